From an optimization exercise on the open Yosys and OpenROAD flow, aimed at a short achievable clock period and few clock cycles; shortcuts taken in it are not production practice.
Only simulation tests tie the RTL to the original design; equivalence was not proved.
The runs stand in the order in which they began. Some may have run side by side, so a run need not build on the results above it, and the first need not be the original design.
Not every run is shown, and edits may drop behaviour that the tests do not exercise.

`design.v`:
```
module simplecvm_decode (
    input  wire [7:0] op,
    output reg        legal,
    output reg  [2:0] fmt,      
    output reg  [2:0] len       
);
    localparam FMT_F1  = 3'd0;
    localparam FMT_F2R = 3'd1;
    localparam FMT_F2P = 3'd2;
    localparam FMT_F4R = 3'd3;
    localparam FMT_F4X = 3'd4;
    always @(*) begin
        legal = 1'b1;
        fmt   = FMT_F1;
        len   = 3'd1;
        case (op)
            8'h00: begin fmt = FMT_F1;  len = 3'd1; end             
            8'h01, 8'h03, 8'h09, 8'h0B:
                   begin fmt = FMT_F4R; len = 3'd4; end             
            8'h02, 8'h04, 8'h0A, 8'h0C:
                   begin fmt = FMT_F2P; len = 3'd2; end             
            8'h05, 8'h06, 8'h07, 8'h08, 8'h0D, 8'h0E:
                   begin fmt = FMT_F4X; len = 3'd4; end             
            8'h0F, 8'h10, 8'h11, 8'h12:
                   begin fmt = FMT_F2R; len = 3'd2; end             
            default: legal = 1'b0;
        endcase
    end
endmodule
module simplecvm_alu (
    input  wire [15:0] a,
    input  wire [15:0] b,
    input  wire        sub,
    output wire [15:0] r,
    output wire        z,
    output wire        n,
    output wire        o
);
    assign r = sub ? (a - b) : (a + b);
    assign z = (r == 16'h0000);
    assign n = r[15];
    assign o = sub ? ((a[15] != b[15]) && (r[15] != a[15]))
                   : ((a[15] == b[15]) && (r[15] != a[15]));
endmodule
module simplecvm_core (
    input  wire        clk,
    input  wire        rst,
    output reg         mem_req,
    input  wire        mem_gnt,
    output reg         mem_we,
    output reg         mem_wide,
    output reg  [14:0] mem_addr,
    output reg  [15:0] mem_wdata,
    input  wire        mem_rvalid,
    input  wire [15:0] mem_rdata,
    output reg         out_valid,
    output reg         out_chr,
    output reg  [15:0] out_data,
    output wire        halted,
    output wire        faulted,
    output reg  [2:0]  fault_cause,
    output reg  [15:0] fault_pc,
    output reg  [15:0] fault_info
);
    localparam OP_HALT   = 8'h00;
    localparam OP_LOAD   = 8'h01;
    localparam OP_LOADI  = 8'h02;
    localparam OP_STORE  = 8'h03;
    localparam OP_STOREI = 8'h04;
    localparam OP_JMP    = 8'h05;
    localparam OP_JMPZ   = 8'h06;
    localparam OP_JMPN   = 8'h07;
    localparam OP_JMPO   = 8'h08;
    localparam OP_ADD    = 8'h09;
    localparam OP_ADDR   = 8'h0A;
    localparam OP_SUB    = 8'h0B;
    localparam OP_SUBR   = 8'h0C;
    localparam OP_OUT    = 8'h0D;
    localparam OP_OUTC   = 8'h0E;
    localparam OP_OUTR   = 8'h0F;
    localparam OP_OUTRC  = 8'h10;
    localparam OP_OUTI   = 8'h11;
    localparam OP_OUTIC  = 8'h12;
    localparam FMT_F2P   = 3'd2;
    localparam C_MEM     = 3'd1;
    localparam C_REG     = 3'd2;
    localparam C_JUMP    = 3'd3;
    localparam C_ILLEGAL = 3'd4;
    localparam S_FETCH = 3'd0;    
    localparam S_FWAIT = 3'd1;    
    localparam S_EXEC  = 3'd2;    
    localparam S_MEM   = 3'd3;    
    localparam S_MWAIT = 3'd4;    
    localparam S_HALT  = 3'd5;
    localparam S_FAULT = 3'd6;
    reg  [2:0]  state;
    reg  [15:0] pc;
    reg  [15:0] p;                
    reg  [15:0] x [0:3];          
    reg         fz, fn, fo;
    reg  [1:0]  nb;               
    reg  [7:0]  ib0, ib1, ib2, ib3;
    reg  [1:0]  dreg;             
    assign halted  = (state == S_HALT);
    assign faulted = (state == S_FAULT);
    wire        new_legal;
    wire [2:0]  new_fmt, new_len;
    simplecvm_decode u_dec_new (.op(mem_rdata[7:0]), .legal(new_legal), .fmt(new_fmt), .len(new_len));
    wire        cur_legal;
    wire [2:0]  cur_fmt, cur_len;
    simplecvm_decode u_dec_cur (.op(ib0), .legal(cur_legal), .fmt(cur_fmt), .len(cur_len));
    wire [15:0] w    = {ib2, ib3};
    wire [1:0]  rlo  = ib1[1:0];
    wire [1:0]  rhi  = ib1[7:6];
    wire        packed_bad = (ib1[5:2] != 4'd0);
    wire        single_bad = (ib1[7:2] != 6'd0);
    wire        alu_sub = (ib0 == OP_SUB) || (ib0 == OP_SUBR);
    wire [15:0] alu_b   = (cur_fmt == FMT_F2P) ? x[rhi] : w;
    wire [15:0] alu_r;
    wire        alu_z, alu_n, alu_o;
    simplecvm_alu u_alu (.a(x[rlo]), .b(alu_b), .sub(alu_sub),
                         .r(alu_r), .z(alu_z), .n(alu_n), .o(alu_o));
    function word_oob(input [15:0] a);
        word_oob = a[15] || (a[14:0] == 15'h7FFF);
    endfunction
    reg  [15:0] daddr;            
    reg         dwe;
    always @(*) begin
        mem_req   = 1'b0;
        mem_we    = 1'b0;
        mem_wide  = 1'b0;
        mem_addr  = pc[14:0];
        mem_wdata = 16'h0000;
        if (state == S_FETCH && !pc[15]) begin
            mem_req = 1'b1;
        end else if (state == S_MEM) begin
            mem_req   = 1'b1;
            mem_we    = dwe;
            mem_wide  = 1'b1;
            mem_addr  = daddr[14:0];
            mem_wdata = x[rlo];           
        end
    end
    integer i;
    task do_fault(input [2:0] cause, input [15:0] info);
        begin
            state       <= S_FAULT;
            fault_cause <= cause;
            fault_pc    <= p;
            fault_info  <= info;
        end
    endtask
    always @(posedge clk) begin
        if (rst) begin
            state     <= S_FETCH;
            pc        <= 16'h0000;
            p         <= 16'h0000;
            for (i = 0; i < 4; i = i + 1) x[i] <= 16'h0000;
            fz        <= 1'b0;
            fn        <= 1'b0;
            fo        <= 1'b0;
            nb        <= 2'd0;
            out_valid <= 1'b0;
            out_chr   <= 1'b0;
            out_data  <= 16'h0000;
        end else begin
            out_valid <= 1'b0;
            case (state)
                S_FETCH: begin
                    if (nb == 2'd0) p <= pc;
                    if (pc[15]) begin
                        state       <= S_FAULT;
                        fault_cause <= C_MEM;
                        fault_pc    <= (nb == 2'd0) ? pc : p;
                        fault_info  <= pc;
                    end else if (mem_gnt) begin
                        state <= S_FWAIT;
                    end
                end
                S_FWAIT: begin
                    if (mem_rvalid) begin
                        pc <= pc + 16'd1;
                        nb <= nb + 2'd1;
                        case (nb)
                            2'd0: ib0 <= mem_rdata[7:0];
                            2'd1: ib1 <= mem_rdata[7:0];
                            2'd2: ib2 <= mem_rdata[7:0];
                            default: ib3 <= mem_rdata[7:0];
                        endcase
                        if (nb == 2'd0) begin
                            if (!new_legal) begin
                                do_fault(C_ILLEGAL, {8'h00, mem_rdata[7:0]});
                            end else if (new_len == 3'd1) begin
                                state <= S_HALT;      
                            end else begin
                                state <= S_FETCH;
                            end
                        end else if ({1'b0, nb} + 3'd1 == cur_len) begin
                            state <= S_EXEC;
                        end else begin
                            state <= S_FETCH;
                        end
                    end
                end
                S_EXEC: begin
                    nb    <= 2'd0;
                    state <= S_FETCH;
                    case (ib0)
                        OP_LOAD: begin
                            if (single_bad) do_fault(C_REG, {8'h00, ib1});
                            else begin
                                x[rlo] <= w;
                                if (!rlo[1]) begin fz <= (w == 16'h0000); fn <= w[15]; end
                            end
                        end
                        OP_STORE: begin
                            if (single_bad || rlo[1]) do_fault(C_REG, {8'h00, ib1});
                            else if (word_oob(w)) do_fault(C_MEM, w);
                            else begin daddr <= w; dwe <= 1'b1; state <= S_MEM; end
                        end
                        OP_LOADI, OP_STOREI: begin
                            if (packed_bad || !rhi[1]) do_fault(C_REG, {8'h00, ib1});
                            else if (word_oob(x[rhi])) do_fault(C_MEM, x[rhi]);
                            else begin
                                daddr <= x[rhi];
                                dwe   <= (ib0 == OP_STOREI);
                                dreg  <= rlo;
                                state <= S_MEM;
                            end
                        end
                        OP_ADD, OP_SUB: begin
                            if (single_bad || rlo[1]) do_fault(C_REG, {8'h00, ib1});
                            else begin
                                x[rlo] <= alu_r;
                                fz <= alu_z; fn <= alu_n; fo <= alu_o;
                            end
                        end
                        OP_ADDR, OP_SUBR: begin
                            if (packed_bad || rlo[1] || rhi[1]) do_fault(C_REG, {8'h00, ib1});
                            else begin
                                x[rlo] <= alu_r;
                                fz <= alu_z; fn <= alu_n; fo <= alu_o;
                            end
                        end
                        OP_JMP, OP_JMPZ, OP_JMPN, OP_JMPO: begin
                            if (w[15]) do_fault(C_JUMP, w);
                            else if ((ib0 == OP_JMP) ||
                                     (ib0 == OP_JMPZ && fz) ||
                                     (ib0 == OP_JMPN && fn) ||
                                     (ib0 == OP_JMPO && fo))
                                pc <= w;
                        end
                        OP_OUT, OP_OUTC: begin
                            out_valid <= 1'b1;
                            out_chr   <= (ib0 == OP_OUTC);
                            out_data  <= (ib0 == OP_OUTC) ? {8'h00, w[7:0]} : w;
                        end
                        OP_OUTR, OP_OUTRC: begin
                            if (single_bad || rlo[1]) do_fault(C_REG, {8'h00, ib1});
                            else begin
                                out_valid <= 1'b1;
                                out_chr   <= (ib0 == OP_OUTRC);
                                out_data  <= (ib0 == OP_OUTRC) ? {8'h00, x[rlo][7:0]} : x[rlo];
                            end
                        end
                        OP_OUTI, OP_OUTIC: begin
                            if (single_bad || !rlo[1]) do_fault(C_REG, {8'h00, ib1});
                            else if (word_oob(x[rlo])) do_fault(C_MEM, x[rlo]);
                            else begin daddr <= x[rlo]; dwe <= 1'b0; state <= S_MEM; end
                        end
                        default: ;
                    endcase
                end
                S_MEM: begin
                    if (mem_gnt) state <= dwe ? S_FETCH : S_MWAIT;
                end
                S_MWAIT: begin
                    if (mem_rvalid) begin
                        state <= S_FETCH;
                        if (ib0 == OP_LOADI) begin
                            x[dreg] <= mem_rdata;
                            if (!dreg[1]) begin fz <= (mem_rdata == 16'h0000); fn <= mem_rdata[15]; end
                        end else begin
                            out_valid <= 1'b1;
                            out_chr   <= (ib0 == OP_OUTIC);
                            out_data  <= (ib0 == OP_OUTIC) ? {8'h00, mem_rdata[7:0]} : mem_rdata;
                        end
                    end
                end
                default: ;    
            endcase
        end
    end
endmodule
```
`run.sh`:
```
#!/bin/bash
# synth_recipe.tcl (not shown) runs the flow's synth.tcl, then flattens the netlist and writes it again
# the make line also repeats each setting of config.mk as NAME=value (left out here)
make -C /OpenROAD-flow-scripts/flow DESIGN_CONFIG=/design/flow/config.mk WORK_HOME=/design/flow/orfs CLKGATE_MAP_FILE= SYNTH_SCRIPT=/design/flow/synth_recipe.tcl finish
```
`config.mk`:
```
export PLATFORM = sky130hd
export DESIGN_NAME = simplecvm_core
export DESIGN_NICKNAME = simplecvm_core
export VERILOG_FILES = /design/flow/design.v
export SDC_FILE = /design/flow/constraint.sdc
export NUM_CORES = 4
export LEC_CHECK = 0
export CAP_MARGIN = 20
export CORE_MARGIN = 2
export CORE_UTILIZATION = 40
export SLEW_MARGIN = 20
```
`constraint.sdc`:
```
create_clock -name core_clock -period 8.0 [get_ports {clk}]
set_input_delay 1.6000 -clock core_clock [delete_from_list [all_inputs] [get_ports {clk}]]
set_output_delay 1.6000 -clock core_clock [all_outputs]
set_load 0.01 [all_outputs]
```
==> results of run 1 <==
==> cell families (layout without fill, tap and decap cells) <==
family / Yosys count / count (layout) / synth area share [%]
compound gates: 342 / 342 / 16.62
xor+xnor: 31 / 31 / 2.288
fa+ha+maj: 34 / 34 / 3.245
buf+inv: 138 / 228 / 4.277
flops: 217 / 217 / 43.74
mux: 85 / 85 / 9.960
other cells: 0 / 1 / 0
simple gates: 574 / 574 / 19.87
==> cell type report <==
class                           instances  area (um^2)
Clock buffer                           37        742.0
Antenna cell                            1        2.502
Timing Repair Buffer                  141         1324
Fill cell                            3117        17020
Sequential cell                       217         5836
Tap cell                              442        553.0
Inverter                               41        153.9
Multi-Input combinational cell       1066         6979
Clock inverter                          9        88.84
==> how the worst max path moves through the flow <==
stage / endpoint / slack [ns] / depth (start not counted) / startpoint
global placement: fz / 2.23 / 18 / register
finish: fz / 1.94 / 18 / register
detailed placement: fz / 2.12 / 18 / register
floorplan: fz / 2.59 / 22 / ib0[5]
CTS: fz / 2.08 / 18 / register
global route: fz / 1.55 / 18 / register
==> routing by layer <==
layer | global-route usage [%] | share of wire (%) | vias up
li1 | - | - | 5388
met1 | 38.14 | 42 | 5836
met2 | 42.49 | 44 | 716
met3 | 5.492 | 9.9 | 123
met4 | 11.08 | 4.1 | 0
met5 | 0 | 0 | -
==> cell usage in the layout (no fill, tap or decap), types with 5 or more instances in the layout <==
master                              n
sky130_fd_sc_hd__xor2_1             8
sky130_fd_sc_hd__ha_1              33
sky130_fd_sc_hd__a22o_1             8
sky130_fd_sc_hd__and3_1            18
sky130_fd_sc_hd__nor3_1            55
sky130_fd_sc_hd__a31oi_1           12
sky130_fd_sc_hd__nor4_1             5
sky130_fd_sc_hd__nand2_1          210
sky130_fd_sc_hd__inv_1             41
sky130_fd_sc_hd__clkbuf_8           5
sky130_fd_sc_hd__clkbuf_1           6
sky130_fd_sc_hd__a21o_1            10
sky130_fd_sc_hd__a221oi_1          19
sky130_fd_sc_hd__nand4_1           16
sky130_fd_sc_hd__o22ai_1            6
sky130_fd_sc_hd__a21oi_1          104
sky130_fd_sc_hd__a211oi_1          16
sky130_fd_sc_hd__a22oi_1           30
sky130_fd_sc_hd__dfxtp_1           68
sky130_fd_sc_hd__o211ai_1           5
sky130_fd_sc_hd__clkdlybuf4s50_1  107
sky130_fd_sc_hd__mux4_1            14
sky130_fd_sc_hd__mux2_2            20
sky130_fd_sc_hd__mux2i_1           33
sky130_fd_sc_hd__buf_4             33
sky130_fd_sc_hd__nand3_1           23
sky130_fd_sc_hd__a222oi_1           8
sky130_fd_sc_hd__mux4_2            18
sky130_fd_sc_hd__or2_2              6
sky130_fd_sc_hd__and2_1            27
sky130_fd_sc_hd__nor2_1           149
sky130_fd_sc_hd__edfxtp_1         149
sky130_fd_sc_hd__o31ai_1            6
sky130_fd_sc_hd__nor2b_1           18
sky130_fd_sc_hd__nand2b_1          13
sky130_fd_sc_hd__o21ai_0           71
sky130_fd_sc_hd__clkbuf_16         26
sky130_fd_sc_hd__xnor2_1           21
==> worst max-delay path, delay by kind of cell (launching register included) <==
kind                     cells  cell delay [ns]
AO/OA/AOI/OAI                7             1.80
AND/OR/NAND/NOR              5             1.41
multiplexers                 2             1.03
flip-flops                   1             0.96
adder cells (fa/ha/maj)      2             0.57
XOR/XNOR                     2             0.20
==> metrics by stage <==
stage	cell area, um^2	util, %	setup slack, ns	hold WS [ns]	std cells
final	15680	47.95	1.939	0.4515	1954
after global routing	15680	47.94	1.546	0.4714	1953
after CTS	15670	47.93	2.075	0.4545	1953
after detailed placement	14840	45.39	2.117	0.4466	1907
after global placement	14840	45.39	2.231	0.4379	1907
after floorplan	13340	-	2.594	0.4312	1421
==> results.txt, run 1 <==
- STA classifies the critical path startpoint as a register.
- The hold-fix buffer count after cts is 0.
- The maximum number of pins on one net before global-route repair is 48.
- The total CTS buffers is 25.
- The endpoint identified for the worst register-to-register timing path is fz.
- Setup repair after global routing left no endpoint under its margin.
- For this configuration, the core starts out at a cell density of 40.80%.
- In this run, synthesis produced a sequential element count of 217.
- The flip-flop count of the largest register after layout is 64.
- The number of max-cap violations is 0.
- Among all cell types in the netlist, the one instantiated most often is sky130_fd_sc_hd__nand2_1.
- The post-cts sizing count is 0.
- For this run, the post-layout net count is 1546.
- The violation count after the first detailed-route iteration is approximately 1500.
- The tightest slew margin relative to the limit is 32.46%.
- The worst path required time is 8.47 ns.
- The final global-route overflow total is 0.
- The critical path goes through mux4_1 > mux2i_1 > ha_1 > o21ai_0 > o21ai_0 > o21ai_0 > a21oi_1 > xnor2_1 > ha_1 > and3_1 > a221o_1 > a22oi_1 > nor2b_1 > xnor2_1 > nand4b_1 > or4_1 > or4_1 > a31oi_1.
- The hold path depth is 2.
- Synthesis produced a netlist whose cell count is 1421.
- The count of final max-slew check failures is 0.
- The arrival time at the worst endpoint is 6.53 ns.
- The depth of the most critical reg-to-reg path is 18.
- The type of destination of the critical path is a register.
- Clock latency on the worst-skew pair, taken at its later pin, is 0.54 ns.
- The warning count from the yosys run is 2.
- In this run the worst path has a maximum fanout of 16.
- The cell occurring most often along the worst timing path is sky130_fd_sc_hd__o21ai_0.
- The number of nets in the synthesized netlist is 1475.
- The final critical-path required period is 6.061 ns.
- The via density per instance is 6.173.
- The final-layout setup total negative slack is 0 ns.
- The async set-reset flop share out of synthesis is 0%.
- Routability-driven placement finished with a final weighted congestion of 0.9935.
- During I/O placement, the number of pins put on the boundary was 109.
- The routed wirelength normalized by instance count is 25.35 um.
- The area overhead of the layout relative to synthesis is 17.52%.
- The number of global-route vias before repair is 11350.
- Buffers added to address setup during post-CTS repair amount to 0.
- sky130_fd_sc_hd__edfxtp_1 takes more of the synthesized area than any other cell.
- By count the netlist is led by 210 x sky130_fd_sc_hd__nand2_1, 151 x sky130_fd_sc_hd__nor2_1, 149 x sky130_fd_sc_hd__edfxtp_1, 107 x sky130_fd_sc_hd__a21oi_1, 77 x sky130_fd_sc_hd__clkbuf_1.
- The worst setup slack for register-to-register paths is just under 2 ns.
- The final critical path takes up between 70% and 80% of the cycle.
- The average instance in the mapped netlist occupies roughly 9.4 um^2.
- After detailed routing, the number of remaining DRC violations is 0.
- The total length of routed wires is 49530 um.
- The global-route usage over all layers is 27.59%.
- The number of nets with antenna violations after detailed routing is 0.
- After floorplanning, the core was divided into 66 placement rows.
- In the post-synthesis netlist, the biggest area contributors are sky130_fd_sc_hd__edfxtp_1 34%, sky130_fd_sc_hd__dfxtp_1 10%, sky130_fd_sc_hd__nand2_1 5.9%.
- The flow ran to the end and the layout has no timing, DRC or antenna violations.
- The largest incremental delay on the critical path is 0.96 ns.
- In this run the tool buffered the top-level ports with 108 buffer cells.
- Clock-pin slew was measured on the worst setup and hold paths at 0.06 ns.
- The height of the die is approximately 190 um.
- The pin slew with the least headroom to its limit is 1.012 ns.
- The number of endpoints failing setup at the final stage is 0.
- The share of synthesized area occupied by flip-flops and latches is a little over two fifths.
- The deepest clock path buffer count is 3.
- The clock tree root driver cell is sky130_fd_sc_hd__clkbuf_16.
- The critical path's slowest cell is sky130_fd_sc_hd__dfxtp_1.
- The netlist uses between 80 and 90 different library cells.
- The first global-routing pass estimated 73520 um of wire.
- The top flip-flop cell by instance count after synthesis is sky130_fd_sc_hd__edfxtp_1.
- The final count of hold timing violations is 0.
- Counting flops with a built-in enable in the synthesized netlist gives about 150.
- The core region is 32700 um^2.
- TritonCTS built the clock tree.
- The mapped netlist covers between 10000 and 15000 um^2.
- The worst hold path begins at p[6].
- The placed wire-length estimate is 34750 um.
- The share of cells above drive strength 1 is 9.265%.
- The setup path with the least slack is of type reg -> reg.
- The CTS sink count is ~220.
- The initial antenna violation count is 0.
- The number of iterations in the first detailed-routing pass is 8.
- Summing over every cut layer, the via total after detailed routing is 12060.
- In this run the biggest area consumer among cell types represents about a third of the synthesized area.
- The sink of the worst hold path is p[6].
- The worst hold-check path type is reg -> reg.
- CTS built an H-tree with a depth of 1.
- The die is 186.6 um wide.
- The die outline area is 34830 um^2.
- The setup clock skew after layout is ~0.014 ns.
- Static timing analysis puts the maximum clock frequency at ~170 MHz.
Testbench counts, summed over its fixed seeds: cycles 226,709.
Power of run 1 is not shown: the default activity estimate is doubtful for this run.
==> run 2: changes to the inputs <==
==> design.v (replaced) <==
module simplecvm_decode (
    input  wire [7:0] op,
    output reg        legal,
    output reg  [2:0] fmt,      
    output reg  [2:0] len       
);
    localparam FMT_F1  = 3'd0;
    localparam FMT_F2R = 3'd1;
    localparam FMT_F2P = 3'd2;
    localparam FMT_F4R = 3'd3;
    localparam FMT_F4X = 3'd4;
    always @(*) begin
        legal = 1'b1;
        fmt   = FMT_F1;
        len   = 3'd1;
        case (op)
            8'h00: begin fmt = FMT_F1;  len = 3'd1; end             
            8'h01, 8'h03, 8'h09, 8'h0B:
                   begin fmt = FMT_F4R; len = 3'd4; end             
            8'h02, 8'h04, 8'h0A, 8'h0C:
                   begin fmt = FMT_F2P; len = 3'd2; end             
            8'h05, 8'h06, 8'h07, 8'h08, 8'h0D, 8'h0E:
                   begin fmt = FMT_F4X; len = 3'd4; end             
            8'h0F, 8'h10, 8'h11, 8'h12:
                   begin fmt = FMT_F2R; len = 3'd2; end             
            default: legal = 1'b0;
        endcase
    end
endmodule
module simplecvm_alu (
    input  wire [15:0] a,
    input  wire [15:0] b,
    input  wire        sub,
    output wire [15:0] r,
    output wire        z,
    output wire        n,
    output wire        o
);
    assign r = sub ? (a - b) : (a + b);
    assign z = (r == 16'h0000);
    assign n = r[15];
    assign o = sub ? ((a[15] != b[15]) && (r[15] != a[15]))
                   : ((a[15] == b[15]) && (r[15] != a[15]));
endmodule
module simplecvm_core (
    input  wire        clk,
    input  wire        rst,
    output reg         mem_req,
    input  wire        mem_gnt,
    output reg         mem_we,
    output reg         mem_wide,
    output reg  [14:0] mem_addr,
    output reg  [15:0] mem_wdata,
    input  wire        mem_rvalid,
    input  wire [15:0] mem_rdata,
    output reg         out_valid,
    output reg         out_chr,
    output reg  [15:0] out_data,
    output wire        halted,
    output wire        faulted,
    output reg  [2:0]  fault_cause,
    output reg  [15:0] fault_pc,
    output reg  [15:0] fault_info
);
    localparam OP_HALT   = 8'h00;
    localparam OP_LOAD   = 8'h01;
    localparam OP_LOADI  = 8'h02;
    localparam OP_STORE  = 8'h03;
    localparam OP_STOREI = 8'h04;
    localparam OP_JMP    = 8'h05;
    localparam OP_JMPZ   = 8'h06;
    localparam OP_JMPN   = 8'h07;
    localparam OP_JMPO   = 8'h08;
    localparam OP_ADD    = 8'h09;
    localparam OP_ADDR   = 8'h0A;
    localparam OP_SUB    = 8'h0B;
    localparam OP_SUBR   = 8'h0C;
    localparam OP_OUT    = 8'h0D;
    localparam OP_OUTC   = 8'h0E;
    localparam OP_OUTR   = 8'h0F;
    localparam OP_OUTRC  = 8'h10;
    localparam OP_OUTI   = 8'h11;
    localparam OP_OUTIC  = 8'h12;
    localparam C_MEM     = 3'd1;
    localparam C_REG     = 3'd2;
    localparam C_JUMP    = 3'd3;
    localparam C_ILLEGAL = 3'd4;
    localparam WIN = 15'd6;       
    integer i, j;
    function [3:0] pdec(input [7:0] op);
        case (op)
            OP_HALT:                                   pdec = 4'b0001;
            OP_LOAD, OP_STORE, OP_ADD, OP_SUB,
            OP_JMPZ, OP_JMPN, OP_JMPO, OP_OUT, OP_OUTC: pdec = 4'b0101;
            OP_JMP:                                    pdec = 4'b1101;
            OP_LOADI, OP_STOREI, OP_ADDR, OP_SUBR,
            OP_OUTR, OP_OUTRC, OP_OUTI, OP_OUTIC:      pdec = 4'b0011;
            default:                                   pdec = 4'b0000;
        endcase
    endfunction
    reg  [15:0] x [0:3];          
    reg  [1:0]  aoob;             
    reg         fz, fn, fo;
    reg         st_halt, st_fault;
    wire        stopped = st_halt | st_fault;
    reg  [15:0] cdat [0:63];
    reg  [7:0]  cpd  [0:63];      
    reg  [7:0]  ctag [0:63];      
    reg  [63:0] cval;
    reg         q_fill [0:3];     
    reg         q_disc [0:3];     
    reg  [13:0] q_word [0:3];     
    reg         q_pois [0:3];     
    reg  [1:0]  q_head, q_tail;
    reg  [2:0]  q_cnt;
    reg  [15:0] fpc;              
    reg  [14:0] pf;               
    reg  [13:0] cmax;             
    reg         fill_en;          
    reg         ex_v;
    reg  [7:0]  ex_b1;
    reg  [15:0] ex_w;
    reg  [15:0] ex_pc;
    reg         ex_halt, ex_load, ex_loadi, ex_store, ex_storei, ex_outi;
    reg         ex_jmp, ex_jz, ex_jn, ex_jo, ex_alu, ex_alur, ex_sub;
    reg         ex_out, ex_outr, ex_chr;
    reg         ex_sf;            
    reg  [2:0]  ex_sc;
    reg  [15:0] ex_si;
    reg         ex_preg;          
    reg         lw_v;
    reg         lw_wr;            
    reg  [1:0]  lw_reg;
    reg         lw_zn;            
    reg         lw_ev;            
    reg         lw_chr;
    reg  [14:0] lw_addr;
    reg         lw_sa;            
    reg         dv [0:3];
    reg  [14:0] da [0:3];
    reg  [15:0] dd [0:3];
    reg  [1:0]  dptr;
    function [47:0] fsel(input [15:0] c);
        integer m;
        reg         cc;
        begin
            fsel = 48'd0;
            for (m = 0; m < 4; m = m + 1) begin
                cc = (m < c[2:1]);
                fsel[m*4 +: 4] = c[6:3] + {3'd0, cc};
                fsel[16 + m*8 +: 8] = (cc && c[6:3] == 4'hF) ? c[14:7] + 8'd1 : c[14:7];
            end
        end
    endfunction
    reg  [47:0] fs;               
    wire [13:0] fw0 = fpc[14:1];
    wire [1:0]  fb  = fw0[1:0];
    wire [3:0]  fe  = fw0[5:2];
    reg  [15:0] bd [0:3];
    reg  [7:0]  bp [0:3];
    reg         bh [0:3];
    reg  [3:0]  bk;
    always @(*) begin
        for (j = 0; j < 4; j = j + 1) begin
            bk = fs[j*4 +: 4];
            bd[j] = cdat[{bk, j[1:0]}];
            bp[j] = cpd[{bk, j[1:0]}];
            bh[j] = cval[{bk, j[1:0]}] && (ctag[{bk, j[1:0]}] == fs[16 + j*8 +: 8]);
        end
    end
    wire [1:0]  s1 = fb + 2'd1;
    wire [1:0]  s2 = fb + 2'd2;
    wire [15:0] d0 = bd[fb], d1 = bd[s1], d2 = bd[s2];
    wire        h0 = bh[fb], h1 = bh[s1], h2 = bh[s2];
    wire [3:0]  p0 = fpc[0] ? bp[fb][3:0] : bp[fb][7:4];
    wire [7:0]  fb0 = fpc[0] ? d0[7:0]  : d0[15:8];
    wire [7:0]  fb1 = fpc[0] ? d1[15:8] : d0[7:0];
    wire [7:0]  fb2 = fpc[0] ? d1[7:0]  : d1[15:8];
    wire [7:0]  fb3 = fpc[0] ? d2[15:8] : d1[7:0];
    wire [15:0] fwv = {fb2, fb3};
    wire        f_legal = p0[0];
    wire        f_len2  = p0[1];
    wire        f_len4  = p0[2];
    wire        f_isjmp = p0[3];
    wire        f_opnd_oob = (f_len2 && fpc[14:0] == 15'h7FFF) ||
                             (f_len4 && fpc[14:0] >= 15'h7FFD);
    wire        f_need = f_len2 ? (!fpc[0] || h1)
                       : f_len4 ? (h1 && (!fpc[0] || h2))
                       :          1'b1;
    wire        f_ok = fpc[15] || (h0 && (!f_legal || f_opnd_oob || f_need));
    wire        f_ff = fpc[15] || !f_legal || f_opnd_oob;
    wire        f_jmp = !fpc[15] && f_isjmp && !f_opnd_oob && !fb2[7];
    wire [15:0] f_seq = fpc + {13'd0, f_len4, f_len2, !f_len2 && !f_len4};
    wire [15:0] f_next = f_jmp ? fwv : f_seq;
    wire [47:0] fs_seq = f_len4 ? fsel(fpc + 16'd4) : f_len2 ? fsel(fpc + 16'd2) : fsel(fpc + 16'd1);
    wire [47:0] fs_next = f_jmp ? fsel(fwv) : fs_seq;
    wire [1:0]  frlo = fb1[1:0];
    wire [1:0]  frhi = fb1[7:6];
    wire        fsbad = (fb1[7:2] != 6'd0);
    wire        fpbad = (fb1[5:2] != 4'd0);
    wire        f_load   = (fb0 == OP_LOAD);
    wire        f_loadi  = (fb0 == OP_LOADI);
    wire        f_store  = (fb0 == OP_STORE);
    wire        f_storei = (fb0 == OP_STOREI);
    wire        f_alu    = (fb0 == OP_ADD) || (fb0 == OP_SUB);
    wire        f_alur   = (fb0 == OP_ADDR) || (fb0 == OP_SUBR);
    wire        f_outr   = (fb0 == OP_OUTR) || (fb0 == OP_OUTRC);
    wire        f_outi   = (fb0 == OP_OUTI) || (fb0 == OP_OUTIC);
    wire        f_anyj   = (fb0 == OP_JMP) || (fb0 == OP_JMPZ) ||
                           (fb0 == OP_JMPN) || (fb0 == OP_JMPO);
    wire        f_rbad = (f_load && fsbad) ||
                         ((f_store || f_alu || f_outr) && (fsbad || frlo[1])) ||
                         ((f_loadi || f_storei) && (fpbad || !frhi[1])) ||
                         (f_alur && (fpbad || frlo[1] || frhi[1])) ||
                         (f_outi && (fsbad || !frlo[1]));
    wire        f_stoob = f_store && (fwv[15] || fwv[14:0] == 15'h7FFF);
    wire        f_joob  = f_anyj && fwv[15];
    wire        f_sf = f_ff || f_rbad || f_stoob || f_joob;
    wire [2:0]  f_sc = fpc[15] ? C_MEM : !f_legal ? C_ILLEGAL : f_opnd_oob ? C_MEM :
                       f_rbad ? C_REG : f_stoob ? C_MEM : C_JUMP;
    wire [15:0] f_si = fpc[15] ? fpc : !f_legal ? {8'h00, fb0} : f_opnd_oob ? 16'h8000 :
                       f_rbad ? {8'h00, fb1} : fwv;
    wire [1:0]  rlo = ex_b1[1:0];
    wire [1:0]  rhi = ex_b1[7:6];
    wire        e_act = ex_v && !stopped;
    wire        head_fill = q_fill[q_head];
    wire        lw_resp = lw_v && mem_rvalid && !head_fill && !q_disc[q_head];
    wire        fwd_lo = lw_v && lw_wr && (lw_reg == rlo);
    wire        fwd_hi = lw_v && lw_wr && (lw_reg == rhi);
    wire [15:0] xa = fwd_lo ? mem_rdata : x[rlo];
    wire [15:0] xb = fwd_hi ? mem_rdata : x[rhi];
    wire        fz_f = (lw_v && lw_zn) ? (mem_rdata == 16'h0000) : fz;
    wire        fn_f = (lw_v && lw_zn) ? mem_rdata[15] : fn;
    wire        e_ptr   = ex_loadi || ex_storei || ex_outi;
    wire        e_rd    = ex_loadi || ex_outi;
    wire        e_wr    = ex_store || ex_storei;
    wire        e_mem   = e_rd || e_wr;
    wire [15:0] e_pv    = ex_preg ? x[3] : x[2];
    wire        e_dfault = e_ptr && (ex_preg ? aoob[1] : aoob[0]);
    wire        e_fault = ex_sf || e_dfault;
    wire [15:0] e_da    = ex_store ? ex_w : e_pv;
    wire        e_mstall = lw_v && lw_wr &&
                           ((e_ptr && lw_reg == {1'b1, ex_preg}) || (e_wr && lw_reg == rlo));
    reg         d_hit;
    reg  [15:0] d_data;
    always @(*) begin
        d_hit  = 1'b0;
        d_data = 16'h0000;
        for (j = 0; j < 4; j = j + 1)
            if (dv[j] && da[j] == e_pv[14:0]) begin
                d_hit  = 1'b1;
                d_data = dd[j];
            end
    end
    wire        d_fwd = !d_hit && lw_resp && lw_sa && (lw_addr == e_pv[14:0]);
    wire        d_in  = d_hit || d_fwd;
    wire [15:0] r_data = d_hit ? d_data : mem_rdata;
    wire        e_want = e_act && e_mem && !ex_sf && !e_dfault && !e_mstall;
    wire        e_req  = e_want && (e_wr || q_cnt != 3'd4);
    wire        e_acc  = e_req && mem_gnt;
    wire        e_done = e_act && (
                    e_fault ? !lw_v :
                    e_rd    ? (e_acc && (!lw_v || (lw_resp && !(lw_ev && ex_outi)))) :
                    e_mem   ? e_acc :
                    ex_halt ? !lw_v :
                    (ex_out || ex_outr) ? (!lw_v || (lw_resp && !lw_ev)) :
                              (!lw_v || lw_resp));
    wire        halt_now = e_act && ex_halt && !ex_sf && !lw_v;
    wire [15:0] alu_a = xa;
    wire [15:0] alu_b = (ex_alur ? xb : ex_w) ^ {16{ex_sub}};
    wire [16:0] alu_s = {1'b0, alu_a} + {1'b0, alu_b} + {16'd0, ex_sub};
    wire [15:0] alu_r = alu_s[15:0];
    wire        alu_o = (alu_a[15] == alu_b[15]) && (alu_r[15] != alu_a[15]);
    wire        e_taken = (ex_jz && fz_f) || (ex_jn && fn_f) || (ex_jo && fo);
    wire        e_redir = e_done && !e_fault && e_taken;
    wire        e_cstore = e_acc && e_wr && (e_da[14:1] <= cmax);
    wire        fill_req = fill_en && !e_want && !halt_now && !stopped;
    wire        fill_acc = fill_req && mem_gnt;
    always @(*) begin
        mem_req   = e_req || fill_req;
        mem_we    = e_want && e_wr;
        mem_wide  = 1'b1;
        mem_addr  = e_want ? e_da[14:0] : {pf[13:0], 1'b0};
        mem_wdata = x[rlo];
    end
    assign halted  = st_halt || halt_now;
    assign faulted = st_fault;
    wire        push = mem_gnt && (e_want ? (e_rd && e_req) : fill_req);
    wire        pop  = mem_rvalid && (q_cnt != 3'd0);
    wire        fill_wr = pop && head_fill && !q_pois[q_head] && !e_cstore;
    wire [13:0] fill_word = q_word[q_head];
    wire [2:0]  q_cnt_n = q_cnt + {2'd0, push} - {2'd0, pop};
    wire [15:0] ia1 = e_da + 16'd1;
    reg         s_match;
    always @(*) begin
        s_match = 1'b0;
        for (j = 0; j < 4; j = j + 1)
            if (dv[j] && da[j] == e_da[14:0]) s_match = 1'b1;
    end
    wire        f_take = !ex_v || e_done;    
    wire [14:0] pf_inc = pf + {14'd0, fill_acc};
    wire [14:0] pf_s = (pf_inc < {1'b0, fw0}) ? {1'b0, fw0} : pf_inc;
    wire        pf_s_ok = !pf_s[14] && (pf_s < {1'b0, fw0} + WIN);
    wire        redir_f = f_take && f_ok && f_jmp;
    wire        redir_any = e_redir || e_cstore || redir_f;
    wire [14:0] pf_n = e_redir ? {1'b0, ex_w[14:1]} :
                       e_cstore ? {1'b0, fpc[14:1]} :
                       redir_f ? {1'b0, fwv[14:1]} : pf_s;
    always @(posedge clk) begin
        if (rst) begin
            for (i = 0; i < 4; i = i + 1) x[i] <= 16'h0000;
            aoob <= 2'b00;
            fz <= 1'b0; fn <= 1'b0; fo <= 1'b0;
            st_halt <= 1'b0; st_fault <= 1'b0;
            cval <= 64'd0;
            q_head <= 2'd0; q_tail <= 2'd0; q_cnt <= 3'd0;
            fpc <= 16'h0000;
            fs  <= fsel(16'h0000);
            pf <= 15'd0;
            cmax <= 14'd0;
            fill_en <= 1'b1;
            ex_v <= 1'b0;
            lw_v <= 1'b0;
            for (i = 0; i < 4; i = i + 1) dv[i] <= 1'b0;
            dptr <= 2'd0;
            out_valid <= 1'b0;
            out_chr <= 1'b0;
            out_data <= 16'h0000;
            fault_cause <= 3'd0;
            fault_pc <= 16'h0000;
            fault_info <= 16'h0000;
        end else begin
            out_valid <= 1'b0;
            if (push) begin
                q_fill[q_tail] <= !e_want;
                q_disc[q_tail] <= !(e_done && !d_in);
                q_word[q_tail] <= pf[13:0];
                q_pois[q_tail] <= 1'b0;
                q_tail <= q_tail + 2'd1;
            end
            if (pop) q_head <= q_head + 2'd1;
            q_cnt <= q_cnt_n;
            if (fill_wr) begin
                cdat[fill_word[5:0]] <= mem_rdata;
                cpd[fill_word[5:0]]  <= {pdec(mem_rdata[15:8]), pdec(mem_rdata[7:0])};
                ctag[fill_word[5:0]] <= fill_word[13:6];
                cval[fill_word[5:0]] <= 1'b1;
            end
            if (fill_acc && pf[13:0] > cmax) cmax <= pf[13:0];
            if (e_acc && e_wr) begin
                lw_sa <= 1'b0;
                for (i = 0; i < 4; i = i + 1) begin
                    if (dv[i] && da[i] == e_da[14:0]) dd[i] <= x[rlo];
                    else if (dv[i] && (da[i] == ia1[14:0] || da[i] + 15'd1 == e_da[14:0])) dv[i] <= 1'b0;
                end
                if (ex_store && !s_match) begin
                    dv[dptr] <= 1'b1;
                    da[dptr] <= e_da[14:0];
                    dd[dptr] <= x[rlo];
                    dptr <= dptr + 2'd1;
                end
            end
            if (e_cstore) begin
                for (i = 0; i < 4; i = i + 1) q_pois[i] <= 1'b1;
                cval[e_da[6:1]] <= 1'b0;
                cval[ia1[6:1]] <= 1'b0;
            end
            pf <= pf_n;
            fill_en <= (redir_any || pf_s_ok) && (q_cnt_n != 3'd4);
            if (lw_resp) begin
                lw_v <= 1'b0;
                if (lw_wr) begin
                    x[lw_reg] <= mem_rdata;
                    if (lw_zn) begin fz <= (mem_rdata == 16'h0000); fn <= mem_rdata[15]; end
                    if (lw_reg[1])
                        aoob[lw_reg[0]] <= mem_rdata[15] || (mem_rdata[14:0] == 15'h7FFF);
                end
                if (lw_ev) begin
                    out_valid <= 1'b1;
                    out_chr   <= lw_chr;
                    out_data  <= lw_chr ? {8'h00, mem_rdata[7:0]} : mem_rdata;
                end
            end
            if (e_done) begin
                if (e_fault) begin
                    st_fault    <= 1'b1;
                    fault_cause <= ex_sf ? ex_sc : C_MEM;
                    fault_pc    <= ex_pc;
                    fault_info  <= ex_sf ? ex_si : e_pv;
                end else if (ex_halt) begin
                    st_halt <= 1'b1;
                end else if (ex_load) begin
                    x[rlo] <= ex_w;
                    if (!rlo[1]) begin fz <= (ex_w == 16'h0000); fn <= ex_w[15]; end
                    else aoob[rlo[0]] <= ex_w[15] || (ex_w[14:0] == 15'h7FFF);
                end else if (ex_alu || ex_alur) begin
                    x[rlo] <= alu_r;
                    fz <= (alu_r == 16'h0000); fn <= alu_r[15]; fo <= alu_o;
                end else if (ex_out) begin
                    out_valid <= 1'b1;
                    out_chr   <= ex_chr;
                    out_data  <= ex_chr ? {8'h00, ex_w[7:0]} : ex_w;
                end else if (ex_outr) begin
                    out_valid <= 1'b1;
                    out_chr   <= ex_chr;
                    out_data  <= ex_chr ? {8'h00, xa[7:0]} : xa;
                end else if (e_rd && d_in) begin
                    if (ex_loadi) begin
                        x[rlo] <= r_data;
                        if (!rlo[1]) begin fz <= (r_data == 16'h0000); fn <= r_data[15]; end
                        else aoob[rlo[0]] <= r_data[15] || (r_data[14:0] == 15'h7FFF);
                    end else begin
                        out_valid <= 1'b1;
                        out_chr   <= ex_chr;
                        out_data  <= ex_chr ? {8'h00, r_data[7:0]} : r_data;
                    end
                end else if (e_rd) begin
                    lw_v    <= 1'b1;
                    lw_wr   <= ex_loadi;
                    lw_reg  <= rlo;
                    lw_zn   <= ex_loadi && !rlo[1];
                    lw_ev   <= ex_outi;
                    lw_chr  <= ex_chr;
                    lw_addr <= e_pv[14:0];
                    lw_sa   <= 1'b1;
                end
            end
            if (e_redir) begin
                fpc  <= ex_w;
                fs   <= fsel(ex_w);
                ex_v <= 1'b0;
            end else if (e_cstore) begin
                ex_v <= 1'b0;
            end else if (f_take) begin
                ex_v <= f_ok;
                if (f_ok) begin
                    fpc <= f_next;
                    fs  <= fs_next;
                end
            end
            if (f_take) begin
                ex_b1    <= fb1;
                ex_w     <= fwv;
                ex_pc    <= fpc;
                ex_halt  <= (fb0 == OP_HALT);
                ex_load  <= f_load;
                ex_loadi <= f_loadi;
                ex_store <= f_store;
                ex_storei <= f_storei;
                ex_outi  <= f_outi;
                ex_jmp   <= (fb0 == OP_JMP);
                ex_jz    <= (fb0 == OP_JMPZ);
                ex_jn    <= (fb0 == OP_JMPN);
                ex_jo    <= (fb0 == OP_JMPO);
                ex_alu   <= f_alu;
                ex_alur  <= f_alur;
                ex_sub   <= (fb0 == OP_SUB) || (fb0 == OP_SUBR);
                ex_out   <= (fb0 == OP_OUT) || (fb0 == OP_OUTC);
                ex_outr  <= f_outr;
                ex_chr   <= (fb0 == OP_OUTC) || (fb0 == OP_OUTRC) || (fb0 == OP_OUTIC);
                ex_sf    <= f_sf;
                ex_sc    <= f_sc;
                ex_si    <= f_si;
                ex_preg  <= f_outi ? fb1[0] : fb1[6];
            end
        end
    end
endmodule
--- a/config.mk
+++ b/config.mk
@@ -10,2 +10,4 @@
 export CORE_UTILIZATION = 40
+export SETUP_SLACK_MARGIN = 2.5
 export SLEW_MARGIN = 20
+export TNS_END_PERCENT = 10
==> run 2 against run 1 <==
Against the previous run: routed wire length grew to 9.0 times the previous value; critical endpoint is now fill_en; synthesized area grew to 9.2 times the previous value; still clean; clock skew is 0.053 ns higher.
==> results.txt, run 2 <==
- The number of top-level pins is 109 (unchanged).
- Grouping stages by cell kind, the critical path spends the most delay in compound AO/OA/AOI/OAI gates.
- The final critical-path share of the clock period is 70.30% (-5.5 points).
- The hold path startpoint is fault_info[0].
- The routed wirelength normalized by instance count is 34.03 um (+34%).
- The setup clock skew after layout is 0.06664 ns (+0.05250 ns).
- The number of synthesized register bits was 2653 (+1100%).
- The critical path depth in cells came to 28 (+10).
- The number of max-cap violations is 0 (unchanged).
- The height of the die is 558.5 um (+200%).
- The critical path starts at ex_preg.
- The overall via count from detail_route is 81280 (+570%).
- The number of iterations in the first detailed-routing pass came to 7 (-1).
- The number of buffer and inverter stages on the critical path is 2 (+2).
- The cell that appears most often on the critical path is sky130_fd_sc_hd__a21o_1.
- The area of combinational cells with multiple inputs is 44020 um^2 (+530%).
- The total length of routed wires was 446200 um (+800%).
- The total CTS buffers is 294 (+1100%).
- The wire length on met1 came to 178300 um (+760%).
- The category of the worst setup path launch point is a register.
- The worst setup path is captured at a register.
- The wire length of the first global-routing pass is 617100 um (+740%).
- The via density per instance came to 6.200 (+0.42%).
- The number of nets with antenna violations after detailed routing is 0 (unchanged).
- The count of filler cells inserted in the layout came to 26700 (+760%).
- The placed wire-length estimate is 297600 um (+760%).
- Yosys instantiated no cell more often than sky130_fd_sc_hd__edfxtp_1.
- The arrival time at the worst endpoint was 6.43 ns (-0.10 ns).
- The fraction of post-synthesis cell area in the top cell type by area is 58.46% (+25 points).
- The CTS sink count came to 2653 (+1100%).
- The TritonCTS clock tree is done.
- The cell area after synthesis came to 123000 um^2 (+820%).
- The total number of placement rows is 203 (+210%).
- The tightest slew margin relative to the limit is 19.74% (-13 points).
- The count of final max-slew check failures is 0 (unchanged).
- The warning count from the yosys run is 4 (+2).
- The number of flops mapped to enable cells by yosys is 2394 (+1500%).
- Leaving out fill and tap cells, the most frequent cell in the layout is sky130_fd_sc_hd__edfxtp_1.
- The most area-hungry cell type in the Yosys netlist is sky130_fd_sc_hd__edfxtp_1.
- The routed length on met2 is 202700 um (+820%).
- The maximum number of pins on one net before global-route repair is 70 (+46%).
- Counting instances in the post-synthesis netlist gives the leading cell types as 2394 x sky130_fd_sc_hd__edfxtp_1, 535 x sky130_fd_sc_hd__nand2_1, 507 x sky130_fd_sc_hd__mux2i_1, 506 x sky130_fd_sc_hd__nor2_1, 496 x sky130_fd_sc_hd__mux4_2.
- The largest fanout on the critical path came to 4 (-12).
- The share of synthesized area occupied by flip-flops and latches was 62.68% (+19 points).
- After synthesis, the cell types taking the most area are sky130_fd_sc_hd__edfxtp_1 58%, sky130_fd_sc_hd__mux4_2 9.1%, sky130_fd_sc_hd__dfxtp_1 4.2%.
- The flip-flop count of the largest register after layout is 1024 (+1500%).
- The count of port buffers added during placement is 107 (-0.93%).
- Setup repair after global routing could not meet its margin everywhere.
- The worst path required time is 8.80 ns (+0.33 ns).
- The run finished with no timing, DRC or antenna violations.
- The area overhead of the layout relative to synthesis is 15.32%.
- The global-route usage over all layers is 28.03% (+0.43 points).
- The final count of hold timing violations was 0 (unchanged).
- Clock tree synthesis selected as its root buffer the cell sky130_fd_sc_hd__clkbuf_16.
- The synthesized netlist cell count is 8442 (+490%).
- The maximum achievable frequency is 177.8 MHz (+7.8%).
- The deepest clock path buffer count is 4 (+1).
- The worst setup slack for register-to-register paths is 2.38 ns (+0.44 ns).
- In the layout the commonest cells are 2394 x sky130_fd_sc_hd__edfxtp_1, 529 x sky130_fd_sc_hd__nand2_1, 496 x sky130_fd_sc_hd__mux4_2.
- The placeable core region is 305800 um^2 (+840%).
- The depth of the most critical reg-to-reg path came to 28 (+10).
- The post-CTS clock slew at the launch and capture registers of the worst setup and hold paths is 0.06 ns (about the same).
- The global placement routability congestion came to 0.9817 (-1.2%).
- The launch point of the worst reg-to-reg path is ex_preg.
- The post-synthesis cell type count is 115 (+40%).
- The critical path's slowest cell is sky130_fd_sc_hd__edfxtp_1.
- The initial antenna violation count is 26 (+26).
- The area of all sequential standard cells is 77130 um^2 (+1200%).
- The final critical-path required period is 5.624 ns (-0.4363 ns).
- The number of endpoints failing setup at the final stage was 0 (unchanged).
- The worst register-to-register path ends at fill_en.
- The pin slew with the least headroom to its limit is 1.191 ns (+0.1793 ns).
- The largest incremental delay on the critical path is 0.43 ns (-0.53 ns).
- The number of global-route vias before repair is 78620 (+590%).
- The mean post-synth cell area is 14.57 um^2 (+55%).
- The total number of H-tree levels is 5 (+4).
- The source-to-sink clock delay at the later pin of the worst-skew pair is 0.93 ns (+0.39 ns).
- The net count of the finished layout is 8949 (+480%).
- Routed signal wires occupy layers up through met5.
- The die outline area is 311900 um^2 (+800%).
- The top flip-flop cell by instance count after synthesis is sky130_fd_sc_hd__edfxtp_1.
- The critical path endpoint is fill_en.
- The share of cells above drive strength 1 is 19.12% (+9.9 points).
- The critical path is of the reg -> reg type.
- The violation count after the first detailed-route iteration was 11020 (+620%).
- The number of remaining DRC errors came to 0 (unchanged).
- The final-layout setup total negative slack came to 0 ns (unchanged).
- The final global-route overflow total is 0 (unchanged).
- The met3 layer wire length in the routed design is 42150 um (+760%).
- The worst hold-check path type is reg -> reg.
- The number of nets in the synthesized netlist is 8618 (+480%).
- The horizontal extent of the die came to 558.5 um (+200%).
- The initial core utilization is 40.21% (-0.59 points).
- The async set-reset flop share out of synthesis is 0% (unchanged).
-- run 2: cell types whose count changed in the layout (fill, tap and decap cells not counted), sizes merged, moves of 325 or more --
cell / before / now
edfxtp: 149 / 2394
mux2i: 33 / 515
mux4: 32 / 502
buf: 34 / 467
nor2: 151 / 507
xnor2: 22 / 372
nand2: 210 / 535
-- run 2: metrics by stage --
step	util, %	std cells	instance area, um^2	setup slack (ns)	hold WS, ns
2_1_floorplan	-	8442	123000	1.833	0.4064
3_3_place_gp	42.82	12520	131000	0.3477	0.4401
3_5_place_dp	42.83	12520	131000	0.6407	0.4484
4_1_cts	46.13	13060	141100	2.118	0.4557
5_1_grt	46.37	13110	141800	2.042	0.4763
6_report	46.37	13110	141800	2.376	0.4525
-- run 2: cell families after synthesis --
logic type	Yosys count	synth area share (%)
XOR/XNOR	515	3.668
other	1	0.003049
flip-flops	2653	62.68
buffers and inverters	681	2.653
adder cells (fa/ha/maj)	156	1.606
AND/OR/NAND/NOR	1976	7.826
AO/OA/AOI/OAI	1387	7.627
multiplexers	1073	13.94
-- run 2: routing by layer --
layer	track usage (%)	up-vias
li1	-	33850
met1	37.87	41990
met2	43.71	4485
met3	5.606	949
met4	12.63	8
met5	0	-
-- run 2: timing repair --
item                       in CTS  in global routing
setup buffers                  17                 41
setup endpoints to repair     894               1419
pin swaps                      12                 17
gates cloned                    2                  0
hold buffers                    0                  0
hold endpoints to repair        0                  0
gates resized for setup        87                 61
-- run 2: worst min-delay path, cell delays in order, from the launching register on --
cell                      delay [ns]
sky130_fd_sc_hd__dfxtp_1        0.31
sky130_fd_sc_hd__nand2_1        0.05
sky130_fd_sc_hd__a21oi_1        0.05
-- run 2: how the worst min path moves through the flow --
stage | end | slack, ns | depth (start not counted)
after floorplan | ex_pc[10] | 0.41 | 0
after global placement | q_pois[1] | 0.44 | 2
after detailed placement | fault_info[0] | 0.45 | 2
after CTS | fault_pc[4] | 0.46 | 2
after global routing | q_pois[0] | 0.48 | 2
final | fault_info[0] | 0.45 | 2
-- run 2: area by class of cell --
cell class,instances,share of cell area [%]
inverters,157,0.4191
flip-flops and latches,2653,54.39
clock inverters,170,1.233
clock buffers,357,5.461
well taps,4100,3.617
multi-input cells,5109,31.04
diodes,7,0.01235
repair buffers,558,3.827
Testbench counts for the RTL of run 2, summed over its fixed seeds: cycles 29,988.
Power of run 2 is not shown: the default activity estimate is doubtful for this run.
==> run 3: changes to the inputs <==
--- a/design.v
+++ b/design.v
@@ -117,5 +117,6 @@
     reg  [14:0] pf;               
-    reg  [13:0] cmax;             
+    reg  [7:0]  cmax;             
     reg         fill_en;          
     reg         ex_v;
+    reg         ex_ms;            
     reg  [7:0]  ex_b1;
@@ -227,4 +228,3 @@
     wire        lw_resp = lw_v && mem_rvalid && !head_fill && !q_disc[q_head];
-    wire        fwd_lo = lw_v && lw_wr && (lw_reg == rlo);
-    wire        fwd_hi = lw_v && lw_wr && (lw_reg == rhi);
+    reg         fwd_lo, fwd_hi;   
     wire [15:0] xa = fwd_lo ? mem_rdata : x[rlo];
@@ -273,6 +273,8 @@
     wire        alu_o = (alu_a[15] == alu_b[15]) && (alu_r[15] != alu_a[15]);
+    wire [15:0] alu_t = alu_a ^ alu_b;
+    wire        alu_z = (alu_t == {alu_a[14:0] | alu_b[14:0], ex_sub});
     wire        e_taken = (ex_jz && fz_f) || (ex_jn && fn_f) || (ex_jo && fo);
     wire        e_redir = e_done && !e_fault && e_taken;
-    wire        e_cstore = e_acc && e_wr && (e_da[14:1] <= cmax);
-    wire        fill_req = fill_en && !e_want && !halt_now && !stopped;
+    wire        e_cstore = e_acc && e_wr && (e_da[14:7] <= cmax);
+    wire        fill_req = fill_en && !ex_ms && !halt_now && !stopped;
     wire        fill_acc = fill_req && mem_gnt;
@@ -280,5 +282,5 @@
         mem_req   = e_req || fill_req;
-        mem_we    = e_want && e_wr;
+        mem_we    = ex_ms && e_wr;
         mem_wide  = 1'b1;
-        mem_addr  = e_want ? e_da[14:0] : {pf[13:0], 1'b0};
+        mem_addr  = ex_ms ? e_da[14:0] : {pf[13:0], 1'b0};
         mem_wdata = x[rlo];
@@ -289,3 +291,3 @@
     wire        pop  = mem_rvalid && (q_cnt != 3'd0);
-    wire        fill_wr = pop && head_fill && !q_pois[q_head] && !e_cstore;
+    wire        fill_wr = pop && head_fill && !q_pois[q_head];
     wire [13:0] fill_word = q_word[q_head];
@@ -300,5 +302,18 @@
     wire        f_take = !ex_v || e_done;    
-    wire [14:0] pf_inc = pf + {14'd0, fill_acc};
-    wire [14:0] pf_s = (pf_inc < {1'b0, fw0}) ? {1'b0, fw0} : pf_inc;
-    wire        pf_s_ok = !pf_s[14] && (pf_s < {1'b0, fw0} + WIN);
+    wire        lw_new  = e_done && !e_fault && e_rd && !d_in && !ex_halt && !ex_load &&
+                          !ex_alu && !ex_alur && !ex_out && !ex_outr;
+    wire        lw_v_n  = lw_new || (lw_v && !lw_resp);
+    wire        lw_wr_n = lw_new ? ex_loadi : lw_wr;
+    wire [1:0]  lw_reg_n = lw_new ? rlo : lw_reg;
+    wire [7:0]  b1_n = f_take ? fb1 : ex_b1;
+    wire        fwd_lo_n = lw_v_n && lw_wr_n && (lw_reg_n == b1_n[1:0]);
+    wire        fwd_hi_n = lw_v_n && lw_wr_n && (lw_reg_n == b1_n[7:6]);
+    wire [14:0] pf_p1 = pf + 15'd1;
+    wire [14:0] pf_s0 = (pf < {1'b0, fw0}) ? {1'b0, fw0} : pf;
+    wire [14:0] pf_s1 = (pf_p1 < {1'b0, fw0}) ? {1'b0, fw0} : pf_p1;
+    wire [14:0] fwin = {1'b0, fw0} + WIN;
+    wire        pf_ok0 = !pf_s0[14] && (pf_s0 < fwin);
+    wire        pf_ok1 = !pf_s1[14] && (pf_s1 < fwin);
+    wire [14:0] pf_s = fill_acc ? pf_s1 : pf_s0;
+    wire        pf_s_ok = fill_acc ? pf_ok1 : pf_ok0;
     wire        redir_f = f_take && f_ok && f_jmp;
@@ -319,5 +334,8 @@
             pf <= 15'd0;
-            cmax <= 14'd0;
+            cmax <= 8'd0;
+            fwd_lo <= 1'b0;
+            fwd_hi <= 1'b0;
             fill_en <= 1'b1;
             ex_v <= 1'b0;
+            ex_ms <= 1'b0;
             lw_v <= 1'b0;
@@ -348,3 +366,3 @@
             end
-            if (fill_acc && pf[13:0] > cmax) cmax <= pf[13:0];
+            if (fill_acc && pf[13:6] > cmax) cmax <= pf[13:6];
             if (e_acc && e_wr) begin
@@ -397,3 +415,3 @@
                     x[rlo] <= alu_r;
-                    fz <= (alu_r == 16'h0000); fn <= alu_r[15]; fo <= alu_o;
+                    fz <= alu_z; fn <= alu_r[15]; fo <= alu_o;
                 end else if (ex_out) begin
@@ -427,2 +445,4 @@
             end
+            fwd_lo <= fwd_lo_n;
+            fwd_hi <= fwd_hi_n;
             if (e_redir) begin
@@ -431,6 +451,9 @@
                 ex_v <= 1'b0;
+                ex_ms <= 1'b0;
             end else if (e_cstore) begin
                 ex_v <= 1'b0;
+                ex_ms <= 1'b0;
             end else if (f_take) begin
                 ex_v <= f_ok;
+                ex_ms <= f_ok && (f_loadi || f_storei || f_store || f_outi);
                 if (f_ok) begin
--- a/config.mk
+++ b/config.mk
@@ -10,3 +10,3 @@
 export CORE_UTILIZATION = 40
-export SETUP_SLACK_MARGIN = 2.5
+export SETUP_SLACK_MARGIN = 3.0
 export SLEW_MARGIN = 20
==> run 3 against run 2 <==
Against the previous run: register-to-register slack better by 0.48 ns; final cell count up 2.9%; clock skew up 0.025 ns; die area up 1.4%; highest routed layer unchanged; via count up 5.2%; core utilization up 0.15 points; count of clock-buffer cells in the layout unchanged; maximum frequency up 8.1%; critical path depth down 20; still clean.
==> results.txt, run 3 <==
- The adder and majority cell fraction of the synthesized area came to 1.863% (+0.26 points).
- The post-synthesis simple-gate area fraction is 7.724% (-0.10 points).
- The biggest area contributor in the post-synthesis netlist is sky130_fd_sc_hd__edfxtp_1.
- The worst hold slack across all endpoints is 0.4495 ns (-0.002977 ns).
- The total CTS buffers came to 294 (unchanged).
- The maximum number of pins on one net before global-route repair is 85 (+21%).
- The height of the die came to 562.3 um (+0.68%).
- By count the netlist is led by 2394 x sky130_fd_sc_hd__edfxtp_1, 639 x sky130_fd_sc_hd__nand2_1, 565 x sky130_fd_sc_hd__mux2i_1, 460 x sky130_fd_sc_hd__mux4_2, 445 x sky130_fd_sc_hd__nor2_1.
- The number of endpoints failing setup at the final stage is 0 (unchanged).
- The most numerous cell in the Yosys netlist is sky130_fd_sc_hd__edfxtp_1.
- The area overhead of the layout relative to synthesis is 15.44%.
- The wire length of the first global-routing pass came to 659600 um (+6.9%).
- The critical path's slowest cell is sky130_fd_sc_hd__nor2_4.
- The share of the synthesized netlist area taken by xor and xnor gates was 3.602% (-0.066 points).
- The TritonCTS clock tree is done.
- The fraction of post-synthesis cell area in the top cell type by area came to 57.67% (-0.79 points).
- STA classifies the critical path endpoint as a register.
- The path class of the tightest hold or removal check is reg -> reg.
- The arrival time at the worst endpoint is 5.79 ns (-0.64 ns).
- The share of cell area taken by muxes after synthesis is 14.03% (+0.091 points).
- The share of the synthesized area in compound gates (AO/OA/AOI/OAI) is 8.334% (+0.71 points).
- The setup clock skew after layout is 0.09176 ns (+0.02512 ns).
- By area the synthesized netlist is led by sky130_fd_sc_hd__edfxtp_1 58%, sky130_fd_sc_hd__mux4_2 8.3%, sky130_fd_sc_hd__mux2i_1 4.5%.
- The violation count after the first detailed-route iteration is 12280 (+11%).
- Walking the worst path, the cells encountered are clkdlybuf4s50_1 > nand2b_1 > nor3b_1 > buf_4 > and2_1 > nand4_1 > nor2_4 > buf_4.
- The mean post-synth cell area came to 14.22 um^2 (-2.4%).
- The count of final max-slew check failures is 0 (unchanged).
- Leaving out fill and tap cells, the most frequent cells in the layout are 2394 x sky130_fd_sc_hd__edfxtp_1, 634 x sky130_fd_sc_hd__nand2_1, 535 x sky130_fd_sc_hd__mux2i_1.
- The cell area after synthesis is 124700 um^2 (+1.4%).
- The number of iterations in the first detailed-routing pass is 6 (-1).
- The placement-stage worst setup slack came to 1.408 ns (+0.7675 ns).
- The placed wire-length estimate is 323900 um (+8.8%).
- The horizontal extent of the die is 562.3 um (+0.68%).
- The count of port buffers added during placement came to 107 (unchanged).
- The final global-route overflow total is 0 (unchanged).
- The most used flip-flop cell after synthesis is sky130_fd_sc_hd__edfxtp_1.
- The flip-flop count of the largest register after layout was 1024 (unchanged).
- The share of cells above drive strength 1 is 19.82% (+0.69 points).
- The warning count from the yosys run is 4 (unchanged).
- The final cell area excluding filler cells is 143900 um^2 (+1.5%).
- The category of the worst setup path launch point is a primary input.
- The number of remaining DRC errors is 0 (unchanged).
- The final count of hold timing violations is 0 (unchanged).
- The overall via count from detail_route was 85490 (+5.2%).
- The die outline area is 316100 um^2 (+1.4%).
- In this design, the largest share of critical-path delay is due to simple AND/OR/NAND/NOR gates.
- The hold path depth is 2 (unchanged).
- The initial core utilization was 40.30% (+0.084 points).
- The pin slew with the least headroom to its limit was 1.195 ns (+0.003776 ns).
- The net count of the finished layout is 9322 (+4.2%).
- The number of nets with antenna violations after detailed routing was 0 (unchanged).
- The largest fanout on the critical path was 17 (+13).
- The largest family of logic cells by synthesized area is multiplexers.
- For hold timing, the worst endpoint is fault_info[14].
- The post-synthesis cell type count is 116 (+0.87%).
- The number of flops mapped to enable cells by yosys is 2394 (unchanged).
- The total number of H-tree levels is 5 (unchanged).
- The post-CTS clock slew at the launch and capture registers of the worst setup and hold paths came to 0.06 ns (about the same).
- The initial antenna violation count is 32 (+23%).
- The clock tree root driver cell is sky130_fd_sc_hd__clkbuf_16.
- The share of synthesized area occupied by flip-flops and latches is 61.78% (-0.90 points).
- The number of buffer and inverter stages on the critical path is 3 (+1).
- The area of all sequential standard cells is 77110 um^2 (about the same).
- The hold-fix buffer count after cts was 0 (unchanged).
- The placeable core region was 309400 um^2 (+1.2%).
- The run finished with no timing, DRC or antenna violations.
- The maximum achievable frequency is 192.3 MHz (+8.1%).
- The tightest slew margin relative to the limit is 19.59% (-0.15 points).
- By instance count, the cell type seen most on the critical path is sky130_fd_sc_hd__buf_4.
- The final critical-path required period came to 5.200 ns (-0.4238 ns).
- The routed wirelength normalized by instance count was 35.70 um (+4.9%).
- The count of filler cells inserted in the layout is 27020 (+1.2%).
- The depth of the most critical reg-to-reg path is 14 (-50%).
- The startpoint identified for the worst hold timing path is fault_info[14].
- The via density per instance is 6.337 (+2.2%).
- The largest incremental delay on the critical path is 0.94 ns (+0.51 ns).
- The endpoint identified for the worst register-to-register timing path is x[0][4].
- The area of combinational cells with multiple inputs is 46010 um^2 (+4.5%).
- The number of synthesized register bits was 2650 (-0.11%).
- The CTS sink count is 2650 (-0.11%).
- The global placement routability congestion came to 1.033 (+5.2%).
- The commonest non-fill, non-tap cell in the layout is sky130_fd_sc_hd__edfxtp_1.
- The async set-reset flop share out of synthesis is 0% (unchanged).
- The area of placed instances is 131600 um^2 (+0.48%).
- The worst path required time came to 8.59 ns (-0.21 ns).
- The number of top-level pins came to 109 (unchanged).
- The minimum setup slack in the final design was 2.800 ns (+0.4238 ns).
- The final-layout setup total negative slack was 0 ns (unchanged).
- The final critical-path share of the clock period came to 65.01% (-5.3 points).
- The deepest clock path buffer count is 4 (unchanged).
- Setup repair after global routing could not meet its margin everywhere.
- The total number of placement rows was 204 (+0.49%).
- The startpoint identified for the worst register-to-register timing path is ex_preg.
- The worst setup slack for register-to-register paths is 2.86 ns (+0.48 ns).
- The number of global-route vias before repair is 81300 (+3.4%).
- The number of nets in the synthesized netlist is 8969 (+4.1%).
- The total length of routed wires is 481700 um (+8.0%).
- The critical path class is in -> reg.
- The number of max-cap violations is 0 (unchanged).
- The global-route usage over all layers came to 29.61% (+1.6 points).
- The source-to-sink clock delay at the later pin of the worst-skew pair came to 0.96 ns (+0.03 ns).
- The synthesized netlist cell count is 8766 (+3.8%).
## run 3: cell count changes after synthesis, sizes merged, moves of 22 or more
cell / delta
mux2: +58
a22oi: +38
clkbuf: +28
ha: +27
nor4: -22
mux4: -40
o21ai: +71
nor3: -31
o22ai: +65
mux2i: +59
nand2: +105
nand3: +50
a31oi: -22
nor2: -60
## run 3: worst max-delay path by stage
stage / startpoint / endpoint / slack, ns / cells after the start
after floorplan: mem_rdata[2] / cpd[0][1] / 2.54 / 4
after global placement: register / pf[4] / 0.82 / 15
after detailed placement: ex_preg / da[3][10] / 1.41 / 14
after CTS: fpc[1] / ex_sc[1] / 2.86 / 13
after global routing: pf[3] / fill_en / 2.77 / 20
final: mem_rvalid / cdat[4][4] / 2.80 / 8
## run 3: routing by layer
| layer | track usage, % | vias to the layer above | routed length, um |
|---|---|---|---|
| li1 | - | 35090 | - |
| met1 | 40.05 | 44310 | 189700 |
| met2 | 45.87 | 5053 | 218000 |
| met3 | 5.621 | 1025 | 46800 |
| met4 | 14.47 | 18 | 27060 |
| met5 | 0 | - | 125 |
## run 3: worst register-to-register path, delay by kind of cell (launching register included)
| family | cells | cell delay, ns |
|---|---|---|
| and+or+nand+nor | 7 | 2.30 |
| AOI/OAI and AO/OA | 2 | 0.79 |
| buffers and inverters | 3 | 0.71 |
| muxes | 1 | 0.50 |
| DFF | 1 | 0.39 |
| xor gates and xnor gates | 1 | 0.17 |
## run 3: cells by family after synthesis
family | count (synthesis)
flops | 2650
simple gates | 1999
compound gates | 1557
mux | 1150
buf+inv | 714
xor+xnor | 511
fa+ha+maj | 184
other cells | 1
## run 3: what timing repair did
item,in CTS,in global routing
resized for setup,139,140
endpoints found under the setup margin,694,420
gates cloned,4,4
pin swaps,15,7
setup buffers,93,58
## run 3: final cells by class
class	instances	area share (%)
Timing Repair inverter	1	0.003478
Sequential cell	2650	53.58
Inverter	171	0.4652
Clock buffer	357	5.330
Multi-Input combinational cell	5406	31.97
Tap cell	4120	3.582
Clock inverter	176	1.163
Antenna cell	15	0.02608
Timing Repair Buffer	595	3.878
## run 3: stage by stage
step / instances / utilization (%)
2_1_floorplan: 8766 / -
3_3_place_gp: 12770 / 42.48
4_1_cts: 13410 / 46.12
6_report: 13490 / 46.52
3_5_place_dp: 12780 / 42.54
5_1_grt: 13480 / 46.51
Testbench counts for the RTL of run 3, summed over its fixed seeds: cycles 29,988.
Power of run 3 is not shown: the default activity estimate is doubtful for this run.
==> run 4: changes to the inputs <==
--- a/design.v
+++ b/design.v
@@ -143,2 +143,4 @@
     reg  [1:0]  dptr;
+    reg         ev2_v, ev2_c;
+    reg  [15:0] ev2_d;
     function [47:0] fsel(input [15:0] c);
@@ -194,5 +196,19 @@
     wire [15:0] f_seq = fpc + {13'd0, f_len4, f_len2, !f_len2 && !f_len4};
-    wire [15:0] f_next = f_jmp ? fwv : f_seq;
+    reg         bt_v [0:1];
+    reg  [15:0] bt_p [0:1];
+    reg  [15:0] bt_t [0:1];
+    reg  [47:0] bt_fs [0:1];
+    reg         bt_rr;            
+    reg  [15:0] lp;               
+    reg         lp_ok;            
+    wire        bt_h0 = bt_v[0] && (bt_p[0] == fpc);
+    wire        bt_h1 = bt_v[1] && (bt_p[1] == fpc);
+    wire        bt_hit = bt_h0 || bt_h1;
+    wire [15:0] bt_tgt = bt_h0 ? bt_t[0] : bt_t[1];
+    wire [47:0] bt_fsel = bt_h0 ? bt_fs[0] : bt_fs[1];
+    wire        f_go = f_jmp || bt_hit;    
+    wire [15:0] f_tgt = f_jmp ? fwv : bt_tgt;
+    wire [15:0] f_next = f_go ? f_tgt : f_seq;
     wire [47:0] fs_seq = f_len4 ? fsel(fpc + 16'd4) : f_len2 ? fsel(fpc + 16'd2) : fsel(fpc + 16'd1);
-    wire [47:0] fs_next = f_jmp ? fsel(fwv) : fs_seq;
+    wire [47:0] fs_next = f_jmp ? fsel(fwv) : bt_hit ? bt_fsel : fs_seq;
     wire [1:0]  frlo = fb1[1:0];
@@ -261,9 +277,15 @@
     wire        e_done = e_act && (
-                    e_fault ? !lw_v :
-                    e_rd    ? (e_acc && (!lw_v || (lw_resp && !(lw_ev && ex_outi)))) :
+                    e_fault ? (!lw_v && !ev2_v) :
+                    e_rd    ? (e_acc && (!lw_v || (lw_resp && !(ev2_v && lw_ev && ex_outi)))) :
                     e_mem   ? e_acc :
                     ex_halt ? !lw_v :
-                    (ex_out || ex_outr) ? (!lw_v || (lw_resp && !lw_ev)) :
+                    (ex_out || ex_outr) ? (!lw_v || (lw_resp && !(ev2_v && lw_ev))) :
                               (!lw_v || lw_resp));
-    wire        halt_now = e_act && ex_halt && !ex_sf && !lw_v;
+    wire        halt_now = e_act && ex_halt && !ex_sf && !lw_v && !ev2_v;
+    wire        ev_lw  = lw_resp && lw_ev;
+    wire [15:0] ev_lwd = lw_chr ? {8'h00, mem_rdata[7:0]} : mem_rdata;
+    wire        ev_e   = e_done && !e_fault && (ex_out || ex_outr || (e_rd && d_in && ex_outi));
+    wire        ev_ec  = ex_chr;
+    wire [15:0] ev_ev  = ex_out ? ex_w : ex_outr ? xa : r_data;
+    wire [15:0] ev_ed  = ex_chr ? {8'h00, ev_ev[7:0]} : ev_ev;
     wire [15:0] alu_a = xa;
@@ -318,3 +340,3 @@
     wire        pf_s_ok = fill_acc ? pf_ok1 : pf_ok0;
-    wire        redir_f = f_take && f_ok && f_jmp;
+    wire        redir_f = f_take && f_ok && f_go;
     wire        redir_any = e_redir || e_cstore || redir_f;
@@ -322,3 +344,3 @@
                        e_cstore ? {1'b0, fpc[14:1]} :
-                       redir_f ? {1'b0, fwv[14:1]} : pf_s;
+                       redir_f ? {1'b0, f_tgt[14:1]} : pf_s;
     always @(posedge clk) begin
@@ -332,2 +354,6 @@
             fpc <= 16'h0000;
+            lp_ok <= 1'b0;
+            bt_v[0] <= 1'b0;
+            bt_v[1] <= 1'b0;
+            bt_rr <= 1'b0;
             fs  <= fsel(16'h0000);
@@ -346,2 +372,3 @@
             out_data <= 16'h0000;
+            ev2_v <= 1'b0;
             fault_cause <= 3'd0;
@@ -350,3 +377,21 @@
         end else begin
-            out_valid <= 1'b0;
+            if (ev2_v) begin
+                out_valid <= 1'b1;
+                out_chr   <= ev2_c;
+                out_data  <= ev2_d;
+                ev2_v     <= ev_lw || ev_e;
+                ev2_c     <= ev_lw ? lw_chr : ev_ec;
+                ev2_d     <= ev_lw ? ev_lwd : ev_ed;
+            end else if (ev_lw) begin
+                out_valid <= 1'b1;
+                out_chr   <= lw_chr;
+                out_data  <= ev_lwd;
+                ev2_v     <= ev_e;
+                ev2_c     <= ev_ec;
+                ev2_d     <= ev_ed;
+            end else begin
+                out_valid <= ev_e;
+                out_chr   <= ev_ec;
+                out_data  <= ev_ed;
+            end
             if (push) begin
@@ -395,7 +440,2 @@
                 end
-                if (lw_ev) begin
-                    out_valid <= 1'b1;
-                    out_chr   <= lw_chr;
-                    out_data  <= lw_chr ? {8'h00, mem_rdata[7:0]} : mem_rdata;
-                end
             end
@@ -416,10 +456,3 @@
                     fz <= alu_z; fn <= alu_r[15]; fo <= alu_o;
-                end else if (ex_out) begin
-                    out_valid <= 1'b1;
-                    out_chr   <= ex_chr;
-                    out_data  <= ex_chr ? {8'h00, ex_w[7:0]} : ex_w;
-                end else if (ex_outr) begin
-                    out_valid <= 1'b1;
-                    out_chr   <= ex_chr;
-                    out_data  <= ex_chr ? {8'h00, xa[7:0]} : xa;
+                end else if (ex_out || ex_outr) begin
                 end else if (e_rd && d_in) begin
@@ -429,6 +462,2 @@
                         else aoob[rlo[0]] <= r_data[15] || (r_data[14:0] == 15'h7FFF);
-                    end else begin
-                        out_valid <= 1'b1;
-                        out_chr   <= ex_chr;
-                        out_data  <= ex_chr ? {8'h00, r_data[7:0]} : r_data;
                     end
@@ -452,2 +481,3 @@
                 ex_ms <= 1'b0;
+                lp_ok <= 1'b0;
             end else if (e_cstore) begin
@@ -455,2 +485,5 @@
                 ex_ms <= 1'b0;
+                lp_ok <= 1'b0;
+                bt_v[0] <= 1'b0;
+                bt_v[1] <= 1'b0;
             end else if (f_take) begin
@@ -461,2 +494,11 @@
                     fs  <= fs_next;
+                    lp  <= fpc;
+                    lp_ok <= !f_go;
+                    if (f_jmp && lp_ok) begin
+                        bt_v[bt_rr]  <= 1'b1;
+                        bt_p[bt_rr]  <= lp;
+                        bt_t[bt_rr]  <= fwv;
+                        bt_fs[bt_rr] <= fsel(fwv);
+                        bt_rr <= !bt_rr;
+                    end
                 end
==> run 4 against run 3 <==
Against the previous run: still clean on timing, DRC and antenna; count of clock-buffer cells in the layout grew 35; design area grew 4.9%; maximum frequency shrank 0.13%; critical path depth is the same; die area grew 3.9%; final cell count grew 2.9%; synthesized cell count grew 1.7%; via count grew 1.0%; sequential share of layout area grew 0.90 points; routed wire length shrank 1.5%; global-route usage shrank 1.6 points; core utilization grew 0.43 points.
==> results.txt, run 4 <==
- The worst path required time is 6.40 ns (-2.19 ns).
- The final count of hold timing violations is 0 (unchanged).
- The deepest clock path buffer count is 4 (unchanged).
- The number of synthesized register bits came to 2824 (+6.6%).
- The commonest cells after synthesis are 2563 x sky130_fd_sc_hd__edfxtp_1, 589 x sky130_fd_sc_hd__nand2_1, 504 x sky130_fd_sc_hd__nor2_1, 494 x sky130_fd_sc_hd__mux4_2, 484 x sky130_fd_sc_hd__mux2i_1.
- The post-CTS clock slew at the launch and capture registers of the worst setup and hold paths came to 0.07 ns (about the same).
- The total CTS buffers is 309 (+5.1%).
- The number of nets in the synthesized netlist was 9117 (+1.7%).
- The setup clock skew after layout was 0.05717 ns (-0.03459 ns).
- The count of filler cells inserted in the layout is 27830 (+3.0%).
- The final cell area excluding filler cells was 151000 um^2 (+4.9%).
- The flip-flop count of the largest register after layout is 1024 (unchanged).
- The net count of the finished layout is 9521 (+2.1%).
- The total number of placement rows is 208 (+2.0%).
- The critical path class is reg -> out.
- The total length of routed wires is 474600 um (-1.5%).
- The type of destination of the critical path is a primary output.
- The warning count from the yosys run is 4 (unchanged).
- The largest incremental delay on the critical path is 0.57 ns (-0.37 ns).
- The maximum number of pins on one net before global-route repair is 73 (-14%).
- The final-layout setup total negative slack came to 0 ns (unchanged).
- The placement-stage worst setup slack is 1.267 ns (-0.1408 ns).
- Compared with the post-synthesis result, the final layout area differs by 16.59%.
- The number of endpoints failing setup at the final stage was 0 (unchanged).
- The routed wirelength normalized by instance count is 34.20 um (-4.2%).
- The maximum achievable frequency is 192.0 MHz (-0.13%).
- The number of remaining DRC errors came to 0 (unchanged).
- The area of placed instances is 137300 um^2 (+4.4%).
- The number of top-level pins came to 109 (unchanged).
- The category of the worst setup path launch point is a register.
- The TritonCTS clock tree is done.
- The mean post-synth cell area was 14.53 um^2 (+2.2%).
- The placed wire-length estimate is 313500 um (-3.2%).
- The count of port buffers added during placement is 107 (unchanged).
- The final critical-path share of the clock period is 65.09% (+0.084 points).
- The die outline area is 328400 um^2 (+3.9%).
- The kind of cell adding the most delay to the critical path is buffers and inverters.
- The source-to-sink clock delay at the later pin of the worst-skew pair is 0.95 ns (about the same).
- The cell area after synthesis is 129500 um^2 (+3.9%).
- The run finished with no timing, DRC or antenna violations.
- The worst hold slack across all endpoints was 0.4426 ns (-0.006916 ns).
- The synthesized design spends more area on one cell type than any other, namely sky130_fd_sc_hd__edfxtp_1.
- The wire length of the first global-routing pass came to 656800 um (-0.42%).
- The initial core utilization was 40.27% (about the same).
- The final global-route overflow total is 0 (unchanged).
- The initial antenna violation count is 26 (-19%).
- The area of combinational cells with multiple inputs is 46320 um^2 (+0.69%).
- The async set-reset flop share out of synthesis is 0% (unchanged).
- The largest fanout on the critical path is 6 (-11).
- The number of iterations in the first detailed-routing pass is 6 (unchanged).
- The global-route usage over all layers is 28.05% (-1.6 points).
- The worst hold-check path type is reg -> reg.
- The area of all sequential standard cells is 82270 um^2 (+6.7%).
- The number of flops mapped to enable cells by yosys is 2563 (+7.1%).
- The count of final max-slew check failures is 0 (unchanged).
- The critical path goes through buf_4 > nor2_1 > buf_4 > nor3_1 > o211ai_1 > and2_1 > a21o_1 > clkdlybuf4s50_1.
- The via density per instance is 6.222 (-1.8%).
- The number of buffer and inverter stages on the critical path is 3 (unchanged).
- The top cell types in the final layout, fill and taps aside, are 2563 x sky130_fd_sc_hd__edfxtp_1, 575 x sky130_fd_sc_hd__nand2_1, 494 x sky130_fd_sc_hd__mux4_2.
- The synthesized netlist cell count is 8915 (+1.7%).
- The hold-fix buffer count after cts was 0 (unchanged).
- The share of cells above drive strength 1 is 21.27% (+1.5 points).
- The most numerous cell type found on the critical path is sky130_fd_sc_hd__buf_4.
- The number of nets with antenna violations after detailed routing is 0 (unchanged).
- The placeable core region is 321700 um^2 (+4.0%).
- The tightest slew margin relative to the limit is 19.38% (-0.21 points).
- The global placement routability congestion is 0.9963 (-3.5%).
- Setup repair after global routing could not meet its margin everywhere.
- The share of synthesized area occupied by flip-flops and latches is 63.45% (+1.7 points).
- Clock tree synthesis selected as its root buffer the cell sky130_fd_sc_hd__clkbuf_16.
- The overall via count from detail_route is 86350 (+1.0%).
- The arrival time at the worst endpoint is 3.61 ns (-2.18 ns).
- The commonest non-fill, non-tap cell in the layout is sky130_fd_sc_hd__edfxtp_1.
- The pin slew with the least headroom to its limit is 1.206 ns (+0.01130 ns).
- The horizontal extent of the die came to 573.0 um (+1.9%).
- For this run, the leading register cell type out of synthesis is sky130_fd_sc_hd__edfxtp_1.
- The minimum setup slack in the final design is 2.793 ns (-0.006700 ns).
- The total number of H-tree levels came to 5 (unchanged).
- By area the synthesized netlist is led by sky130_fd_sc_hd__edfxtp_1 59%, sky130_fd_sc_hd__mux4_2 8.6%, sky130_fd_sc_hd__dfxtp_1 4.0%.
- The most common cell in the synthesized netlist is sky130_fd_sc_hd__edfxtp_1.
- The critical path's slowest cell is sky130_fd_sc_hd__clkdlybuf4s50_1.
- The height of the die is 573.0 um (+1.9%).
- The violation count after the first detailed-route iteration came to 12600 (+2.6%).
- The number of global-route vias before repair came to 83150 (+2.3%).
- The final critical-path required period is 5.207 ns (+0.006700 ns).
- The number of max-cap violations came to 0 (unchanged).
- The post-synthesis cell type count is 106 (-8.6%).
- The fraction of post-synthesis cell area in the top cell type by area is 59.42% (+1.8 points).
- The CTS sink count was 2824 (+6.6%).
==> run 4: changes by cell type in the layout (fill, tap and decap cells not counted), moves of 32 or more <==
| cell | change |
|---|---|
| sky130_fd_sc_hd__mux4_2 | +34 |
| sky130_fd_sc_hd__o21ai_0 | +44 |
| sky130_fd_sc_hd__edfxtp_1 | +169 |
| sky130_fd_sc_hd__buf_12 | +32 |
| sky130_fd_sc_hd__nand2_1 | -59 |
| sky130_fd_sc_hd__mux2i_1 | -117 |
| sky130_fd_sc_hd__a22oi_1 | -61 |
| sky130_fd_sc_hd__o21ai_1 | -62 |
| sky130_fd_sc_hd__nor2_1 | +46 |
==> run 4: final cells by class <==
class	count	area share, %
Antenna cell	10	0.01657
Clock buffer	392	5.423
Clock inverter	163	0.9694
Inverter	195	0.5402
Multi-Input combinational cell	5360	30.68
Sequential cell	2824	54.48
Tap cell	4305	3.567
Timing Repair Buffer	629	4.327
==> run 4: worst reg2reg max path, cell delays in order, from the launching register on <==
cell                         delay, ns
sky130_fd_sc_hd__dfxtp_4          0.43
sky130_fd_sc_hd__clkinvlp_4       0.24
sky130_fd_sc_hd__ha_4             0.34
sky130_fd_sc_hd__buf_4            0.31
sky130_fd_sc_hd__nand2_1          0.39
sky130_fd_sc_hd__nor2_1           0.25
sky130_fd_sc_hd__a2bb2o_1         0.29
sky130_fd_sc_hd__a311o_1          0.30
sky130_fd_sc_hd__a311o_2          0.48
sky130_fd_sc_hd__a311oi_4         0.30
sky130_fd_sc_hd__buf_4            0.18
sky130_fd_sc_hd__clkbuf_16        0.23
sky130_fd_sc_hd__mux2i_1          0.53
sky130_fd_sc_hd__a21oi_1          0.18
sky130_fd_sc_hd__a211oi_1         0.34
sky130_fd_sc_hd__a31o_2           0.26
==> run 4: final timing paths <==
check | from | to | slack [ns] | cells after the start
max | ex_store | mem_req | 2.79 | 8
min | lp[0] | bt_p[0][0] | 0.44 | 0
max reg2reg | fpc[1] | register | 2.86 | 15
min reg2reg | lp[0] | bt_p[0][0] | 0.44 | 0
==> run 4: metrics by stage <==
stage / cells / util, %
3_3_place_gp: 13140 / 42.69
3_5_place_dp: 13140 / 42.70
4_1_cts: 13820 / 46.57
6_report: 13880 / 46.95
5_1_grt: 13870 / 46.94
2_1_floorplan: 8915 / -
==> run 4: cells by family after synthesis <==
logic type / Yosys count / synth area share (%)
AOI/OAI and AO/OA: 1493 / 7.653
xor gates and xnor gates: 566 / 3.827
adders and majority gates: 182 / 1.775
buffers and inverters: 732 / 2.441
DFF: 2824 / 63.45
muxes: 1103 / 13.43
other: 1 / 0.002895
and+or+nand+nor: 2014 / 7.416
==> run 4: per-layer routing <==
layer / vias to the layer above / GRT usage [%] / routed length, um
met3: 953 / 5.342 / 46320
li1: 35690 / - / -
met5: - / 0 / 27
met1: 44630 / 38.63 / 189700
met4: 4 / 12.18 / 23970
met2: 5068 / 43.37 / 214600
==> run 4: repair_timing <==
| action | CTS | global route |
|---|---|---|
| setup endpoints to repair | 855 | 1046 |
| pin swaps | 20 | 27 |
| setup buffers | 107 | 43 |
| gates cloned | 12 | 6 |
| resized for setup | 272 | 171 |
Testbench counts for the RTL of run 4, summed over its fixed seeds: cycles 27,412.
Power of run 4 is not shown: the default activity estimate is doubtful for this run.
==> run 5: changes to the inputs <==
--- a/design.v
+++ b/design.v
@@ -109,2 +109,6 @@
     reg  [63:0] cval;
+    reg         fl_v;             
+    reg         cs_pend;          
+    reg  [13:0] fl_w;
+    reg  [15:0] fl_d;
     reg         q_fill [0:3];     
@@ -121,2 +125,5 @@
     reg         ex_ms;            
+    reg         ex_mgo;           
+    reg  [14:0] fwin;             
+    reg         redir_d;          
     reg  [7:0]  ex_b1;
@@ -143,5 +150,11 @@
     reg  [1:0]  dptr;
+    reg  [3:0]  hm0, hm1;
+    reg  [1:0]  lm;
     reg         ev2_v, ev2_c;
     reg  [15:0] ev2_d;
-    function [47:0] fsel(input [15:0] c);
+    reg  [7:0]  fi_b [0:3];
+    reg  [3:0]  fi_v;
+    reg  [3:0]  fi_p;
+    wire [13:0] fw0 = fpc[14:1];
+    function [91:0] fx(input [15:0] c);
         integer m;
@@ -149,7 +162,9 @@
         begin
-            fsel = 48'd0;
-            for (m = 0; m < 4; m = m + 1) begin
-                cc = (m < c[2:1]);
-                fsel[m*4 +: 4] = c[6:3] + {3'd0, cc};
-                fsel[16 + m*8 +: 8] = (cc && c[6:3] == 4'hF) ? c[14:7] + 8'd1 : c[14:7];
+            fx = 92'd0;
+            fx[91]    = c[0];
+            fx[90:88] = c[3:1];
+            for (m = 0; m < 8; m = m + 1) begin
+                cc = (m < c[3:1]);    
+                fx[3*m +: 3]     = c[6:4] + {2'd0, cc};
+                fx[24 + 8*m +: 8] = (cc && c[6:4] == 3'd7) ? c[14:7] + 8'd1 : c[14:7];
             end
@@ -157,38 +172,52 @@
     endfunction
-    reg  [47:0] fs;               
-    wire [13:0] fw0 = fpc[14:1];
-    wire [1:0]  fb  = fw0[1:0];
-    wire [3:0]  fe  = fw0[5:2];
-    reg  [15:0] bd [0:3];
-    reg  [7:0]  bp [0:3];
-    reg         bh [0:3];
-    reg  [3:0]  bk;
+    reg  [91:0] fa;               
+    reg  [91:0] fc;               
+    reg  [15:0] ad [0:7];
+    reg  [7:0]  ap [0:7];
+    reg         ah [0:7];
+    reg  [2:0]  ak;
+    always @(*) begin
+        for (j = 0; j < 8; j = j + 1) begin
+            ak = fa[3*j +: 3];
+            ad[j] = cdat[{ak, j[2:0]}];
+            ap[j] = cpd[{ak, j[2:0]}];
+            ah[j] = cval[{ak, j[2:0]}] && (ctag[{ak, j[2:0]}] == fa[24 + 8*j +: 8]);
+        end
+    end
+    wire [3:0]  a_base = {fa[90:88], fa[91]};
+    wire [3:0]  a_len  = {1'b0, fi_p[2], fi_p[1], !fi_p[1] && !fi_p[2]};
+    reg  [7:0]  ab [0:3];
+    reg         av [0:3];
+    reg  [3:0]  apd0;
+    reg  [7:0]  an [0:3];
+    reg         anv [0:3];
+    reg  [3:0]  anpd0;
+    reg  [3:0]  aq;
     always @(*) begin
         for (j = 0; j < 4; j = j + 1) begin
-            bk = fs[j*4 +: 4];
-            bd[j] = cdat[{bk, j[1:0]}];
-            bp[j] = cpd[{bk, j[1:0]}];
-            bh[j] = cval[{bk, j[1:0]}] && (ctag[{bk, j[1:0]}] == fs[16 + j*8 +: 8]);
+            aq = a_base + j[3:0];
+            ab[j] = aq[0] ? ad[aq[3:1]][7:0] : ad[aq[3:1]][15:8];
+            av[j] = ah[aq[3:1]];
+            if (j == 0) apd0 = aq[0] ? ap[aq[3:1]][3:0] : ap[aq[3:1]][7:4];
+            aq = a_base + a_len + j[3:0];
+            an[j] = aq[0] ? ad[aq[3:1]][7:0] : ad[aq[3:1]][15:8];
+            anv[j] = ah[aq[3:1]];
+            if (j == 0) anpd0 = aq[0] ? ap[aq[3:1]][3:0] : ap[aq[3:1]][7:4];
         end
     end
-    wire [1:0]  s1 = fb + 2'd1;
-    wire [1:0]  s2 = fb + 2'd2;
-    wire [15:0] d0 = bd[fb], d1 = bd[s1], d2 = bd[s2];
-    wire        h0 = bh[fb], h1 = bh[s1], h2 = bh[s2];
-    wire [3:0]  p0 = fpc[0] ? bp[fb][3:0] : bp[fb][7:4];
-    wire [7:0]  fb0 = fpc[0] ? d0[7:0]  : d0[15:8];
-    wire [7:0]  fb1 = fpc[0] ? d1[15:8] : d0[7:0];
-    wire [7:0]  fb2 = fpc[0] ? d1[7:0]  : d1[15:8];
-    wire [7:0]  fb3 = fpc[0] ? d2[15:8] : d1[7:0];
+    wire [7:0]  fb0 = fi_b[0];
+    wire [7:0]  fb1 = fi_b[1];
+    wire [7:0]  fb2 = fi_b[2];
+    wire [7:0]  fb3 = fi_b[3];
     wire [15:0] fwv = {fb2, fb3};
-    wire        f_legal = p0[0];
-    wire        f_len2  = p0[1];
-    wire        f_len4  = p0[2];
-    wire        f_isjmp = p0[3];
+    wire        f_legal = fi_p[0];
+    wire        f_len2  = fi_p[1];
+    wire        f_len4  = fi_p[2];
+    wire        f_isjmp = fi_p[3];
     wire        f_opnd_oob = (f_len2 && fpc[14:0] == 15'h7FFF) ||
                              (f_len4 && fpc[14:0] >= 15'h7FFD);
-    wire        f_need = f_len2 ? (!fpc[0] || h1)
-                       : f_len4 ? (h1 && (!fpc[0] || h2))
+    wire        f_need = f_len2 ? fi_v[1]
+                       : f_len4 ? (fi_v[1] && fi_v[2] && fi_v[3])
                        :          1'b1;
-    wire        f_ok = fpc[15] || (h0 && (!f_legal || f_opnd_oob || f_need));
+    wire        f_ok = fpc[15] || (fi_v[0] && (!f_legal || f_opnd_oob || f_need));
     wire        f_ff = fpc[15] || !f_legal || f_opnd_oob;
@@ -199,3 +228,6 @@
     reg  [15:0] bt_t [0:1];
-    reg  [47:0] bt_fs [0:1];
+    reg  [31:0] bt_i [0:1];       
+    reg  [3:0]  bt_d [0:1];       
+    reg  [3:0]  bt_vb [0:1];      
+    reg  [91:0] bt_x [0:1];       
     reg         bt_rr;            
@@ -207,8 +239,13 @@
     wire [15:0] bt_tgt = bt_h0 ? bt_t[0] : bt_t[1];
-    wire [47:0] bt_fsel = bt_h0 ? bt_fs[0] : bt_fs[1];
+    wire [31:0] bt_ib  = bt_h0 ? bt_i[0] : bt_i[1];
+    wire [3:0]  bt_id  = bt_h0 ? bt_d[0] : bt_d[1];
+    wire [3:0]  bt_iv  = bt_h0 ? bt_vb[0] : bt_vb[1];
+    wire [91:0] bt_ix  = bt_h0 ? bt_x[0] : bt_x[1];
     wire        f_go = f_jmp || bt_hit;    
     wire [15:0] f_tgt = f_jmp ? fwv : bt_tgt;
+    wire [91:0] fx_w = fx(fwv);
+    reg         bq_v;
+    reg  [15:0] bq_p, bq_t;
+    reg  [91:0] bq_x;
     wire [15:0] f_next = f_go ? f_tgt : f_seq;
-    wire [47:0] fs_seq = f_len4 ? fsel(fpc + 16'd4) : f_len2 ? fsel(fpc + 16'd2) : fsel(fpc + 16'd1);
-    wire [47:0] fs_next = f_jmp ? fsel(fwv) : bt_hit ? bt_fsel : fs_seq;
     wire [1:0]  frlo = fb1[1:0];
@@ -257,19 +294,18 @@
     wire [15:0] e_da    = ex_store ? ex_w : e_pv;
-    wire        e_mstall = lw_v && lw_wr &&
-                           ((e_ptr && lw_reg == {1'b1, ex_preg}) || (e_wr && lw_reg == rlo));
-    reg         d_hit;
+    reg         e_mstall;
+    wire [3:0]  hmp = ex_preg ? hm1 : hm0;
+    wire        d_hit = |hmp;
     reg  [15:0] d_data;
     always @(*) begin
-        d_hit  = 1'b0;
         d_data = 16'h0000;
         for (j = 0; j < 4; j = j + 1)
-            if (dv[j] && da[j] == e_pv[14:0]) begin
-                d_hit  = 1'b1;
-                d_data = dd[j];
-            end
+            if (hmp[j]) d_data = d_data | dd[j];
     end
-    wire        d_fwd = !d_hit && lw_resp && lw_sa && (lw_addr == e_pv[14:0]);
+    wire        d_fwd = !d_hit && lw_resp && lw_sa && (ex_preg ? lm[1] : lm[0]);
     wire        d_in  = d_hit || d_fwd;
     wire [15:0] r_data = d_hit ? d_data : mem_rdata;
-    wire        e_want = e_act && e_mem && !ex_sf && !e_dfault && !e_mstall;
+    wire        e_go   = ex_mgo && !stopped && !e_dfault && !e_mstall;
+    wire        e_hitrd = e_rd && d_hit;
+    wire        e_want = e_go && !e_hitrd;
+    wire        e_own  = ex_ms && !e_hitrd;
     wire        e_req  = e_want && (e_wr || q_cnt != 3'd4);
@@ -278,3 +314,3 @@
                     e_fault ? (!lw_v && !ev2_v) :
-                    e_rd    ? (e_acc && (!lw_v || (lw_resp && !(ev2_v && lw_ev && ex_outi)))) :
+                    e_rd    ? ((e_acc || (e_go && e_hitrd)) && (!lw_v || (lw_resp && !(ev2_v && lw_ev && ex_outi)))) :
                     e_mem   ? e_acc :
@@ -284,2 +320,3 @@
     wire        halt_now = e_act && ex_halt && !ex_sf && !lw_v && !ev2_v;
+    reg         halt_r;           
     wire        ev_lw  = lw_resp && lw_ev;
@@ -299,13 +336,16 @@
     wire        e_redir = e_done && !e_fault && e_taken;
-    wire        e_cstore = e_acc && e_wr && (e_da[14:7] <= cmax);
-    wire        fill_req = fill_en && !ex_ms && !halt_now && !stopped;
+    reg         cst_r;
+    wire        e_cstore = e_acc && e_wr && cst_r;
+    wire        fill_req = fill_en && !e_own && !halt_now && !stopped;
     wire        fill_acc = fill_req && mem_gnt;
+    reg         mreq_r, mwe_r;
+    reg  [14:0] maddr_r;
     always @(*) begin
-        mem_req   = e_req || fill_req;
-        mem_we    = ex_ms && e_wr;
+        mem_req   = mreq_r;
+        mem_we    = mwe_r;
         mem_wide  = 1'b1;
-        mem_addr  = ex_ms ? e_da[14:0] : {pf[13:0], 1'b0};
+        mem_addr  = maddr_r;
         mem_wdata = x[rlo];
     end
-    assign halted  = st_halt || halt_now;
+    assign halted  = st_halt || halt_r;
     assign faulted = st_fault;
@@ -324,2 +364,42 @@
     wire        f_take = !ex_v || e_done;    
+    wire        e_ok = e_done && !e_fault;
+    reg  [15:0] xn [0:3];
+    always @(*) begin
+        for (j = 0; j < 4; j = j + 1) begin
+            xn[j] = x[j];
+            if (lw_resp && lw_wr && lw_reg == j[1:0]) xn[j] = mem_rdata;
+            if (e_ok && rlo == j[1:0]) begin
+                if (ex_load) xn[j] = ex_w;
+                else if ((ex_alu || ex_alur) && j < 2) xn[j] = alu_r;    
+                else if (e_rd && d_in && ex_loadi) xn[j] = r_data;
+            end
+        end
+    end
+    wire        st_acc = e_acc && e_wr;
+    reg         dvn [0:3];
+    reg  [14:0] dan [0:3];
+    reg  [15:0] ddn [0:3];
+    always @(*) begin
+        for (j = 0; j < 4; j = j + 1) begin
+            dvn[j] = dv[j];
+            dan[j] = da[j];
+            ddn[j] = dd[j];
+            if (st_acc) begin
+                if (dv[j] && da[j] == e_da[14:0]) ddn[j] = x[rlo];
+                else if (dv[j] && (da[j] == ia1[14:0] || da[j] + 15'd1 == e_da[14:0])) dvn[j] = 1'b0;
+                if (ex_store && dptr == j[1:0]) begin
+                    dvn[j] = 1'b1;
+                    dan[j] = e_da[14:0];
+                    ddn[j] = x[rlo];
+                end
+            end
+        end
+    end
+    reg  [3:0]  hm0_n, hm1_n;
+    always @(*) begin
+        for (j = 0; j < 4; j = j + 1) begin
+            hm0_n[j] = dvn[j] && (dan[j] == xn[2][14:0]);
+            hm1_n[j] = dvn[j] && (dan[j] == xn[3][14:0]);
+        end
+    end
     wire        lw_new  = e_done && !e_fault && e_rd && !d_in && !ex_halt && !ex_load &&
@@ -332,12 +412,37 @@
     wire        fwd_hi_n = lw_v_n && lw_wr_n && (lw_reg_n == b1_n[7:6]);
+    wire [14:0] lw_addr_n = lw_new ? e_pv[14:0] : lw_addr;
+    wire        ptr_n  = f_take ? (f_loadi || f_storei || f_outi) : e_ptr;
+    wire        wr_n   = f_take ? (f_store || f_storei) : e_wr;
+    wire        preg_n = f_take ? (f_outi ? fb1[0] : fb1[6]) : ex_preg;
+    wire        mst_n  = lw_v_n && lw_wr_n &&
+                         ((ptr_n && lw_reg_n == {1'b1, preg_n}) || (wr_n && lw_reg_n == b1_n[1:0]));
+    wire [1:0]  lm_n = {lw_addr_n == xn[3][14:0], lw_addr_n == xn[2][14:0]};
     wire [14:0] pf_p1 = pf + 15'd1;
-    wire [14:0] pf_s0 = (pf < {1'b0, fw0}) ? {1'b0, fw0} : pf;
-    wire [14:0] pf_s1 = (pf_p1 < {1'b0, fw0}) ? {1'b0, fw0} : pf_p1;
-    wire [14:0] fwin = {1'b0, fw0} + WIN;
-    wire        pf_ok0 = !pf_s0[14] && (pf_s0 < fwin);
-    wire        pf_ok1 = !pf_s1[14] && (pf_s1 < fwin);
-    wire [14:0] pf_s = fill_acc ? pf_s1 : pf_s0;
+    wire        pf_ok0 = !pf[14] && (pf < fwin);
+    wire        pf_ok1 = !pf_p1[14] && (pf_p1 < fwin);
+    wire [14:0] pf_s = fill_acc ? pf_p1 : pf;
     wire        pf_s_ok = fill_acc ? pf_ok1 : pf_ok0;
-    wire        redir_f = f_take && f_ok && f_go;
+    wire [15:0] fpc_n = e_redir ? ex_w : (!e_cstore && !cs_pend && f_take && f_ok) ? f_next : fpc;
+    wire        redir_f = !cs_pend && f_take && f_ok && f_go;
     wire        redir_any = e_redir || e_cstore || redir_f;
+    wire        fill_en_n = (redir_any || redir_d || pf_s_ok) && (q_cnt_n != 3'd4);
+    wire        ex_v_n   = (e_redir || e_cstore) ? 1'b0 : (f_take && !cs_pend) ? f_ok : ex_v;
+    wire        f_mem    = f_loadi || f_storei || f_store || f_outi;
+    wire        ex_ms_n  = (e_redir || e_cstore) ? 1'b0 : (f_take && !cs_pend) ? (f_ok && f_mem) : ex_ms;
+    wire        ex_mgo_n = (e_redir || e_cstore) ? 1'b0 : (f_take && !cs_pend) ? (f_ok && f_mem && !f_sf) : ex_mgo;
+    wire        ex_halt_n  = f_take ? (fb0 == OP_HALT) : ex_halt;
+    wire        ex_sf_n    = f_take ? f_sf : ex_sf;
+    wire        ex_store_n = f_take ? f_store : ex_store;
+    wire [15:0] ex_w_n     = f_take ? fwv : ex_w;
+    wire        stopped_n  = stopped || (e_done && (e_fault || ex_halt));
+    wire        ev2_v_n    = ev2_v ? (ev_lw || ev_e) : (ev_lw && ev_e);
+    wire        aoob_n0 = xn[2][15] || (xn[2][14:0] == 15'h7FFF);
+    wire        aoob_n1 = xn[3][15] || (xn[3][14:0] == 15'h7FFF);
+    wire        halt_now_n = ex_v_n && !stopped_n && ex_halt_n && !ex_sf_n && !lw_v_n && !ev2_v_n;
+    wire        rd_n     = f_take ? (f_loadi || f_outi) : e_rd;
+    wire        hitrd_n  = rd_n && (preg_n ? |hm1_n : |hm0_n);
+    wire        e_own_n  = ex_ms_n && !hitrd_n;
+    wire        e_want_n = ex_mgo_n && !stopped_n && !(ptr_n && (preg_n ? aoob_n1 : aoob_n0)) && !mst_n &&
+                           !hitrd_n;
+    wire        e_req_n  = e_want_n && (wr_n || q_cnt_n != 3'd4);
     wire [14:0] pf_n = e_redir ? {1'b0, ex_w[14:1]} :
@@ -352,4 +457,8 @@
             cval <= 64'd0;
+            fl_v <= 1'b0;
+            cs_pend <= 1'b0;
             q_head <= 2'd0; q_tail <= 2'd0; q_cnt <= 3'd0;
             fpc <= 16'h0000;
+            fa <= fx(16'h0000);
+            bq_v <= 1'b0;
             lp_ok <= 1'b0;
@@ -358,12 +467,23 @@
             bt_rr <= 1'b0;
-            fs  <= fsel(16'h0000);
+            fi_v <= 4'd0;
             pf <= 15'd0;
             cmax <= 8'd0;
+            cst_r <= 1'b1;
             fwd_lo <= 1'b0;
+            e_mstall <= 1'b0;
+            fwin <= WIN;
+            redir_d <= 1'b0;
             fwd_hi <= 1'b0;
             fill_en <= 1'b1;
+            mreq_r  <= 1'b1;
+            mwe_r   <= 1'b0;
+            halt_r  <= 1'b0;
+            maddr_r <= 15'd0;
             ex_v <= 1'b0;
             ex_ms <= 1'b0;
+            ex_mgo <= 1'b0;
             lw_v <= 1'b0;
             for (i = 0; i < 4; i = i + 1) dv[i] <= 1'b0;
+            hm0 <= 4'd0;
+            hm1 <= 4'd0;
             dptr <= 2'd0;
@@ -405,21 +525,17 @@
             q_cnt <= q_cnt_n;
-            if (fill_wr) begin
-                cdat[fill_word[5:0]] <= mem_rdata;
-                cpd[fill_word[5:0]]  <= {pdec(mem_rdata[15:8]), pdec(mem_rdata[7:0])};
-                ctag[fill_word[5:0]] <= fill_word[13:6];
-                cval[fill_word[5:0]] <= 1'b1;
+            fl_v <= fill_wr && !e_cstore;
+            fl_w <= fill_word;
+            fl_d <= mem_rdata;
+            if (fl_v) begin
+                cdat[fl_w[5:0]] <= fl_d;
+                cpd[fl_w[5:0]]  <= {pdec(fl_d[15:8]), pdec(fl_d[7:0])};
+                ctag[fl_w[5:0]] <= fl_w[13:6];
+                cval[fl_w[5:0]] <= 1'b1;
             end
             if (fill_acc && pf[13:6] > cmax) cmax <= pf[13:6];
+            cst_r <= (ex_store_n ? ex_w_n[14:7] : preg_n ? xn[3][14:7] : xn[2][14:7]) <=
+                     ((fill_acc && pf[13:6] > cmax) ? pf[13:6] : cmax);
             if (e_acc && e_wr) begin
                 lw_sa <= 1'b0;
-                for (i = 0; i < 4; i = i + 1) begin
-                    if (dv[i] && da[i] == e_da[14:0]) dd[i] <= x[rlo];
-                    else if (dv[i] && (da[i] == ia1[14:0] || da[i] + 15'd1 == e_da[14:0])) dv[i] <= 1'b0;
-                end
-                if (ex_store && !s_match) begin
-                    dv[dptr] <= 1'b1;
-                    da[dptr] <= e_da[14:0];
-                    dd[dptr] <= x[rlo];
-                    dptr <= dptr + 2'd1;
-                end
+                if (ex_store) dptr <= dptr + 2'd1;
             end
@@ -427,7 +543,12 @@
                 for (i = 0; i < 4; i = i + 1) q_pois[i] <= 1'b1;
-                cval[e_da[6:1]] <= 1'b0;
-                cval[ia1[6:1]] <= 1'b0;
             end
+            cs_pend <= e_cstore;
+            if (cs_pend) cval <= 64'd0;
             pf <= pf_n;
-            fill_en <= (redir_any || pf_s_ok) && (q_cnt_n != 3'd4);
+            fill_en <= fill_en_n;
+            mreq_r  <= e_req_n || (fill_en_n && !e_own_n && !halt_now_n && !stopped_n);
+            mwe_r   <= e_own_n && wr_n;
+            halt_r  <= halt_now_n;
+            maddr_r <= e_own_n ? (ex_store_n ? ex_w_n[14:0] : preg_n ? xn[3][14:0] : xn[2][14:0])
+                               : {pf_n[13:0], 1'b0};
             if (lw_resp) begin
@@ -435,3 +556,2 @@
                 if (lw_wr) begin
-                    x[lw_reg] <= mem_rdata;
                     if (lw_zn) begin fz <= (mem_rdata == 16'h0000); fn <= mem_rdata[15]; end
@@ -450,3 +570,2 @@
                 end else if (ex_load) begin
-                    x[rlo] <= ex_w;
                     if (!rlo[1]) begin fz <= (ex_w == 16'h0000); fn <= ex_w[15]; end
@@ -454,3 +573,2 @@
                 end else if (ex_alu || ex_alur) begin
-                    x[rlo] <= alu_r;
                     fz <= alu_z; fn <= alu_r[15]; fo <= alu_o;
@@ -459,3 +577,2 @@
                     if (ex_loadi) begin
-                        x[rlo] <= r_data;
                         if (!rlo[1]) begin fz <= (r_data == 16'h0000); fn <= r_data[15]; end
@@ -475,12 +592,43 @@
             fwd_lo <= fwd_lo_n;
+            e_mstall <= mst_n;
+            fwin <= {1'b0, fpc[14:1]} + WIN + 15'd2;
+            redir_d <= redir_any;
             fwd_hi <= fwd_hi_n;
+            for (i = 0; i < 4; i = i + 1) begin
+                x[i]  <= xn[i];
+                dv[i] <= dvn[i];
+                da[i] <= dan[i];
+                dd[i] <= ddn[i];
+            end
+            hm0 <= hm0_n;
+            hm1 <= hm1_n;
+            lm  <= lm_n;
+            bq_p <= lp;
+            bq_t <= fwv;
+            bq_x <= fx_w;
+            if (bq_v) begin
+                bt_v[bt_rr]  <= av[0] && av[1] && av[2] && av[3];
+                bt_p[bt_rr]  <= bq_p;
+                bt_t[bt_rr]  <= bq_t;
+                bt_x[bt_rr]  <= bq_x;
+                bt_i[bt_rr]  <= {ab[0], ab[1], ab[2], ab[3]};
+                bt_vb[bt_rr] <= {av[0], av[1], av[2], av[3]};
+                bt_d[bt_rr]  <= apd0;
+                bt_rr <= !bt_rr;
+            end
             if (e_redir) begin
                 fpc  <= ex_w;
-                fs   <= fsel(ex_w);
+                fa   <= fc;
+                bq_v <= 1'b0;
+                fi_v <= 4'd0;
                 ex_v <= 1'b0;
                 ex_ms <= 1'b0;
+                ex_mgo <= 1'b0;
                 lp_ok <= 1'b0;
             end else if (e_cstore) begin
+                fi_v <= 4'd0;
+                bq_v <= 1'b0;
                 ex_v <= 1'b0;
                 ex_ms <= 1'b0;
+                ex_mgo <= 1'b0;
                 lp_ok <= 1'b0;
@@ -488,2 +636,22 @@
                 bt_v[1] <= 1'b0;
+            end else if (cs_pend) begin
+                fi_v <= 4'd0;
+            end else if (f_take && f_ok) begin
+                for (i = 0; i < 4; i = i + 1) begin
+                    fi_b[i] <= bt_hit ? bt_ib[31-8*i -: 8] : an[i];
+                    fi_v[i] <= f_jmp ? 1'b0 : bt_hit ? bt_iv[3-i] : anv[i];
+                end
+                fi_p <= bt_hit ? bt_id : anpd0;
+                fa   <= f_jmp ? fx_w : bt_hit ? bt_ix :
+                        f_len4 ? fx(fpc + 16'd4) : f_len2 ? fx(fpc + 16'd2) : fx(fpc + 16'd1);
+                bq_v <= f_jmp && lp_ok;
+            end else begin
+                bq_v <= 1'b0;
+                for (i = 0; i < 4; i = i + 1) begin
+                    fi_b[i] <= ab[i];
+                    fi_v[i] <= av[i];
+                end
+                fi_p <= apd0;
+            end
+            if (e_redir || e_cstore || cs_pend) begin
             end else if (f_take) begin
@@ -491,14 +659,7 @@
                 ex_ms <= f_ok && (f_loadi || f_storei || f_store || f_outi);
+                ex_mgo <= f_ok && (f_loadi || f_storei || f_store || f_outi) && !f_sf;
                 if (f_ok) begin
                     fpc <= f_next;
-                    fs  <= fs_next;
                     lp  <= fpc;
                     lp_ok <= !f_go;
-                    if (f_jmp && lp_ok) begin
-                        bt_v[bt_rr]  <= 1'b1;
-                        bt_p[bt_rr]  <= lp;
-                        bt_t[bt_rr]  <= fwv;
-                        bt_fs[bt_rr] <= fsel(fwv);
-                        bt_rr <= !bt_rr;
-                    end
                 end
@@ -508,2 +669,3 @@
                 ex_w     <= fwv;
+                fc       <= fx_w;
                 ex_pc    <= fpc;
--- a/config.mk
+++ b/config.mk
@@ -7,7 +7,7 @@
 export LEC_CHECK = 0
-export CAP_MARGIN = 20
+export CAP_MARGIN = 40
 export CORE_MARGIN = 2
-export CORE_UTILIZATION = 40
+export CORE_UTILIZATION = 35
 export SETUP_SLACK_MARGIN = 3.0
-export SLEW_MARGIN = 20
+export SLEW_MARGIN = 40
 export TNS_END_PERCENT = 10
==> run 5 against run 4 <==
Against the previous run: worst hold slack got worse by 0.029 ns; routed wire length is 31% higher; clock skew grew 0.020 ns; critical endpoint is now fi_b[1][3].
==> results.txt, run 5 <==
- The number of endpoints failing setup at the final stage is 0 (unchanged).
- The flip-flop count of the largest register after layout is 1024 (unchanged).
- The via density per instance came to 6.079 (-2.3%).
- The most common cell in the synthesized netlist is sky130_fd_sc_hd__edfxtp_1.
- The share of the synthesized netlist area taken by xor and xnor gates is 3.543% (-0.28 points).
- The overall via count from detail_route is 114900 (+33%).
- The final global-route overflow total was 0 (unchanged).
- The most area-hungry cell type in the Yosys netlist is sky130_fd_sc_hd__edfxtp_1.
- The final-layout setup total negative slack is 0 ns (unchanged).
- TritonCTS built the clock tree.
- The total CTS buffers is 356 (+15%).
- The maximum achievable frequency came to 192.5 MHz (+0.24%).
- The violation count after the first detailed-route iteration is 16710 (+33%).
- The deepest clock path buffer count is 4 (unchanged).
- The final critical-path required period came to 5.194 ns (-0.01272 ns).
- The number of top-level pins is 109 (unchanged).
- The worst setup slack for register-to-register paths came to 2.81 ns (-0.05 ns).
- The maximum number of pins on one net before global-route repair came to 168 (+130%).
- The number of max-cap violations is 0 (unchanged).
- The worst setup path is of the reg -> reg kind.
- The global-route usage over all layers came to 26.00% (-2.1 points).
- The total number of placement rows was 247 (+19%).
- The share of cell area taken by muxes after synthesis was 12.03% (-1.4 points).
- The clock tree root driver cell is sky130_fd_sc_hd__clkbuf_16.
- The total number of H-tree levels is 5 (unchanged).
- The share of synthesized area occupied by flip-flops and latches is 60.63% (-2.8 points).
- The flow ran to the end and the layout has no timing, DRC or antenna violations.
- The depth of the most critical reg-to-reg path is 11 (-4).
- The CTS sink count is 3363 (+19%).
- The final critical-path share of the clock period is 64.93% (-0.16 points).
- The library cell used most frequently in the layout, excluding fill and tap cells, is sky130_fd_sc_hd__edfxtp_1.
- The number of nets with antenna violations after detailed routing came to 0 (unchanged).
- Setup repair after global routing could not meet its margin everywhere.
- In the synthesized netlist the dominant register cell turns out to be sky130_fd_sc_hd__edfxtp_1.
- Tracing the worst setup path back leads to its startpoint at fa[89].
- The number of global-route vias before repair is 107100 (+29%).
- In the layout the commonest cells are 2932 x sky130_fd_sc_hd__edfxtp_1, 1076 x sky130_fd_sc_hd__nor2_1, 940 x sky130_fd_sc_hd__nand2_1.
- The die outline area is 461000 um^2 (+40%).
- The global placement routability congestion is 1.048 (+5.2%).
- The share of cells above drive strength 1 is 19.91% (-1.4 points).
- The share of the synthesized area in compound gates (AO/OA/AOI/OAI) is 10.71% (+3.1 points).
- The synthesized netlist cell count is 12240 (+37%).
- The number of remaining DRC errors came to 0 (unchanged).
- The pin slew with the least headroom to its limit is 0.9727 ns (-0.2336 ns).
- The number of flops mapped to enable cells by yosys came to 2932 (+14%).
- The horizontal extent of the die is 679.0 um (+18%).
- The initial core utilization was 35.19% (-5.1 points).
- The cell area after synthesis was 159400 um^2 (+23%).
- The mean post-synth cell area is 13.02 um^2 (-10%).
- The post-CTS clock slew at the launch and capture registers of the worst setup and hold paths came to 0.06 ns (about the same).
- The most critical setup path has its endpoint at fi_b[1][3].
- The total length of routed wires is 620700 um (+31%).
- After synthesis, the largest family of logic cells by area is multiplexers.
- The wire length of the first global-routing pass is 857500 um (+31%).
- The source-to-sink clock delay at the later pin of the worst-skew pair is 1.04 ns (+0.09 ns).
- The capture instance of the worst register-to-register path is fi_b[1][3].
- The setup clock skew after layout is 0.07767 ns (+0.02050 ns).
- The warning count from the yosys run was 17 (+13).
- The placeable core region is 453100 um^2 (+41%).
- STA classifies the critical path endpoint as a register.
- The count of final max-slew check failures is 0 (unchanged).
- The post-synthesis cell type count is 105 (-0.94%).
- The count of port buffers added during placement is 107 (unchanged).
- The post-synthesis simple-gate area fraction came to 8.841% (+1.4 points).
- The adder and majority cell fraction of the synthesized area is 1.533% (-0.24 points).
- The number of synthesized register bits came to 3363 (+19%).
- The hold-fix buffer count after cts came to 0 (unchanged).
- The async set-reset flop share out of synthesis is 0% (unchanged).
- The placed wire-length estimate came to 413300 um (+32%).
- The initial antenna violation count came to 33 (+27%).
- The net count of the finished layout is 12830 (+35%).
- The min-delay analysis places its worst path in the category reg -> reg.
- The arrival time at the worst endpoint is 5.98 ns (+2.37 ns).
- The number of iterations in the first detailed-routing pass is 9 (+3).
- The worst register-to-register path begins at fa[89].
- The routed wirelength normalized by instance count is 32.84 um (-4.0%).
- The height of the die was 679.0 um (+18%).
- The area overhead of the layout relative to synthesis is 16.88%.
- The largest fanout on the critical path was 29 (+23).
- The worst path required time was 8.79 ns (+2.39 ns).
- The number of nets in the synthesized netlist is 12460 (+37%).
- The tightest slew margin relative to the limit is 34.47% (+15 points).
- The fraction of post-synthesis cell area in the top cell type by area is 55.22% (-4.2 points).
- The final count of hold timing violations was 0 (unchanged).
- Yosys attributes the largest share of cell area to sky130_fd_sc_hd__edfxtp_1 55%, sky130_fd_sc_hd__mux4_2 8.4%, sky130_fd_sc_hd__dfxtp_1 5.4%.
- The worst setup path is launched from a register.
- Counting instances in the post-synthesis netlist gives the leading cell types as 2932 x sky130_fd_sc_hd__edfxtp_1, 1164 x sky130_fd_sc_hd__nor2_1, 953 x sky130_fd_sc_hd__nand2_1, 736 x sky130_fd_sc_hd__a21oi_1, 682 x sky130_fd_sc_hd__clkbuf_1.
-- run 5: per-stage QoR --
| stage | hold WS (ns) | std cells | util [%] | area [um^2] | setup WS [ns] |
|---|---|---|---|---|---|
| 2_1_floorplan | 0.4003 | 12240 | - | 159500 | 1.874 |
| 3_3_place_gp | 0.4010 | 18040 | 37.56 | 170200 | 0.5230 |
| 3_5_place_dp | 0.4045 | 18060 | 37.75 | 171000 | 0.6362 |
| 4_1_cts | 0.3848 | 18810 | 40.84 | 185000 | 2.783 |
| 5_1_grt | 0.3977 | 18890 | 41.13 | 186300 | 2.797 |
| 6_report | 0.4132 | 18900 | 41.13 | 186400 | 2.806 |
-- run 5: how the worst min path moves through the flow --
stage / endpoint / slack [ns] / cells after the start / start
2_1_floorplan: bq_p[0] / 0.40 / 0 / lp[0]
3_3_place_gp: bq_p[13] / 0.40 / 0 / lp[13]
3_5_place_dp: bq_p[1] / 0.40 / 0 / lp[1]
4_1_cts: bt_x[1][12] / 0.38 / 0 / bq_x[12]
5_1_grt: bt_x[1][12] / 0.40 / 0 / bq_x[12]
6_report: bt_x[1][12] / 0.41 / 0 / bq_x[12]
-- run 5: final cells by class --
cell class | count | area [um^2]
repair buffers | 874 | 7812
well taps | 5976 | 7477
clock buffers | 466 | 9693
fillers | 41640 | 266700
clock inverters | 184 | 2156
diodes | 15 | 37.54
inverters | 257 | 1001
multi-input cells | 7767 | 61450
flip-flops and latches | 3363 | 96740
-- run 5: logic make-up after synthesis --
family / after synthesis
AND/OR/NAND/NOR: 3146
AO/OA/AOI/OAI: 2632
other: 1
flip-flops: 3363
adder cells (fa/ha/maj): 193
buffers and inverters: 1114
multiplexers: 1149
XOR/XNOR: 645
-- run 5: metal layers --
metal / track usage, % / wire [um] / vias to the layer above
met5: 0.1979 / 207 / -
met4: 13.21 / 36720 / 12
met3: 5.756 / 66330 / 1533
met2: 38.66 / 269000 / 7089
met1: 35.72 / 248400 / 58330
li1: - / - / 47950
-- run 5: timing repair --
action,in CTS,in global routing
gates resized for setup,266,118
pin swaps,40,33
gates cloned,3,4
setup endpoints to repair,340,125
setup buffers,104,64
-- run 5: worst max-delay path, stage by stage (launching register included) --
cell and delay [ns]:
sky130_fd_sc_hd__dfxtp_2 0.36, sky130_fd_sc_hd__buf_4 0.47, sky130_fd_sc_hd__nand2_1 0.33, sky130_fd_sc_hd__clkinv_1 0.43, sky130_fd_sc_hd__nand2_1 0.24, sky130_fd_sc_hd__xnor2_2 0.63
sky130_fd_sc_hd__buf_4 0.48, sky130_fd_sc_hd__or3_1 0.53, sky130_fd_sc_hd__o21ai_0 0.21, sky130_fd_sc_hd__a21oi_1 0.74, sky130_fd_sc_hd__nor2_1 0.08, sky130_fd_sc_hd__a21oi_1 0.34
Testbench counts for the RTL of run 5, summed over its fixed seeds: cycles 27,474.
Power of run 5 is not shown: the default activity estimate is doubtful for this run.
==> run 6: changes to the inputs <==
--- a/config.mk
+++ b/config.mk
@@ -7,7 +7,7 @@
 export LEC_CHECK = 0
-export CAP_MARGIN = 40
+export CAP_MARGIN = 50
 export CORE_MARGIN = 2
-export CORE_UTILIZATION = 35
+export CORE_UTILIZATION = 30
 export SETUP_SLACK_MARGIN = 3.0
-export SLEW_MARGIN = 40
+export SLEW_MARGIN = 50
 export TNS_END_PERCENT = 10
==> run 6 against run 5 <==
Against the previous run: die area rose by 17%; routed wire length is 0.34% higher; first-iteration DRC count fell by 2.4%; critical path depth up 8; critical path type unchanged; highest routed layer unchanged.
==> results.txt, run 6 <==
- The run finished with no timing, DRC or antenna violations.
- In the synthesized netlist, the cells that appear most often are 2932 x sky130_fd_sc_hd__edfxtp_1, 1164 x sky130_fd_sc_hd__nor2_1, 953 x sky130_fd_sc_hd__nand2_1, 736 x sky130_fd_sc_hd__a21oi_1, 682 x sky130_fd_sc_hd__clkbuf_1.
- The net count of the finished layout was 12790 (-0.30%).
- The critical path is of the reg -> reg type.
- Compared with the post-synthesis result, the final layout area differs by 17.51%.
- The total number of H-tree levels is 5 (unchanged).
- The total number of placement rows came to 267 (+8.1%).
- The violation count after the first detailed-route iteration is 16310 (-2.4%).
- The number of global-route vias before repair is 106900 (-0.14%).
- The async set-reset flop share out of synthesis is 0% (unchanged).
- The warning count from the yosys run is 17 (unchanged).
- The count of filler cells inserted in the layout is 50890 (+22%).
- The CTS sink count was 3363 (unchanged).
- The hold path startpoint is lp[1].
- The tightest slew margin relative to the limit is 40.51% (+6.0 points).
- The routed wirelength normalized by instance count is 31.31 um (-4.7%).
- The synthesized design spends more area on one cell type than any other, namely sky130_fd_sc_hd__edfxtp_1.
- The count of port buffers added during placement is 107 (unchanged).
- The tree is rooted in a sky130_fd_sc_hd__clkbuf_16.
- The setup clock skew after layout is 0.1709 ns (+0.09325 ns).
- The number of max-cap violations is 0 (unchanged).
- The synthesized netlist cell count is 12240 (unchanged).
- The flip-flop count of the largest register after layout came to 1024 (unchanged).
- The placeable core region is 529200 um^2 (+17%).
- The total CTS buffers is 356 (unchanged).
- The via density per instance was 5.774 (-5.0%).
- The area of combinational cells with multiple inputs is 61180 um^2 (-0.43%).
- The post-CTS clock slew at the launch and capture registers of the worst setup and hold paths is 0.06 ns (about the same).
- The number of remaining DRC errors is 0 (unchanged).
- The final core utilization was 35.41% (-5.7 points).
- The pin slew with the least headroom to its limit is 0.8830 ns (-0.08973 ns).
- The number of nets in the synthesized netlist came to 12460 (unchanged).
- The launch point of the worst reg-to-reg path is fi_p[2].
- The overall via count from detail_route is 114900 (-0.047%).
- The total length of routed wires is 622700 um (+0.34%).
- The final count of hold timing violations is 0 (unchanged).
- The final critical-path share of the clock period is 65.54% (+0.61 points).
- The final critical-path required period is 5.243 ns (+0.04902 ns).
- The worst setup path is captured at a register.
- Yosys attributes the largest share of cell area to sky130_fd_sc_hd__edfxtp_1 55%, sky130_fd_sc_hd__mux4_2 8.4%, sky130_fd_sc_hd__dfxtp_1 5.4%.
- The share of cells above drive strength 1 is 19.73% (-0.18 points).
- The count of final max-slew check failures came to 0 (unchanged).
- The initial antenna violation count is 40 (+21%).
- The mean post-synth cell area was 13.02 um^2 (unchanged).
- The cell area after synthesis is 159400 um^2 (unchanged).
- The number of synthesized register bits came to 3363 (unchanged).
- The final global-route overflow total is 0 (unchanged).
- The height of the die is 733.0 um (+8.0%).
- The worst hold-check path type is reg -> reg.
- The post-synthesis cell type count is 105 (unchanged).
- The worst hold slack across all endpoints is 0.4091 ns (-0.004138 ns).
- The category of the worst setup path launch point is a register.
- The wire length of the first global-routing pass is 860400 um (+0.34%).
- sky130_fd_sc_hd__edfxtp_1 is the most common cell in the netlist.
- The top cell types in the final layout, fill and taps aside, are 2932 x sky130_fd_sc_hd__edfxtp_1, 1074 x sky130_fd_sc_hd__nor2_1, 937 x sky130_fd_sc_hd__nand2_1.
- The global-route usage over all layers was 22.22% (-3.8 points).
- The library cell used most frequently in the layout, excluding fill and tap cells, is sky130_fd_sc_hd__edfxtp_1.
- The global placement routability congestion was 1.038 (-0.94%).
- The source-to-sink clock delay at the later pin of the worst-skew pair is 1.07 ns (+0.03 ns).
- Setup repair after global routing could not meet its margin everywhere.
- The most used flip-flop cell after synthesis is sky130_fd_sc_hd__edfxtp_1.
- The initial core utilization is 30.13% (-5.1 points).
- The TritonCTS clock tree is done.
- The critical path starts at fi_p[2].
- The maximum achievable frequency was 190.7 MHz (-0.94%).
- The worst path required time is 8.73 ns (-0.06 ns).
- The final-layout setup total negative slack is 0 ns (unchanged).
- The number of endpoints failing setup at the final stage is 0 (unchanged).
- The placed wire-length estimate was 418100 um (+1.2%).
- The maximum number of pins on one net before global-route repair is 160 (-4.8%).
- The die outline area came to 537300 um^2 (+17%).
- The number of nets with antenna violations after detailed routing is 0 (unchanged).
- The share of synthesized area occupied by flip-flops and latches is 60.63% (unchanged).
- The largest fanout on the critical path came to 13 (-55%).
- The deepest clock path buffer count is 4 (unchanged).
- The number of iterations in the first detailed-routing pass was 7 (-2).
- The arrival time at the worst endpoint is 5.97 ns (about the same).
- The horizontal extent of the die is 733.0 um (+8.0%).
- The fraction of post-synthesis cell area in the top cell type by area came to 55.22% (unchanged).
- The number of top-level pins is 109 (unchanged).
- The area of all sequential standard cells is 96760 um^2 (about the same).
- The hold-fix buffer count after cts is 0 (unchanged).
- The number of flops mapped to enable cells by yosys is 2932 (unchanged).
## run 6: cell types whose count changed in the layout (fill, tap and decap cells not counted), moves of 8 or more
cell,previous run,this run
sky130_fd_sc_hd__inv_6,17,9
sky130_fd_sc_hd__nor2_2,12,20
sky130_fd_sc_hd__mux2i_1,314,293
sky130_fd_sc_hd__buf_4,647,587
sky130_fd_sc_hd__mux2i_2,61,79
sky130_fd_sc_hd__a21oi_1,722,709
sky130_fd_sc_hd__clkinv_1,63,75
sky130_fd_sc_hd__clkbuf_1,81,72
sky130_fd_sc_hd__a21oi_2,15,25
sky130_fd_sc_hd__buf_16,8,20
## run 6: worst paths after layout
kind | cells past startpoint | slack (ns) | end
worst max-delay path | 19 | 2.76 | fi_b[0][6]
worst min-delay path | 0 | 0.41 | bq_p[1]
worst max register to register | 19 | 2.76 | fi_b[0][6]
worst min register to register | 0 | 0.41 | bq_p[1]
## run 6: critical path, stage by stage (launching register included)
cell and delay, ns:
sky130_fd_sc_hd__edfxtp_1 0.35, sky130_fd_sc_hd__buf_4 0.22, sky130_fd_sc_hd__or2_4 0.35, sky130_fd_sc_hd__inv_8 0.16, sky130_fd_sc_hd__ha_2 0.20, sky130_fd_sc_hd__inv_1 0.05, sky130_fd_sc_hd__fa_2 0.42, sky130_fd_sc_hd__xor2_4 0.22
sky130_fd_sc_hd__nor2_1 0.11, sky130_fd_sc_hd__buf_4 0.26, sky130_fd_sc_hd__ha_2 0.57, sky130_fd_sc_hd__inv_1 0.08, sky130_fd_sc_hd__buf_4 0.21, sky130_fd_sc_hd__o21ai_0 0.19, sky130_fd_sc_hd__a21oi_1 0.07, sky130_fd_sc_hd__o311ai_1 0.26
sky130_fd_sc_hd__a21oi_1 0.40, sky130_fd_sc_hd__a211oi_1 0.32, sky130_fd_sc_hd__a21oi_1 0.08, sky130_fd_sc_hd__a21oi_2 0.36
## run 6: through the flow
stage,area (um^2),setup slack (ns),cells
2_1_floorplan,159500,1.874,12240
3_3_place_gp,171600,0.8883,19060
3_5_place_dp,172900,0.9468,19090
4_1_cts,186300,2.738,19830
5_1_grt,187300,2.746,19870
6_report,187400,2.757,19890
## run 6: what timing repair did
action	in CTS	in global routing
gates cloned	6	0
endpoints found under the setup margin	180	99
resized for setup	169	54
endpoints found under the hold margin	0	0
setup buffers	80	17
pin swaps	44	18
## run 6: final cells by class
type	count	share of cell area, %
multi-input combinational	7766	32.65
clock inverter	198	1.152
inverter	257	0.5342
timing repair buffer	837	4.188
antenna	21	0.02805
tap	6994	4.670
clock buffer	455	5.136
sequential	3363	51.64
## run 6: cells by family (layout without fill, tap and decap cells)
group	after synthesis	in the layout	share of synthesized area, %
other	1	22	0.002352
xor gates and xnor gates	645	645	3.543
muxes	1149	1149	12.03
and+or+nand+nor	3146	3146	8.841
adders and majority gates	193	193	1.533
DFF	3363	3363	60.63
buffers and inverters	1114	1747	2.718
AOI/OAI and AO/OA	2632	2632	10.71
## run 6: per-layer routing
layer,up-vias,track usage (%),routed length (um)
li1,47920,-,-
met1,58340,30.37,250100
met2,7069,33.21,268900
met3,1521,5.039,65050
met4,6,11.04,38370
met5,-,0,291
Power of run 6 is not shown: the default activity estimate is doubtful for this run.
==> run 7: changes to the inputs <==
==> design.v: back to that of run 4 <==
--- a/config.mk
+++ b/config.mk
@@ -7,7 +7,7 @@
 export LEC_CHECK = 0
-export CAP_MARGIN = 50
+export CAP_MARGIN = 30
 export CORE_MARGIN = 2
-export CORE_UTILIZATION = 30
+export CORE_UTILIZATION = 35
 export SETUP_SLACK_MARGIN = 3.0
-export SLEW_MARGIN = 50
+export SLEW_MARGIN = 30
 export TNS_END_PERCENT = 10
==> run 7 against run 6 <==
Against the previous run: critical path type unchanged; critical path depth decreased by 2; via count is 25% lower; still clean on timing, DRC and antenna; design area shrank 19%; first-iteration DRC count fell by 26%; die area decreased by 30%; highest routed layer unchanged.
==> results.txt, run 7 <==
- For this run, the leading register cell type out of synthesis is sky130_fd_sc_hd__edfxtp_1.
- The final critical-path required period is 5.234 ns (-0.009670 ns).
- The total number of placement rows is 223 (-16%).
- The source-to-sink clock delay at the later pin of the worst-skew pair was 0.97 ns (-0.10 ns).
- The placed wire-length estimate was 319000 um (-24%).
- The number of top-level pins came to 109 (unchanged).
- The largest fanout on the critical path is 20 (+7).
- The overall via count from detail_route came to 86500 (-25%).
- The final critical-path share of the clock period is 65.42% (-0.12 points).
- The number of nets with antenna violations after detailed routing was 0 (unchanged).
- The area overhead of the layout relative to synthesis is 17.69%.
- The net count of the finished layout is 9587 (-25%).
- The fraction of post-synthesis cell area in the top cell type by area is 59.42% (+4.2 points).
- The initial antenna violation count is 19 (-53%).
- The async set-reset flop share out of synthesis is 0% (unchanged).
- The pin slew with the least headroom to its limit came to 1.109 ns (+0.2261 ns).
- The worst setup path is of the reg -> reg kind.
- The share of the synthesized area in compound gates (AO/OA/AOI/OAI) is 7.653% (-3.1 points).
- The mean post-synth cell area came to 14.53 um^2 (+12%).
- The post-synthesis cell type count is 106 (+0.95%).
- The share of cells above drive strength 1 is 21.75% (+2.0 points).
- The flow ran to the end and the layout has no timing, DRC or antenna violations.
- The arrival time at the worst endpoint is 5.82 ns (-0.15 ns).
- The violation count after the first detailed-route iteration is 11990 (-26%).
- The die outline area was 375000 um^2 (-30%).
- The maximum achievable frequency is 191.1 MHz (+0.19%).
- The total number of H-tree levels is 5 (unchanged).
- The placeable core region is 368600 um^2 (-30%).
- The share of the synthesized netlist area taken by xor and xnor gates is 3.827% (+0.28 points).
- The tree is rooted in a sky130_fd_sc_hd__clkbuf_16.
- The number of global-route vias before repair is 83760 (-22%).
- The routed wirelength normalized by instance count is 32.62 um (+4.2%).
- The worst path required time is 8.59 ns (-0.14 ns).
- Counting instances in the post-synthesis netlist gives the leading cell types as 2563 x sky130_fd_sc_hd__edfxtp_1, 589 x sky130_fd_sc_hd__nand2_1, 504 x sky130_fd_sc_hd__nor2_1, 494 x sky130_fd_sc_hd__mux4_2, 484 x sky130_fd_sc_hd__mux2i_1.
- The number of iterations in the first detailed-routing pass is 6 (-1).
- The share of synthesized area occupied by flip-flops and latches is 63.45% (+2.8 points).
- The deepest clock path buffer count came to 4 (unchanged).
- The flip-flop count of the largest register after layout is 1024 (unchanged).
- The number of max-cap violations is 0 (unchanged).
- Yosys attributes the largest share of cell area to sky130_fd_sc_hd__edfxtp_1 59%, sky130_fd_sc_hd__mux4_2 8.6%, sky130_fd_sc_hd__dfxtp_1 4.0%.
- The maximum number of pins on one net before global-route repair is 78 (-51%).
- The worst setup path is captured at a register.
- The number of synthesized register bits came to 2824 (-16%).
- The total CTS buffers is 310 (-13%).
- In the layout the commonest cells are 2563 x sky130_fd_sc_hd__edfxtp_1, 573 x sky130_fd_sc_hd__nand2_1, 494 x sky130_fd_sc_hd__mux4_2.
- The worst setup slack for register-to-register paths was 2.77 ns (about the same).
- The horizontal extent of the die came to 612.3 um (-16%).
- The area of combinational cells with multiple inputs is 46460 um^2 (-24%).
- The setup clock skew after layout came to 0.08114 ns (-0.08978 ns).
- The via density per instance is 5.931 (+2.7%).
- The CTS sink count was 2824 (-16%).
- The count of filler cells inserted in the layout is 33420 (-34%).
- The warning count from the yosys run is 4 (-13).
- The hold-fix buffer count after cts was 0 (unchanged).
- The adder and majority cell fraction of the synthesized area is 1.775% (+0.24 points).
- The initial core utilization came to 35.14% (+5.0 points).
- The number of nets in the synthesized netlist came to 9117 (-27%).
- The area of all sequential standard cells is 82260 um^2 (-15%).
- Setup repair after global routing could not meet its margin everywhere.
- The total length of routed wires was 475800 um (-24%).
- The height of the die came to 612.3 um (-16%).
- The number of endpoints failing setup at the final stage is 0 (unchanged).
- The tightest slew margin relative to the limit is 23.94% (-17 points).
- The global-route usage over all layers is 24.71% (+2.5 points).
- Leaving out fill and tap cells, the most frequent cell in the layout is sky130_fd_sc_hd__edfxtp_1.
- Of all cell types, the one taking the most synthesized area is sky130_fd_sc_hd__edfxtp_1.
- The final count of hold timing violations is 0 (unchanged).
- The global placement routability congestion is 0.9779 (-5.8%).
- The post-CTS clock slew at the launch and capture registers of the worst setup and hold paths is 0.06 ns (about the same).
- The number of flops mapped to enable cells by yosys was 2563 (-13%).
- The wire length of the first global-routing pass is 660100 um (-23%).
- By area, the combinational part of the netlist is dominated by multiplexers.
- The count of port buffers added during placement is 107 (unchanged).
- The cell area after synthesis is 129500 um^2 (-19%).
- The synthesized netlist cell count was 8915 (-27%).
- The share of cell area taken by muxes after synthesis is 13.43% (+1.4 points).
- The worst hold-check path type is reg -> reg.
- The category of the worst setup path launch point is a register.
- The final global-route overflow total came to 0 (unchanged).
- The TritonCTS clock tree is done.
- The most numerous cell in the Yosys netlist is sky130_fd_sc_hd__edfxtp_1.
- The post-synthesis simple-gate area fraction came to 7.416% (-1.4 points).
- The count of final max-slew check failures is 0 (unchanged).
- The final-layout setup total negative slack is 0 ns (unchanged).
- The number of remaining DRC errors is 0 (unchanged).
==> run 7: changes by cell type after synthesis, moves of 80 or more <==
cell                       before   now
sky130_fd_sc_hd__edfxtp_1    2932  2563
sky130_fd_sc_hd__a21oi_1      736   302
sky130_fd_sc_hd__nor2_1      1164   504
sky130_fd_sc_hd__clkbuf_1     682   324
sky130_fd_sc_hd__dfxtp_1      431   261
sky130_fd_sc_hd__mux4_2       597   494
sky130_fd_sc_hd__o211ai_1     248    65
sky130_fd_sc_hd__o21ai_0      527   313
sky130_fd_sc_hd__nor3_1       224   114
sky130_fd_sc_hd__nand2_1      953   589
sky130_fd_sc_hd__mux2i_1      404   484
sky130_fd_sc_hd__inv_1        241   155
==> run 7: logic make-up after synthesis <==
kind of cell               Yosys count
AOI/OAI and AO/OA                 1493
xor gates and xnor gates           566
adders and majority gates          182
buffers and inverters              732
DFF                               2824
muxes                             1103
other                                1
and+or+nand+nor                   2014
==> run 7: final cells by class <==
class                           instances  share of cell area [%]
Antenna cell                           10                 0.01642
Tap cell                             4950                   4.063
Inverter                              195                  0.5376
Sequential cell                      2824                   53.96
Multi-Input combinational cell       5359                   30.48
Clock inverter                        149                  0.8946
Timing Repair Buffer                  694                   4.528
Timing Repair inverter                  1                0.003283
Clock buffer                          404                   5.520
==> run 7: path summary, 6_finish.rpt <==
kind	from	endpoint	depth (start not counted)
setup / recovery	register	ex_si[4]	17
hold / removal	lp[12]	bt_p[0][12]	0
setup reg to reg	register	ex_si[4]	17
hold reg to reg	lp[12]	bt_p[0][12]	0
==> run 7: critical path, stage by stage (launching register included) <==
cell                       delay [ns]
sky130_fd_sc_hd__dfxtp_4         0.35
sky130_fd_sc_hd__buf_12          0.21
sky130_fd_sc_hd__buf_4           0.16
sky130_fd_sc_hd__buf_12          0.21
sky130_fd_sc_hd__mux4_2          0.53
sky130_fd_sc_hd__mux2_2          0.34
sky130_fd_sc_hd__nand3_1         0.12
sky130_fd_sc_hd__a41oi_2         0.30
sky130_fd_sc_hd__o21ai_2         0.26
sky130_fd_sc_hd__o311ai_2        0.23
sky130_fd_sc_hd__nor2_1          0.20
sky130_fd_sc_hd__nor4b_4         0.28
sky130_fd_sc_hd__or3b_1          0.38
sky130_fd_sc_hd__a222oi_1        0.35
sky130_fd_sc_hd__buf_4           0.21
sky130_fd_sc_hd__buf_4           0.21
sky130_fd_sc_hd__mux2i_2         0.32
sky130_fd_sc_hd__o221ai_1        0.21
==> run 7: repair_timing <==
item / 4_1_cts / 5_1_grt
setup buffers: 114 / 79
setup endpoints to repair: 889 / 819
gates resized for setup: 302 / 166
cloned: 7 / 12
pin swaps: 14 / 22
==> run 7: layer usage <==
metal  GRT usage (%)  part of all wire [%]  vias to the layer above
met1           33.88                    40                    44690
li1                -                     -                    35820
met4           10.21                   4.7                        4
met3           5.079                    10                      944
met2           38.19                    45                     5044
met5               0                0.0084                        -
==> run 7: metrics by stage <==
step / hold WS, ns / std cells / setup WS (ns) / area [um^2] / utilization (%)
floorplan: 0.4215 / 8915 / 2.257 / 129700 / -
global placement: 0.4272 / 13800 / 0.6864 / 138100 / 37.47
detailed placement: 0.4312 / 13810 / 0.7641 / 138300 / 37.52
CTS: 0.4430 / 14480 / 2.846 / 150800 / 40.91
global route: 0.4590 / 14580 / 2.704 / 152400 / 41.35
finish: 0.4396 / 14590 / 2.766 / 152400 / 41.36
Testbench counts for the RTL of run 7, summed over its fixed seeds: cycles 27,412.
Power of run 7 is not shown: the default activity estimate is doubtful for this run.

## what the ideal ports hide
How much do the figures lean on ideal ports? The routed layouts below were timed once more, with nothing changed but the port constraints.
Step 1 sets driving cells, clkbuf_16 on the clock port and buf_2 on the other inputs (assumed; they add their load-dependent delay and slew).
Step 2, shift: input delay + t, output delay - t, t = (earliest + latest rising clock arrival at the registers) / 2. This alone moves slack from input paths to output paths.
Slacks: ideal ports / drivers / drivers and shift; pairs: ideal ports / drivers.
| run | shift t [ns] | slack for setup (ns) | clock arrival spread, ns |
|---|---|---|---|
| run 1 | 0.590 | 1.939 / 1.939 / 1.939 | 0.014 / 0.014 |
| run 2 | 0.994 | 2.376 / 2.344 / 1.495 | 0.067 / 0.067 |
| run 3 | 1.021 | 2.800 / 2.742 / 1.860 | 0.092 / 0.092 |
| run 4 | 1.031 | 2.793 / 2.682 / 1.857 | 0.064 / 0.064 |
| run 5 | 1.100 | 2.806 / 2.806 / 1.880 | 0.087 / 0.088 |
| run 6 | 1.099 | 2.757 / 2.757 / 1.684 | 0.172 / 0.172 |
| run 7 | 1.042 | 2.766 / 2.705 / 1.935 | 0.081 / 0.081 |
After both steps setup and hold are still met in every run listed. For run 6, which loses most, drivers alone change the setup slack by 0.000 ns; drivers and shift together by -1.073 ns.
